Context: an optimization exercise on an open-source flow, tuned for small area, a short achievable clock period and few clock cycles. The choices shown serve that exercise and are no tape-out recipe.
Only simulation tests tie the RTL to the original design; equivalence was not proved.
Order is by start time. A run may have started before the one above it ended, and the first run may already hold edits.
The series may have gaps, and a smaller design here may also do less where the tests do not look.
Power and IR drop assume default switching activity.

==> design/flow/design.v <==
module lzw_encoder (
    input  wire       clk,
    input  wire       rst,         
    input  wire       in_valid,
    output wire       in_ready,
    input  wire [7:0] in_data,
    input  wire       in_last,
    output wire       out_valid,
    input  wire       out_ready,
    output wire [8:0] out_code,
    output wire       out_last,
    output wire       out_err
);
    localparam [2:0] S_FIRST  = 3'd0,   
                     S_NEXT   = 3'd1,   
                     S_SEARCH = 3'd2,   
                     S_EMIT   = 3'd3,   
                     S_FLUSH  = 3'd4,   
                     S_DRAIN  = 3'd5;   
    reg [8:0] dict_prefix [0:255];
    reg [7:0] dict_byte   [0:255];
    reg [2:0] state;
    reg [9:0] size;        
    reg [8:0] w;           
    reg [7:0] c;           
    reg       c_last;      
    reg [9:0] idx;         
    wire full      = size[9];
    wire in_fire   = in_valid & in_ready;
    wire out_fire  = out_valid & out_ready;
    wire [7:0] slot     = idx[7:0];
    wire       at_end   = (idx == size);
    wire       match    = (dict_prefix[slot] == w) && (dict_byte[slot] == c);
    assign in_ready  = (state == S_FIRST) || (state == S_NEXT) || (state == S_DRAIN);
    assign out_valid = (state == S_EMIT) || (state == S_FLUSH);
    assign out_code  = w;
    assign out_last  = (state == S_FLUSH) || ((state == S_EMIT) && full);
    assign out_err   = (state == S_EMIT) && full;
    always @(posedge clk) begin
        if (rst) begin
            state  <= S_FIRST;
            size   <= 10'd256;
            w      <= 9'd0;
            c      <= 8'd0;
            c_last <= 1'b0;
            idx    <= 10'd0;
        end else begin
            case (state)
                S_FIRST: if (in_fire) begin
                    size <= 10'd256;
                    w    <= {1'b0, in_data};
                    state <= in_last ? S_FLUSH : S_NEXT;
                end
                S_NEXT: if (in_fire) begin
                    c      <= in_data;
                    c_last <= in_last;
                    idx    <= 10'd256;
                    state  <= S_SEARCH;
                end
                S_SEARCH: begin
                    if (at_end) begin
                        state <= S_EMIT;
                    end else if (match) begin
                        w     <= idx[8:0];
                        state <= c_last ? S_FLUSH : S_NEXT;
                    end else begin
                        idx <= idx + 10'd1;
                    end
                end
                S_EMIT: if (out_fire) begin
                    if (full) begin
                        state <= c_last ? S_FIRST : S_DRAIN;
                    end else begin
                        size  <= size + 10'd1;
                        w     <= {1'b0, c};
                        state <= c_last ? S_FLUSH : S_NEXT;
                    end
                end
                S_FLUSH: if (out_fire) begin
                    state <= S_FIRST;
                end
                S_DRAIN: if (in_fire && in_last) begin
                    state <= S_FIRST;
                end
                default: state <= S_FIRST;
            endcase
        end
    end
    always @(posedge clk) begin
        if (!rst && state == S_EMIT && out_fire && !full) begin
            dict_prefix[size[7:0]] <= w;
            dict_byte[size[7:0]]   <= c;
        end
    end
endmodule
==> design/flow/run.sh <==
#!/bin/bash
# synth_recipe.tcl (not shown) runs the flow's synth.tcl, then flattens the netlist and writes it again
# the make line also repeats each setting of config.mk as NAME=value (left out here)
make -C /OpenROAD-flow-scripts/flow DESIGN_CONFIG=/design/flow/config.mk WORK_HOME=/design/flow/orfs CLKGATE_MAP_FILE= SYNTH_SCRIPT=/design/flow/synth_recipe.tcl finish
==> design/flow/config.mk <==
export PLATFORM = sky130hd
export DESIGN_NAME = lzw_encoder
export DESIGN_NICKNAME = lzw_encoder
export VERILOG_FILES = /design/flow/design.v
export SDC_FILE = /design/flow/constraint.sdc
export NUM_CORES = 4
export LEC_CHECK = 0
export CAP_MARGIN = 20
export CORE_MARGIN = 2
export CORE_UTILIZATION = 45
export SLEW_MARGIN = 20
==> design/flow/constraint.sdc <==
create_clock -name core_clock -period 8.0 [get_ports {clk}]
set_input_delay 1.6000 -clock core_clock [delete_from_list [all_inputs] [get_ports {clk}]]
set_output_delay 1.6000 -clock core_clock [all_outputs]
set_load 0.01 [all_outputs]
==> summary.txt, run 1 <==
- For this design the static power due to leakage is between 0.06 and 0.07 uW.
- The routed length per instance is 37.4 um.
- The arrival time of data at the critical path endpoint is 7.81 ns.
- The post-synthesis instance area is 172000 um2.
- Setup repair after global routing left no endpoint under its margin.
- The number of nets with antenna violations after detailed routing is 0.
- The predominant post-synthesis flop cell is edfxtp_1.
- Dividing the final minimum period by the clock period gives 85.9%.
- The die is 623 um wide.
- The most crowded layer after global routing is met2.
- The total overflow left after global routing is 0.
- By startpoint and endpoint, the worst setup path is classified as register to register.
- In the layout the commonest cells are edfxtp_1, mux2i_1, mux4_2.
- The met1 layer usage reported by global route is 37.1%.
- Net switching is 20.6% of the power.
- The worst-case vdd ir drop is 209 uV.
- The worst relative slew slack is between 10% and 20%.
- The number of buffers added by the clock tree synthesis step is between 400 and 500.
- The floorplan step defined a die boundary enclosing 388000 um2.
- In this run the post-CTS setup repair buffer count came out at 0.
- The routed via count is around 90000.
- The run finished with no timing, DRC or antenna violations.
- The share of power burned in combinational logic is ~1.9%.
- The path class of the tightest hold or removal check is register to register.
- The number of register bits inferred by synthesis is 4401.
- The share of cells above drive strength 1 is about 23%.
- For met2 alone, demand over resource in global routing was 41.2%.
- The die height is 623 um.
- The maximum root-to-sink buffer count is 4.
- The insertion delay to the later sink of the worst-skew pair is just over 1 ns.
- For this design, the CTS-stage hold fixing added 0 buffers.
- The arithmetic-cell share of the synthesized area counting full adders, half adders and majority gates is 0.0509%.
- The multiplexer share of the synthesized area is 15.3%.
- The initial antenna violation count is 27.
- A synthesized cell averages 20.7 um2.
- The count of final hold-check violations is 0.
- The number of max-slew violations in the final report is 0.
- Of the total synthesized cell area, the portion taken by AND, OR, NAND and NOR gates is 2.49%.
- The clock tree from TritonCTS is built.
- The largest clock skew in the final design is 0.0624 ns.
- The core region is ~380000 um2.
- The post-detailed-routing wire length is about 530 mm.
- For the pin with the worst max-slew slack, the measured transition is 1.26 ns.
- Leaving out fill and tap cells, the most frequent cell in the layout is edfxtp_1.
- The I/O pin total is 26.
- Synthesis produced a netlist with a net count of 8347.
- The highest net fanout along the worst path is between 50 and 60.
- The distinct cell type count of the synthesized netlist is 95.
- The part of the power in the clock network is a little over two fifths.
- For this design the ratio of total power to cell area is 240 nW/um2.
- The max-cap check violation count is 0.
- After synthesis, the largest family of logic cells by area is multiplexers.
- The post-synthesis instance total is 8327.
- In this run the number of H-tree levels came out at 5.
- In the synthesized netlist the async set-or-reset flop fraction comes to 0%.
- Setup violations remaining at the end of the flow were counted as 0.
- The sort of element at the end of the critical path is a register.
- The final net count is 8740.
- For this run, the detailed router's first-pass iteration total came to 6.
- Sequential elements use 76.5% of the synthesized area.
- The final weighted congestion of routability-driven global placement is 0.915.
- In the global route stage, met3 resource usage came out at 6.31%.
- The number of global-route vias before repair is a little under 90000.
- The area growth from synthesis to final layout is 12.9%.
- The tree is rooted in a clkbuf_16.
- The clock sink count is roughly 4400.
- In this run the core area contains 227 standard-cell rows.
- The pin count of the biggest net entering global routing is ~210.
- The number of buffers inserted by port buffering is 25.
- Subtracting the final worst setup slack from the clock period gives roughly 7 ns.
- The fraction of synthesized cell area in xor and xnor cells is 0.173%.
- The synthesized design contains between 4000 and 5000 enable-type register cells.
- The launching element type of the critical path is a register.
- The net switching power figure is 9610 uW.
- After the first detailed-routing iteration, the DRC count stood at 13500.
- Per report_power, the sequential group accounts for 54.6% of the total.
- The number of gates resized after CTS was 0.
- The setup TNS is 0 ns.
- The first global-routing pass estimated 724 mm of wire.
- For this run, the total global-route usage over all layers was measured as 26.8%.
- The post-route total power is 46700 uW.
- The clock-pin slew on the worst setup and hold paths is around 0.060 ns.
- The number of inserted filler cells in the final layout is 30100.
- The maximum clock frequency is between 100 and 150 MHz.
- The synthesized netlist devotes 3.40% of its cell area to compound gates.
- For this run, the number of Yosys warnings is 1.
- The effective utilization at floorplan is 45.1%.
- The half-perimeter wire length after detailed placement is 314 mm.
- The DRC violations left is 0.
- The internal power is approximately 37000 uW.
- At the worst endpoint, the required time is between 8 and 9 ns.
- The via count normalized by instance count is 6.40.
-- cell type report --
cell class	instances	area (um2)	area share (%)
inverters	12	57.6	0.0296
diodes	16	40.0	0.0206
flip-flops and latches	4401	132000	67.8
well taps	5038	6300	3.24
multi-input cells	3427	38300	19.7
clock buffers	535	11500	5.92
repair buffers	436	3940	2.03
clock inverters	278	2530	1.30
-- worst max-delay path: stages, from the launching register on --
cell and delay (ns):
dfxtp_4 1.10, buf_12 0.48, mux4_2 0.56, mux2i_1 0.51, nor2_1 0.09, o32ai_1 0.72, nor3b_1 0.90, nor4_1 0.16
xnor2_1 0.24, nand4_1 0.15, nor4b_1 0.74, a21boi_1 0.44, or3_1 0.47, a21oi_1 0.14
-- cells by family (layout without fill, tap and decap cells) --
family | Yosys count | after routing
buf+inv | 499 | 1261
fa+ha+maj | 7 | 7
simple gates | 941 | 941
xor+xnor | 34 | 34
flops | 4401 | 4401
mux | 1604 | 1604
compound gates | 841 | 841
other cells | 0 | 16
-- sequential cells by signal, summed over array words and instances (netlist names), named ones only --
| register | cells |
|---|---|
| dict_prefix | 2304 |
| dict_byte | 2048 |
| c | 8 |
| state | 3 |
| w | 9 |
| c_last | 1 |
| idx | 10 |
| size | 10 |
-- final timing paths --
kind | from | end | slack (ns) | depth (start not counted)
max | register | state[2] | 1.13 | 13
min | c_last | c_last | 0.52 | 2
max reg2reg | register | state[2] | 1.13 | 13
min reg2reg | c_last | c_last | 0.52 | 2
-- routing by layer --
| layer | wire (um) | vias to the layer above |
|---|---|---|
| met2 | 242000 | 5436 |
| met3 | 55900 | 1036 |
| met1 | 205000 | 48400 |
| met5 | 46 | - |
| met4 | 25200 | 8 |
| li1 | - | 35600 |
-- through the flow --
| step | util, % | hold slack (ns) | worst slack, ns | cell area [um2] | cells |
|---|---|---|---|---|---|
| floorplan | - | 0.460 | 2.48 | 172000 | 8327 |
| global placement | 47.2 | 0.484 | 0.514 | 180000 | 13300 |
| detailed placement | 47.2 | 0.501 | 1.37 | 180000 | 13300 |
| CTS | 50.9 | 0.510 | 1.35 | 194000 | 14100 |
| global route | 50.9 | 0.540 | 1.17 | 194000 | 14100 |
| finish | 50.9 | 0.517 | 1.13 | 194000 | 14100 |
-- cell usage after synthesis, types with 12 or more instances --
master    count  area [um2]
edfxtp_1   4352      131000
nor3_1       24         120
o221ai_1     19         166
buf_12       22         440
mux2i_1     795        7960
dfxtp_1      49         981
o21ai_0      47         235
xnor2_1      14         123
nand2b_1     20         125
nor2_1      337        1260
nand4_1      34         213
a32oi_1      33         289
mux2_2       18         203
a21oi_1     181         906
nor4_1       30         188
buf_8        36         541
nand3_1     112         561
buf_2       101         505
nor2b_1      34         213
xor2_1       20         175
o211ai_1     15         113
buf_1        37         139
mux4_1      116        3050
clkbuf_1    149         559
mux4_2      674       15200
a22oi_1     314        2360
buf_6        41         462
nand2_1     270        1010
a221oi_1     33         289
a211oi_1     22         165
o22ai_1      48         300
clkbuf_8     23         317
buf_4        73         548
and2_1       12        75.1
a22o_1       12         105
a31oi_1      42         263
-- power groups by stage --
stage / Combinational, uW / Clock, uW / Sequential, uW
after floorplan: 353 / 0 / 26200
after global placement: 814 / 0 / 26000
after detailed placement: 843 / 0 / 26000
after CTS: 843 / 20500 / 25500
after global routing: 907 / 21300 / 25500
final: 868 / 20300 / 25500
Testbench counts, summed over its fixed seeds: cycles 540,263.
==> inputs of run 2 (changes only) <==
==> design/flow/design.v (replaced) <==
module lzw_encoder (
    input  wire       clk,
    input  wire       rst,         
    input  wire       in_valid,
    output wire       in_ready,
    input  wire [7:0] in_data,
    input  wire       in_last,
    output wire       out_valid,
    input  wire       out_ready,
    output wire [8:0] out_code,
    output wire       out_last,
    output wire       out_err
);
    reg [8:0] dict_prefix [0:255];
    reg [7:0] dict_byte   [0:255];
    reg       v0;
    reg [7:0] c0;
    reg       l0;
    reg       first;       
    reg       drop;        
    reg [8:0] n;           
    reg [8:0] w;           
    reg [1:0]  qcnt;
    reg [10:0] q0, q1, q2;    
    wire full = n[8];
    wire room = ~qcnt[1];                  
    wire proc = v0 & room;                 
    assign in_ready  = ~v0 | room;
    assign out_valid = (qcnt != 2'd0);
    assign out_code  = q0[8:0];
    assign out_last  = q0[9];
    assign out_err   = q0[10];
    reg [255:0] m;
    reg         hit;
    reg [7:0]   idx;
    integer j, b;
    always @* begin
        for (j = 0; j < 256; j = j + 1)
            m[j] = (j < n) && !first && (dict_prefix[j] == w) && (dict_byte[j] == c0);
        hit = |m;
        for (b = 0; b < 8; b = b + 1) begin
            idx[b] = 1'b0;
            for (j = 0; j < 256; j = j + 1)
                if (j[b]) idx[b] = idx[b] | m[j];
        end
    end
    wire        miss   = ~first & ~hit;
    wire [8:0]  w_next = {hit, hit ? idx : c0};
    wire        va = ~drop & (l0 | miss);
    wire [10:0] da = {miss & full, miss ? full : l0, miss ? w : w_next};
    wire        vb = ~drop & miss & ~full & l0;
    wire [10:0] db = {1'b0, 1'b1, 1'b0, c0};
    wire        ea = proc & va;
    wire        eb = proc & vb;
    wire in_fire  = in_valid & in_ready;
    wire out_fire = out_valid & out_ready;
    always @(posedge clk) begin
        if (rst) begin
            v0    <= 1'b0;
            first <= 1'b1;
            drop  <= 1'b0;
            n     <= 9'd0;
            w     <= 9'd0;
        end else begin
            if (in_fire) begin
                v0 <= 1'b1;
                c0 <= in_data;
                l0 <= in_last;
            end else if (proc) begin
                v0 <= 1'b0;
            end
            if (proc) begin
                if (drop) begin
                    if (l0) begin
                        drop  <= 1'b0;
                        first <= 1'b1;
                        n     <= 9'd0;
                    end
                end else begin
                    w <= w_next;
                    if (l0) begin
                        first <= 1'b1;
                        n     <= 9'd0;
                    end else begin
                        first <= 1'b0;
                        if (miss) begin
                            if (full) drop <= 1'b1;
                            else      n <= n + 9'd1;
                        end
                    end
                end
            end
        end
    end
    always @(posedge clk) begin
        if (!full) begin
            dict_prefix[n[7:0]] <= w;
            dict_byte[n[7:0]]   <= c0;
        end
    end
    reg [1:0]  cnt1;
    reg [10:0] s0, s1, s2;
    always @* begin
        s0 = out_fire ? q1 : q0;
        s1 = out_fire ? q2 : q1;
        s2 = q2;
        cnt1 = qcnt - {1'b0, out_fire};
        if (ea) begin
            case (cnt1)
                2'd0: s0 = da;
                2'd1: s1 = da;
                default: s2 = da;
            endcase
        end
        if (eb) begin
            case (cnt1 + {1'b0, ea})
                2'd0: s0 = db;
                2'd1: s1 = db;
                default: s2 = db;
            endcase
        end
    end
    always @(posedge clk) begin
        if (rst) qcnt <= 2'd0;
        else     qcnt <= cnt1 + {1'b0, ea} + {1'b0, eb};
        q0 <= s0;
        q1 <= s1;
        q2 <= s2;
    end
endmodule
==> run 2 against run 1 <==
Effect of this change: flip-flop and latch count grew 16; first-iteration DRC count fell by 11%; still clean on timing, DRC and antenna; setup slack lost 0.30 ns; clock power grew 3%; critical endpoint is now q0[3]; fmax fell by 4.2%; sequential share of layout area fell by 7.3 points.
==> summary.txt, run 2 <==
- The sequential share of the synthesized area is 69.1%.
- The post-cts gate resize count is 0.
- The highest routed metal layer is met5.
- The placed instances occupy a cell area of 204000 um2.
- The hold-fix buffer count after cts is 0.
- The count of nets left with antenna violations once routing finished came out at 0.
- Synthesis produced a netlist with a net count of 12200.
- In this run the core area contains about 240 standard-cell rows.
- Of the total synthesized cell area, the portion taken by XOR and XNOR cells is 20.0%.
- The area growth from synthesis to final layout is 14.2%.
- Of all nets on the critical path, the largest fanout is 21.
- The effective utilization at floorplan is 45.2%.
- The worst relative slew slack is under 10%.
- The total placed cells including tap cells is 18200.
- The number of design-rule violations left by the first detailed-router iteration is 12100.
- The number of buffers added by the clock tree synthesis step is 453.
- After synthesis, the largest area contributor takes up between 60% and 70% of total cell area.
- The slew of the pin with the lowest slew margin is approximately 1.4 ns.
- Yosys instantiated no cell more often than edfxtp_1.
- The largest clock skew in the final design is 0.105 ns.
- At the end of routability-driven placement, the weighted congestion stood at 0.973.
- The maximum root-to-sink buffer count is 4.
- The number of cells in the finished layout apart from fillers is 19100.
- For this design, the slowest cell found on the critical path is a211oi_1.
- For this run, design rule violations remaining after detail routing come to 0.
- Of the total synthesized cell area, the portion taken by full adders, half adders and majority gates is 0.0458%.
- After detailed routing, the number of vias per cell comes to between 5 and 6.
- The core box area is ~420000 um2.
- Net switching is around 23% of the power.
- The final-report setup violation count is 0.
- Internal power comes to 38900 uW.
- Summing all non-filler instances in the final layout gives an area of ~220000 um2.
- CTS placed an instance of clkbuf_16 at the clock tree root.
- The half-perimeter wire length after detailed placement is slightly below 400 mm.
- The number of max-slew violations in the final report is 0.
- The critical path goes through buf_4, o21ai_1, nand2_1, o211ai_1, o22ai_1, a211oi_1, nand4_1, or4_1, nor4_4, a31o_2, and2_1, ha_1, xnor2_1, buf_4, nor4_4, a2111oi_0, buf_4, a221oi_2.
- The multiplexer share of the synthesized area is 0.272%.
- The count of buffer and inverter cells on the critical path is 3.
- The min-delay analysis places its worst path in the category register to register.
- The initial antenna violation count came to 51.
- Hold timing on the final database bottoms out at a slack of roughly 0.50 ns.
- The post-synthesis instance area is 191000 um2.
- The synthesized netlist contains 98 unique library cells.
- The sort of element at the end of the critical path is a register.
- The combined global-route utilization of all metal layers is 27.2%.
- STA classifies the critical path startpoint as a register.
- The predominant post-synthesis flop cell is edfxtp_1.
- The time the worst path needs with I/O delays and setup is about 7 ns.
- The number of register bits inferred by synthesis is 4417.
- The die is approximately 660 um wide.
- The final net count is 13000.
- Synthesis produced between 10000 and 15000 cells.
- In the final routing, the length of wire on met1 measures 247 mm.
- The analysis attributes to net switching a power of between 10000 and 15000 uW.
- The flow ran to the end and the layout has no timing, DRC or antenna violations.
- The number of buffers inserted by port buffering is 25.
- The first detailed-routing pass took 6 iterations.
- For this design the ratio of total power to cell area is 231 nW/um2.
- The synthesized netlist devotes 6.72% of its cell area to simple gates.
- The number of enable flip-flop cells after synthesis is around 4400.
- The kind of cell with the highest combined delay on the critical path is compound AO/OA/AOI/OAI gates.
- Setup repair after global routing left no endpoint under its margin.
- The count of final hold-check violations was 0.
- The reported leakage power is between 0.07 and 0.08 uW.
- The kind of critical path is register to register.
- CTS built an H-tree with a depth of 5.
- The later pin in the worst-skew pair is clocked with a latency of approximately 1.1 ns.
- The total met3 wirelength after detailed routing is around 49 mm.
- Data on the critical path is required at its endpoint by between 8 and 9 ns.
- The global-route wire length before repair is 833 mm.
- Registers are responsible for 51.0% of the overall power.
- The met2 wire length is 273 mm.
- The per-instance average area after synthesis is 15.7 um2.
- The share of power burned in combinational logic is 7.5%.
- The floorplan step set the die height to 656 um.
- The part of the power in the clock network is 41.5%.
- In the final layout, the share of cells above drive strength 1 is 13.3%.
- The register with the most flip-flops in the layout has roughly 2300 of them.
- The clock-pin slew on the worst setup and hold paths is 0.07 ns.
- In the synthesized netlist, the cells that appear most often are edfxtp_1, xor2_1, xnor2_1.
- The critical path's most frequent cell is buf_4.
- The total setup buffers inserted after CTS is 0.
- The pin count of the biggest net entering global routing is between 70 and 80.
- Global routing finished with a remaining overflow of 0.
- Of all flip-flops after synthesis, the portion carrying an async set or reset was 0%.
- The biggest area consumer among synthesized cells is edfxtp_1.
- The clock tree from TritonCTS is built.
- The routed via count is 108000.
- The worst-case vdd ir drop is 190 uV.
- For this run, the top clock speed supported by timing is between 100 and 150 MHz.
- The total die area is between 400000 and 500000 um2.
- The routed design has 598 mm of wire.
- The most frequent standard cell in the layout excluding fill and tap cells is edfxtp_1.
- Summing the areas of all compound-gate instances in the mapped netlist gives 1.51% of the synthesized area.
- By area, the combinational part of the netlist is dominated by XOR/XNOR gates.
- STA puts the critical path data arrival time at 8.05 ns.
- The setup TNS is 0 ns.
- The library cells used most frequently in the layout, excluding fill and tap cells, are edfxtp_1, xor2_1, xnor2_1.
- The number of global-route vias before repair came to between 100k and 150k.
- In the post-synthesis netlist, the biggest area contributors are edfxtp_1, xor2_1, xnor2_1.
- The count of yosys warnings during synthesis is 1.
- The I/O pin total is 26.
- The routed length per instance is about 31 um.
- The tool flagged a number of max-cap violations equal to 0.
- The final cycle utilization of the critical path is 89.7%.
- The clock sink count is between 4000 and 5000.
- The delay of the slowest critical-path stage is 1.08 ns.
## run 2: cell types whose count changed after synthesis, moves of 134 or more
cell,before,now
a21oi_1,181,47
xnor2_1,14,1548
nor3_1,24,182
nand4_1,34,460
nor4_1,30,703
mux4_2,674,0
mux2i_1,795,25
buf_4,73,366
xor2_1,20,2809
a22oi_1,314,1
## run 2: cell type report
type / instances / area, um2
fill: 34800 / 205000
tap: 5663 / 7090
inverter: 23 / 86.3
clock inverter: 298 / 2810
timing repair buffer: 991 / 9400
antenna: 18 / 45.0
multi-input combinational: 7124 / 55200
sequential: 4417 / 132000
clock buffer: 538 / 11800
## run 2: kinds of logic (layout without fill, tap and decap cells)
family,after synthesis,in the layout
muxes,49,49
AOI/OAI and AO/OA,389,389
xor gates and xnor gates,4357,4357
DFF,4417,4417
adders and majority gates,7,7
and+or+nand+nor,2322,2322
other,0,18
buffers and inverters,632,1850
## run 2: final timing paths
kind	from	end	slack [ns]	cells past startpoint
setup / recovery	n[3]	q0[3]	0.82	18
hold / removal	q2[10]	q2[10]	0.50	2
hold reg to reg	q2[10]	q2[10]	0.50	2
setup reg to reg	n[3]	q0[3]	0.82	18
## run 2: per-layer routing
| metal | vias to the layer above | track usage (%) |
|---|---|---|
| li1 | 46400 | - |
| met1 | 56100 | 37.1 |
| met2 | 4537 | 42.5 |
| met3 | 1092 | 5.44 |
| met4 | 28 | 11.4 |
| met5 | - | 0 |
## run 2: power by group through the flow
stage,combinational [uW],clock (uW),sequential (uW)
global route,4060,22100,25800
floorplan,2220,0,26500
detailed placement,3810,0,26300
CTS,3830,21200,25800
global placement,3760,0,26300
finish,3810,20900,25800
## run 2: worst reg2reg max path, cell delays in order (launching register included)
cell	delay (ns)
dfxtp_1	0.62
buf_4	0.36
o21ai_1	0.58
nand2_1	0.59
o211ai_1	0.39
o22ai_1	0.15
a211oi_1	1.08
nand4_1	0.37
or4_1	0.72
nor4_4	0.38
a31o_2	0.31
and2_1	0.16
ha_1	0.16
xnor2_1	0.14
buf_4	0.17
nor4_4	0.05
a2111oi_0	0.53
buf_4	0.21
a221oi_2	0.03
## run 2: per-stage QoR
step / utilization (%) / worst slack [ns] / total power (uW)
after global placement: 48.0 / -0.310 / 30000
final: 51.6 / 0.824 / 50500
after detailed placement: 48.1 / 1.16 / 30100
after CTS: 51.6 / 1.14 / 50800
after global routing: 51.6 / 0.943 / 51900
after floorplan: - / 0.0199 / 28700
Testbench counts for the RTL of run 2, summed over its fixed seeds: cycles 9,447.
==> inputs of run 3 (changes only) <==
--- a/design/flow/design.v
+++ b/design/flow/design.v
@@ -30,13 +30,22 @@
     assign out_code  = q0[8:0];
     assign out_last  = q0[9];
     assign out_err   = q0[10];
+    reg [15:0]  hi_gt, hi_eq, lo_gt;
+    reg [255:0] valid;
     reg [255:0] m;
     reg         hit;
     reg [7:0]   idx;
-    integer j, b;
+    integer j, b, k;
     always @* begin
+        for (k = 0; k < 16; k = k + 1) begin
+            hi_gt[k] = full | (n[7:4] > k);
+            hi_eq[k] = (n[7:4] == k);
+            lo_gt[k] = (n[3:0] > k);
+        end
         for (j = 0; j < 256; j = j + 1)
-            m[j] = (j < n) && !first && (dict_prefix[j] == w) && (dict_byte[j] == c0);
+            valid[j] = ~first & (hi_gt[j / 16] | (hi_eq[j / 16] & lo_gt[j % 16]));
+        for (j = 0; j < 256; j = j + 1)
+            m[j] = valid[j] && (dict_prefix[j] == w) && (dict_byte[j] == c0);
         hit = |m;
         for (b = 0; b < 8; b = b + 1) begin
             idx[b] = 1'b0;
@@ -105,20 +114,12 @@
         s1 = out_fire ? q2 : q1;
         s2 = q2;
         cnt1 = qcnt - {1'b0, out_fire};
-        if (ea) begin
-            case (cnt1)
-                2'd0: s0 = da;
-                2'd1: s1 = da;
-                default: s2 = da;
-            endcase
-        end
-        if (eb) begin
-            case (cnt1 + {1'b0, ea})
-                2'd0: s0 = db;
-                2'd1: s1 = db;
-                default: s2 = db;
-            endcase
-        end
+        case (cnt1)
+            2'd0: begin s0 = da; s1 = db; end
+            2'd1: begin s1 = da; s2 = db; end
+            2'd2: s2 = da;
+            default: ;
+        endcase
     end
     always @(posedge clk) begin
         if (rst) qcnt <= 2'd0;
--- a/design/flow/config.mk
+++ b/design/flow/config.mk
@@ -5,7 +5,9 @@
 export SDC_FILE = /design/flow/constraint.sdc
 export NUM_CORES = 4
 export LEC_CHECK = 0
+export ABC_CLOCK_PERIOD_IN_PS = 3000
 export CAP_MARGIN = 20
 export CORE_MARGIN = 2
 export CORE_UTILIZATION = 45
+export SETUP_SLACK_MARGIN = 4.5
 export SLEW_MARGIN = 20
==> run 3 against run 2 <==
Effect of this change: utilization rose by 2.5 points; worst hold slack improved by 0.028 ns; flip-flop and latch count did not move; clock skew fell by 0.0093 ns; setup slack improved by 2.3 ns; fmax rose by 47%; register-to-register slack improved by 2.3 ns; final cell count rose by 3.3%; routed wire length rose by 15%; area after synthesis rose by 0.82%; die area rose by 0.82%; critical path type unchanged; highest routed layer unchanged.
==> summary.txt, run 3 <==
- edfxtp_1 is the most common cell in the netlist.
- The kind of cell with the highest combined delay on the critical path is simple AND/OR/NAND/NOR gates.
- The count of final hold-check violations came to 0.
- The final weighted congestion of routability-driven global placement is just over 1.
- The number of global-route vias before repair came to 110000.
- The wire-length estimate of the detail-placed layout is ~410 mm.
- The number of buffers inserted by port buffering is 25.
- Net switching is 24.3% of the power.
- In the synthesized netlist the dominant register cell turns out to be edfxtp_1.
- In the synthesized netlist, the number of instances is 12300.
- Setup repair after global routing could not meet its margin everywhere.
- The die covers between 400000 and 500000 um2.
- Once layout is complete, the cells apart from fillers number 19700.
- The largest clock skew in the final design is 0.0955 ns.
- The area growth from synthesis to layout is 19.9%.
- In the finished design, the share of the clock period the worst path needs comes to 60.9%.
- The power density of the placed cells is 225 nW/um2.
- Per report_power, the clock group accounts for 40.4% of the total.
- The max-cap check violation count is 0.
- The share of synthesized area in the top cell type comes to 68.4%.
- The first detailed-routing pass ran for 9 iterations.
- The root cell of the clock tree is clkbuf_16.
- Global routing used 30.8% of the available tracks across all layers.
- The number of buffers added by the clock tree synthesis step is 461.
- The post-route total power is 52100 uW.
- Combinational logic is responsible for 10.0% of the overall power.
- The number of enable flip-flop cells after synthesis is 4394.
- In this run, placement finished with an instance count of 18200.
- The time the worst path needs with I/O delays and setup is 4.87 ns.
- TritonCTS built the clock tree.
- The post-synthesis instance area is 193000 um2.
- The worst setup path is launched from a register.
- The number of core rows is 240.
- Summing over every cut layer, the via total after detailed routing is ~120k.
- After detailed placement, the total cell area comes to 204000 um2.
- The insertion delay to the later sink of the worst-skew pair is 1.05 ns.
- The netlist uses 101 different library cells.
- The arrival time of data at the critical path endpoint is about 5.6 ns.
- The cell with the largest stage delay on the worst path is a311oi_4.
- For this design the total switching power over the nets is around 13000 uW.
- The count of buffer and inverter cells on the critical path is 6.
- The routed length per instance is 35.0 um.
- The number of nets handed over by synthesis was 12300.
- The worst hold path belongs to the class register to register.
- The number of max-slew violations in the final report is 0.
- The global-route wire length before repair is 929 mm.
- The final net count is 13600.
- The worst-case vdd ir drop is ~230 uV.
- The highest net fanout along the worst path is 15.
- The reported leakage power is 0.0790 uW.
- The total area inside the core boundary comes to 427000 um2.
- By area the synthesized netlist is led by edfxtp_1, xor2_1, xnor2_1.
- edfxtp_1 takes more of the synthesized area than any other cell.
- Leaving out fill and tap cells, the most frequent cell in the layout is edfxtp_1.
- The share of cells above drive strength 1 is between 15 and 20%.
- In the routed layout, each cell is associated on average with a via count of 5.91.
- The run finished with no timing, DRC or antenna violations.
- The worst relative slew slack is between 8 and 9%.
- The sort of element at the end of the critical path is a register.
- The DRC violations left is 0.
- Counting every sink on the clock net gives 4417.
- Static timing analysis puts the maximum clock frequency at 205 MHz.
- The sequential power share is around 50%.
- The horizontal extent of the die is 659 um.
- The number of register bits inferred by synthesis is 4417.
- The number of nets with antenna violations after detailed routing is 0.
- Clock-pin slew was measured on the worst setup and hold paths at around 0.060 ns.
- For this block, the routed nets add up to 690 mm of wire.
- Each instance of the synthesized netlist takes up on average between 15 and 20 um2.
- The tightest hold margin is 0.529 ns.
- For this run the aggregate overflow at the end of global routing stands at 0.
- The count of yosys warnings during synthesis is 1.
- The die is 659 um tall.
- Of all flip-flops after synthesis, the portion carrying an async set or reset was 0%.
- The flip-flop count of the largest register, all copies and words added is 2304.
- Sequential cells were found to cover 68.7% of the synthesized design area.
- The delay of the slowest critical-path stage is between 0.5 and 0.6 ns.
- Leaving out fill and tap cells, the most frequent cells in the layout are edfxtp_1, xor2_1, xnor2_1.
- By startpoint and endpoint, the worst setup path is classified as register to register.
- Setup violations remaining at the end of the flow were counted as 0.
- The pin count of the biggest net entering global routing is 69.
- The initial antenna violation count is 48.
- For this design the top-level I/O count stands at 26.
- The signal on the critical path passes through buf_12, buf_16, buf_12, buf_16, xor2_1, nor4_1, o2111ai_1, nor2_2, buf_4, a311oi_4, nand4_1, or4_4, or4_4, a2111oi_4, buf_4, a21oi_4, mux2_4.
- Summing all non-filler instances in the final layout gives an area of 231000 um2.
- The H-tree was split into 5 levels.
- For the pin with the worst max-slew slack, the measured transition is 1.36 ns.
- For this configuration, the core starts out at a cell density of 45.1%.
- The setup TNS is 0 ns.
- Internal power comes to 39400 uW.
- No sink is reached through more buffers than the 4 on the longest clock path.
- By count the netlist is led by edfxtp_1, xor2_1, xnor2_1.
- The number of hold buffers added after CTS was 0.
- Data on the critical path is required at its endpoint by 8.76 ns.
- The number of design-rule violations left by the first detailed-router iteration is 15200.
==> run 3: worst register-to-register path, stage by stage, from the launching register on <==
cell,delay (ns)
edfxtp_1,0.41
buf_12,0.17
buf_16,0.18
buf_12,0.15
buf_16,0.16
xor2_1,0.26
nor4_1,0.15
o2111ai_1,0.17
nor2_2,0.14
buf_4,0.22
a311oi_4,0.53
nand4_1,0.35
or4_4,0.49
or4_4,0.46
a2111oi_4,0.27
buf_4,0.20
a21oi_4,0.05
mux2_4,0.26
==> run 3: layer usage <==
metal	global-route usage (%)	wire (um)	part of all wire [%]	vias up
met4	15.7	43100	6.2	34
met1	41.5	272000	39	60600
met3	7.27	68600	9.9	1576
met2	46.7	307000	44	6276
met5	0.0332	263	0.038	-
li1	-	-	-	48000
==> run 3: repair_timing <==
action / in CTS / in global routing
resized for setup: 732 / 226
pin swaps: 132 / 86
gates cloned: 80 / 15
setup buffers: 326 / 147
endpoints found under the setup margin: 896 / 124
==> run 3: cells by family after synthesis <==
| family | share of synthesized area [%] |
|---|---|
| AO/OA/AOI/OAI | 1.69 |
| XOR/XNOR | 19.8 |
| adder cells (fa/ha/maj) | 0.0623 |
| buffers and inverters | 2.86 |
| flip-flops | 68.7 |
| multiplexers | 0.0850 |
| AND/OR/NAND/NOR | 6.83 |
==> run 3: final timing paths <==
| kind | end | slack, ns | cells after the start | from |
|---|---|---|---|---|
| worst min-delay path | v0 | 0.53 | 2 | v0 |
| worst max-delay path | q2[2] | 3.13 | 17 | c0[4] |
| worst min register to register | v0 | 0.53 | 2 | v0 |
| worst max register to register | q2[2] | 3.13 | 17 | c0[4] |
==> run 3: layout make-up <==
| cell class | instances | area [um2] |
|---|---|---|
| Sequential cell | 4417 | 132000 |
| Timing Repair Buffer | 1489 | 17800 |
| Fill cell | 34000 | 196000 |
| Clock buffer | 562 | 12000 |
| Tap cell | 5687 | 7120 |
| Inverter | 21 | 86.3 |
| Multi-Input combinational cell | 7201 | 58900 |
| Clock inverter | 297 | 2710 |
| Antenna cell | 21 | 52.6 |
==> run 3: power groups by stage <==
| stage | sequential [uW] | clock, uW | combinational (uW) |
|---|---|---|---|
| final | 25800 | 21100 | 5210 |
| after global routing | 25800 | 22200 | 5380 |
| after CTS | 25800 | 21300 | 5010 |
| after detailed placement | 26400 | 0 | 4120 |
| after global placement | 26400 | 0 | 4050 |
| after floorplan | 26600 | 0 | 2450 |
==> run 3: metrics by stage <==
stage	setup WS, ns	utilization (%)
floorplan	0.797	-
global placement	0.0288	47.7
detailed placement	1.30	47.8
CTS	3.28	53.5
global route	3.15	54.1
finish	3.13	54.1
Testbench counts for the RTL of run 3, summed over its fixed seeds: cycles 9,447.
==> inputs of run 4 (changes only) <==
==> design/flow/config.mk (replaced) <==
export PLATFORM = sky130hd
export DESIGN_NAME = lzw_encoder
export DESIGN_NICKNAME = lzw_encoder
export VERILOG_FILES = /design/flow/design.v
export SDC_FILE = /design/flow/constraint.sdc
export NUM_CORES = 4
export LEC_CHECK = 0
export ABC_CLOCK_PERIOD_IN_PS = 4500
export CAP_MARGIN = 20
export CORE_MARGIN = 2
export CORE_UTILIZATION = 45
export SETUP_SLACK_MARGIN = 3.0
export SLEW_MARGIN = 20
==> run 4 against run 3 <==
Effect of this change: final cell count is 2.3% lower; routed wire length is 7.7% lower; sequential power hardly changed; fmax is 4.9% lower; combinational power is 14% lower; critical endpoint is now q0[7]; largest cell class unchanged.
==> summary.txt, run 4 <==
- The run finished with no timing, DRC or antenna violations.
- In this run the horizontal extent of the chip is 659 um.
- The post-synthesis net count is about 12000.
- In the finished design, the share of the clock period the worst path needs comes to approximately 64%.
- The core box area is 427000 um2.
- The final-report setup violation count is 0.
- The biggest area consumer among synthesized cells is edfxtp_1.
- The capturing point of the worst reg2reg path is q0[7].
- The worst-case IR drop observed on VDD is 216 uV.
- Fill cells in the final layout number approximately 35000.
- The worst relative slew slack is 16.2%.
- In this run the remaining antenna-violating nets after routing total 0.
- The startpoint identified for the worst hold timing path is v0.
- The post-route total power is 51500 uW.
- The number of global-route vias before repair is 107000.
- The count of cells in the finished layout, fillers not included, comes to 19200.
- The area growth from synthesis to final layout is 15.5%.
- For this run, the number of Yosys warnings is 1.
- The H-tree depth is 5.
- The post-synthesis instance area is just under 200000 um2.
- The slew of the pin with the lowest slew margin is approximately 1.3 ns.
- Cells fill between 50% and 60% of the core in the end.
- The number of max-slew violations in the final report was 0.
- The total die area is approximately 430000 um2.
- For this run, the register share of the synthesized area comes to 68.7%.
- The worst reg2reg path startpoint is n[1].
- Across the run, the number of max-cap violations was 0.
- Along the worst hold path, the cell count comes to 2.
- The worst hold path terminates at v0.
- Setup repair after global routing could not meet its margin everywhere.
- The effective utilization at floorplan is 45.1%.
- The highest net fanout along the worst path is 14.
- The die is between 600 and 700 um tall.
- The cell that appears most often on the critical path is buf_4.
- The final layout contains routed wiring with a total length of 637 mm.
- The synthesized design contains around 4400 enable-type register cells.
- In the routed design, unresolved DRC markers number 0.
- No sink is reached through more buffers than the 4 on the longest clock path.
- After floorplanning, the core was divided into 240 placement rows.
- The initial antenna violation count is 57.
- The cell with the largest stage delay on the worst path is or4_1.
- The insertion delay to the later sink of the worst-skew pair is between 1 and 1.5 ns.
- Counting flops with an async set or reset pin after synthesis yields a share of 0%.
- In the synthesized netlist the dominant register cell turns out to be edfxtp_1.
- The number of cell instances on the worst register-to-register path is 14.
- The number of design-rule violations left by the first detailed-router iteration is 13900.
- In the final design database the tool counted 13200 nets.
- By count the netlist is led by edfxtp_1, xor2_1, xnor2_1.
- The final weighted congestion of routability-driven global placement is 1.03.
- The I/O pin total is 26.
- The clock tree from TritonCTS is built.
- The routed via count is between 100k and 150k.
- STA puts the critical path data required time at 8.76 ns.
- The time the worst path needs with I/O delays and setup is 5.12 ns.
- The largest clock skew in the final design is 0.0832 ns.
- Dividing the detail-routed via count by the number of cells gives 5.82.
- The delay of the slowest critical-path stage is 0.67 ns.
- The cell sitting at the root of the clock tree is a clkbuf_16.
- Dividing total power by cell area gives a power density of 231 nW/um2.
- Counting distinct cell types in the post-synthesis netlist gives 101.
- The fraction of post-synthesis cell area in the top cell type by area is 68.4%.
- The post-synthesis instance total is between 10000 and 15000.
- The worst setup path startpoint is n[1].
- The critical path goes through inv_1, ha_4, buf_4, nand3b_1, buf_4, o2111ai_1, nor2_2, o21ai_1, nand4b_1, or4_1, or4_4, a311oi_4, a221oi_1, mux2_2.
- The library cell used most frequently in the layout, excluding fill and tap cells, is edfxtp_1.
- The register with the most flip-flops in the layout has 2304 of them.
- The total placed cells including tap cells is 18200.
- Global routing finished with a remaining overflow of 0.
- The worst-case register-to-register setup slack is 2.88 ns.
- The routed length per instance is 33.1 um.
- Ranked by total cell area, the synthesized netlist is headed by edfxtp_1, xor2_1, xnor2_1.
- Entering global routing, the biggest net connects 83 pins.
- The reported leakage power is 0.0750 uW.
- The count of final hold-check violations was 0.
- The most frequent cell after synthesis is edfxtp_1.
- The number of register bits inferred by synthesis is 4417.
- Buffers placed on the I/O ports in this run total 25.
- Across every metal layer, demand over resource in global routing totals 28.4%.
- The setup TNS is 0 ns.
- Each instance of the synthesized netlist takes up on average 15.7 um2.
- Static timing analysis puts the maximum clock frequency at 195 MHz.
- The HPWL after detailed placement is approximately 390 mm.
- Data on the critical path arrives at its endpoint at 5.89 ns.
- Leaving out fill and tap cells, the most frequent cells in the layout are edfxtp_1, xor2_1, xnor2_1.
- The clock sink count is 4417.
- The sort of element at the end of the critical path is a register.
- The first detailed-routing pass took 6 iterations.
- The min-delay analysis places its worst path in the category register to register.
- In this run, CTS created clock tree buffers numbering 458.
- By startpoint and endpoint, the worst setup path is classified as register to register.
- The launching element type of the critical path is a register.
- The clock-pin slew on the worst setup and hold paths is 0.07 ns.
- The first global-routing pass estimated 867 mm of wire.
- The share of cells above drive strength 1 is 14.9%.
==> run 4: report_power, final <==
part | switching [uW] | leakage (uW) | total [uW] | internal [uW]
registers | 126 | 0.0403 | 25900 | 25800
logic | 3000 | 0.0275 | 4500 | 1510
clock network | 9140 | 0.00712 | 21100 | 11900
total | 12300 | 0.0750 | 51500 | 39200
==> run 4: cell type report <==
class                      instances  area [um2]  area share [%]
antenna                           17        42.5          0.0191
clock buffer                     573       12000            5.37
tap                             5687        7120            3.20
timing repair buffer            1040       11200            5.03
sequential                      4417      132000            59.5
multi-input combinational       7201       57000            25.6
inverter                          21        83.8          0.0377
clock inverter                   278        2710            1.22
==> run 4: repair_timing <==
action                                 CTS  global route
cloned                                  21            15
gates resized for setup                194           127
pin swaps                               24            19
setup endpoints to repair               54            41
endpoints found under the hold margin    0             0
hold buffers                             0             0
setup buffers                          102            51
==> run 4: cells by family after synthesis <==
kind of cell             Yosys count  synth area share (%)
adder cells (fa/ha/maj)            9                0.0623
AO/OA/AOI/OAI                    466                  1.69
flip-flops                      4417                  68.7
multiplexers                      15                0.0850
buffers and inverters            673                  2.86
XOR/XNOR                        4356                  19.8
AND/OR/NAND/NOR                 2355                  6.83
==> run 4: how the worst max path moves through the flow <==
stage | endpoint | slack, ns
2_1_floorplan | qcnt[0] | 0.80
3_3_place_gp | qcnt[1] | 0.85
3_5_place_dp | q0[4] | 1.18
4_1_cts | q0[7] | 2.99
5_1_grt | q0[7] | 2.96
6_report | q0[7] | 2.88
==> run 4: stage by stage <==
stage | setup slack, ns | cell area, um2 | hold slack, ns
after detailed placement | 1.18 | 203000 | 0.511
after global placement | 0.846 | 203000 | 0.501
after floorplan | 0.797 | 193000 | 0.465
after CTS | 2.99 | 221000 | 0.538
final | 2.88 | 223000 | 0.528
after global routing | 2.96 | 223000 | 0.564
==> run 4: worst max-delay path, delay by kind of cell (launching register included) <==
kind | cells | cell delay (ns)
AO/OA/AOI/OAI | 4 | 1.06
adder cells (fa/ha/maj) | 1 | 0.27
buffers and inverters | 3 | 0.79
flip-flops | 1 | 0.41
multiplexers | 1 | 0.28
AND/OR/NAND/NOR | 5 | 2.01
==> run 4: layer usage <==
metal  up-vias  track usage (%)  routed length (um)
met5         -                0                 231
met4        28             13.7               35900
met3      1344             6.40               60800
met2      5459             42.8              282000
met1     58100             38.9              258000
li1      47000                -                   -
==> inputs of run 5 (changes only) <==
--- a/design/flow/design.v
+++ b/design/flow/design.v
@@ -33,7 +33,7 @@
     reg [15:0]  hi_gt, hi_eq, lo_gt;
     reg [255:0] valid;
     reg [255:0] m;
-    reg         hit;
+    reg [255:0] sel [0:7];
     reg [7:0]   idx;
     integer j, b, k;
     always @* begin
@@ -45,24 +45,26 @@
         for (j = 0; j < 256; j = j + 1)
             valid[j] = ~first & (hi_gt[j / 16] | (hi_eq[j / 16] & lo_gt[j % 16]));
         for (j = 0; j < 256; j = j + 1)
-            m[j] = valid[j] && (dict_prefix[j] == w) && (dict_byte[j] == c0);
-        hit = |m;
+            m[j] = valid[j] & ({dict_prefix[j], dict_byte[j]} == {w, c0});
         for (b = 0; b < 8; b = b + 1) begin
-            idx[b] = 1'b0;
             for (j = 0; j < 256; j = j + 1)
-                if (j[b]) idx[b] = idx[b] | m[j];
+                sel[b][j] = j[b] & m[j];
+            idx[b] = |sel[b];
         end
     end
+    wire        hit    = |m;
     wire        miss   = ~first & ~hit;
-    wire [8:0]  w_next = {hit, hit ? idx : c0};
-    wire        va = ~drop & (l0 | miss);
-    wire [10:0] da = {miss & full, miss ? full : l0, miss ? w : w_next};
-    wire        vb = ~drop & miss & ~full & l0;
+    wire [8:0]  w_next = {hit, idx | (c0 & {8{~hit}})};
+    wire        act  = proc & ~drop;
+    wire [8:0]  codea = {hit | (miss & w[8]),
+                         idx | (c0 & {8{first}}) | (w[7:0] & {8{miss}})};
+    wire [10:0] da = {miss & full, miss ? full : l0, codea};
     wire [10:0] db = {1'b0, 1'b1, 1'b0, c0};
-    wire        ea = proc & va;
-    wire        eb = proc & vb;
     wire in_fire  = in_valid & in_ready;
     wire out_fire = out_valid & out_ready;
+    wire [1:0] cnt1   = qcnt - {1'b0, out_fire};
+    wire [1:0] cnt_m  = cnt1 + (act ? ((l0 & ~full) ? 2'd2 : 2'd1) : 2'd0);
+    wire [1:0] cnt_h  = cnt1 + {1'b0, act & l0};
     always @(posedge clk) begin
         if (rst) begin
             v0    <= 1'b0;
@@ -70,7 +72,9 @@
             drop  <= 1'b0;
             n     <= 9'd0;
             w     <= 9'd0;
+            qcnt  <= 2'd0;
         end else begin
+            qcnt <= miss ? cnt_m : cnt_h;
             if (in_fire) begin
                 v0 <= 1'b1;
                 c0 <= in_data;
@@ -107,13 +111,11 @@
             dict_byte[n[7:0]]   <= c0;
         end
     end
-    reg [1:0]  cnt1;
     reg [10:0] s0, s1, s2;
     always @* begin
         s0 = out_fire ? q1 : q0;
         s1 = out_fire ? q2 : q1;
         s2 = q2;
-        cnt1 = qcnt - {1'b0, out_fire};
         case (cnt1)
             2'd0: begin s0 = da; s1 = db; end
             2'd1: begin s1 = da; s2 = db; end
@@ -122,8 +124,6 @@
         endcase
     end
     always @(posedge clk) begin
-        if (rst) qcnt <= 2'd0;
-        else     qcnt <= cnt1 + {1'b0, ea} + {1'b0, eb};
         q0 <= s0;
         q1 <= s1;
         q2 <= s2;
==> design/flow/config.mk (replaced) <==
export PLATFORM = sky130hd
export DESIGN_NAME = lzw_encoder
export DESIGN_NICKNAME = lzw_encoder
export VERILOG_FILES = /design/flow/design.v
export SDC_FILE = /design/flow/constraint.sdc
export NUM_CORES = 4
export LEC_CHECK = 0
export CAP_MARGIN = 20
export CORE_MARGIN = 2
export CORE_UTILIZATION = 60
export SETUP_SLACK_MARGIN = 4.5
export SLEW_MARGIN = 20
==> run 5 against run 4 <==
Effect of this change: first-iteration DRC count is 13% higher; design area is 2.2% higher; combinational power is 25% higher; utilization is 20 points higher; via count is 3.2% higher; sequential power hardly changed; die area is 25% lower; register-to-register slack better by 0.16 ns.
==> summary.txt, run 5 <==
- Summed over its instances, the top area cell type makes up 69.0% of the synthesized netlist area.
- The count of final hold-check violations is 0.
- For this run the aggregate overflow at the end of global routing stands at 0.
- The initial antenna violation count is 50.
- The Yosys step of the flow raised 2 warnings.
- The global-route wire length before repair is 884 mm.
- STA classifies the critical path startpoint as a register.
- Power spread over the standard cell area amounts to 228 nW/um2.
- The highest net fanout along the worst path is 25.
- The register with the most flip-flops in the layout has 2304 of them.
- The arrival time of data at the critical path endpoint is around 5.9 ns.
- For this run, the top clock speed supported by timing is 202 MHz.
- The number of design-rule violations left by the first detailed-router iteration is 15700.
- The kind of critical path is register to register.
- Counting flops with an async set or reset pin after synthesis yields a share of 0%.
- The flow ran to the end and the layout has no timing, DRC or antenna violations.
- The area growth from synthesis to final layout is 19.0%.
- The worst register-to-register path ends at qcnt[1].
- The kind of cell with the highest combined delay on the critical path is compound AO/OA/AOI/OAI gates.
- The number of nets with antenna violations after detailed routing is 0.
- The predominant post-synthesis flop cell is edfxtp_1.
- The post-synthesis net count is 12200.
- In this run the standard cell core region covers 318000 um2.
- The critical path ends at qcnt[1].
- The worst-case register-to-register setup slack is between 3 and 4 ns.
- The met1 layer usage reported by global route is about 52%.
- The final-report setup violation count is 0.
- The routed via count is 116000.
- Global routing used between 30% and 40% of the available tracks.
- The maximum root-to-sink buffer count is 4.
- Across the VDD grid, the largest voltage drop is between 200 and 250 uV.
- The time the worst path needs with I/O delays and setup is 4.96 ns.
- The distinct cell type count of the synthesized netlist is 97.
- In this run, CTS created clock tree buffers numbering 450.
- The horizontal extent of the die is 569 um.
- The post-synthesis instance area is 191000 um2.
- The final layout contains 13500 nets.
- The clock-pin slew on the worst setup and hold paths is 0.07 ns.
- Yosys attributes the largest share of cell area to edfxtp_1, xor2_1, xnor2_1.
- The number of max-slew violations in the final report was 0.
- During I/O placement, the number of pins put on the boundary was 26.
- Leaving out fill and tap cells, the most frequent cell in the layout is edfxtp_1.
- After detailed routing, the number of vias per cell comes to 6.42.
- Summed over all instances, the cell type with the most area after synthesis is edfxtp_1.
- The floorplan step defined a die boundary enclosing between 300000 and 400000 um2.
- The share of cells above drive strength 1 is approximately a fifth.
- The number of buffers inserted by port buffering is 25.
- Together, buffers and inverters on the worst path number 1.
- For the worst setup path, the data required time is ~8.9 ns.
- The cell count after synthesis came out at 12200.
- The final cycle utilization of the critical path is 62.0%.
- The worst setup path startpoint is n[4].
- The clock tree from TritonCTS is built.
- The sequential share of the synthesized area is 69.2%.
- Setup slack closes at 3.04 ns.
- The worst reg2reg path startpoint is n[4].
- The half-perimeter wire length after detailed placement is 382 mm.
- On the critical path, the stage with the largest delay is an instance of a31oi_2.
- Each instance of the synthesized netlist takes up on average 15.7 um2.
- Clock skew on the completed layout was measured at 0.0558 ns.
- The worst register-to-register path has a depth of 15.
- The worst hold-check path type is register to register.
- The die height is 569 um.
- The H-tree depth is 5.
- The largest single stage delay on the critical path is 0.61 ns.
- The final weighted congestion of routability-driven global placement is 1.07.
- The most crowded layer after global routing is met2.
- Setup total negative slack on the finished layout was measured at 0 ns.
- Counting buffers and inverters, the worst setup path is 15 cells deep.
- The setup slack at placement is roughly 1.2 ns.
- The number of search-and-repair iterations in the first detailed-routing pass is 10.
- For the worst-skew pair, the clock arrives at the later sink with an insertion delay of ~1.0 ns.
- The number of global-route vias before repair is around 110k.
- In this run the tightest slew margin relative to its limit is 22.5%.
- The max-cap check violation count is 0.
- Summed over all cells, the static leakage comes to between 0.07 and 0.08 uW.
- After detailed routing, the number of remaining DRC violations is 0.
- Setup repair after global routing could not meet its margin everywhere.
- The floorplan has 207 rows.
- The routed length per instance is approximately 36 um.
- The met2 usage is between 50 and 60%.
- The most frequent cell after synthesis is edfxtp_1.
- The number of enable flip-flop cells after synthesis is 4394.
- The effective utilization at floorplan is 60.2%.
- The pin count of the biggest net entering global routing is 72.
- The post-detailed-routing wire length is ~650 mm.
- Clock tree synthesis selected as its root buffer the cell clkbuf_16.
- The sort of element at the end of the critical path is a register.
- Walking the worst path, the cells encountered are buf_8, o211a_1, nor2_4, o21ai_0, a31oi_2, o2111a_2, and4_4, nand4_1, or3_4, nand2_2, a21oi_4, ha_4, xor2_1, or4_1, a21oi_2.
- At the pin with the least slew margin, the transition time is between 1 and 1.5 ns.
- The clock sink count is roughly 4400.
- The met3 demand-to-capacity share in global routing is between 10% and 20%.
- In this run, synthesis produced a sequential element count of 4417.
- In the layout the commonest cells are edfxtp_1, xor2_1, xnor2_1.
- The commonest cells after synthesis are edfxtp_1, xor2_1, xnor2_1.
-- run 5: kinds of logic after synthesis --
kind of cell / synth area share, %
DFF: 69.2
xor gates and xnor gates: 19.9
and+or+nand+nor: 6.58
buffers and inverters: 2.35
AOI/OAI and AO/OA: 1.73
muxes: 0.128
adders and majority gates: 0.0589
-- run 5: area by class of cell --
| class | count | area [um2] |
|---|---|---|
| clock buffers | 570 | 11800 |
| fillers | 20500 | 90000 |
| well taps | 4180 | 5230 |
| inverters | 26 | 110 |
| flip-flops and latches | 4417 | 132000 |
| multi-input cells | 7096 | 58400 |
| clock inverters | 246 | 2080 |
| repair buffers | 1439 | 17400 |
| diodes | 16 | 40.0 |
-- run 5: layer usage --
| layer | up-vias | routed length, um |
|---|---|---|
| li1 | 47400 | - |
| met4 | 46 | 49200 |
| met1 | 59400 | 238000 |
| met5 | - | 597 |
| met3 | 1716 | 73400 |
| met2 | 7053 | 292000 |
-- run 5: per-stage QoR --
stage	instances	power (uW)	util, %	hold slack, ns	area (um2)
6_report	18000	51800	71.7	0.553	228000
3_5_place_dp	16600	31000	63.4	0.518	201000
5_1_grt	18000	53000	71.6	0.561	228000
3_3_place_gp	16600	30900	63.2	0.491	201000
4_1_cts	17800	51600	70.7	0.532	224000
2_1_floorplan	12200	29300	-	0.465	192000
-- run 5: worst min-delay path by stage --
| stage | slack [ns] | endpoint | startpoint | cells after the start |
|---|---|---|---|---|
| detailed placement | 0.52 | v0 | v0 | 2 |
| global placement | 0.49 | v0 | v0 | 2 |
| floorplan | 0.47 | v0 | v0 | 2 |
| CTS | 0.53 | v0 | v0 | 2 |
| finish | 0.55 | q1[10] | q2[10] | 1 |
| global route | 0.56 | q0[2] | q1[2] | 1 |
-- run 5: power by group --
part / switching, uW / internal, uW
clock: 8850 / 11400
combinational: 3610 / 2030
sequential: 101 / 25800
-- run 5: what timing repair did --
item                                    in CTS  in global routing
resized for setup                          789                237
setup buffers                              301                156
cloned                                      71                 19
endpoints found under the setup margin     901                120
pin swaps                                   93                 74
hold buffers                                 0                  0
-- run 5: worst reg2reg max path, stage by stage (launching register included) --
cell      delay, ns
dfxtp_4        0.44
buf_8          0.20
o211a_1        0.43
nor2_4         0.29
o21ai_0        0.43
a31oi_2        0.61
o2111a_2       0.35
and4_4         0.27
nand4_1        0.24
or3_4          0.49
nand2_2        0.13
a21oi_4        0.08
ha_4           0.19
xor2_1         0.17
or4_1          0.45
a21oi_2        0.12
Testbench counts for the RTL of run 5, summed over its fixed seeds: cycles 9,447.
==> inputs of run 6 (changes only) <==
==> design/flow/design.v (replaced) <==
module lzw_encoder (
    input  wire       clk,
    input  wire       rst,         
    input  wire       in_valid,
    output wire       in_ready,
    input  wire [7:0] in_data,
    input  wire       in_last,
    output wire       out_valid,
    input  wire       out_ready,
    output wire [8:0] out_code,
    output wire       out_last,
    output wire       out_err
);
    reg [8:0] dict_prefix [0:255];
    reg [7:0] dict_byte   [0:255];
    reg       v0;
    reg [7:0] c0;
    reg       l0;
    reg       first;       
    reg       drop;        
    reg [8:0] n;           
    reg [8:0] w;           
    reg       e_act;       
    reg       e_miss;      
    reg       e_l0;        
    reg       e_full;      
    reg [8:0] e_w;         
    reg [2:0]  qcnt;
    reg [10:0] q [0:4];    
    wire full = n[8];
    wire       ea = e_act & (e_l0 | e_miss);
    wire       eb = e_act & e_miss & ~e_full & e_l0;
    wire [1:0] ecnt = {1'b0, ea} + {1'b0, eb};
    wire [10:0] da = {e_miss & e_full, e_miss ? e_full : e_l0, e_miss ? e_w : w};
    wire [10:0] db = {1'b0, 1'b1, w};
    wire room = ({1'b0, qcnt} + {2'b0, ecnt}) <= 4'd3;
    wire proc = v0 & room;
    wire act  = proc & ~drop;
    assign in_ready  = ~v0 | room;
    assign out_valid = (qcnt != 3'd0);
    assign out_code  = q[0][8:0];
    assign out_last  = q[0][9];
    assign out_err   = q[0][10];
    reg [15:0]  hi_gt, hi_eq, lo_gt;
    reg [255:0] valid;
    reg [255:0] m;
    reg [255:0] sel [0:7];
    reg [7:0]   idx;
    integer j, b, k;
    always @* begin
        for (k = 0; k < 16; k = k + 1) begin
            hi_gt[k] = full | (n[7:4] > k);
            hi_eq[k] = (n[7:4] == k);
            lo_gt[k] = (n[3:0] > k);
        end
        for (j = 0; j < 256; j = j + 1)
            valid[j] = ~first & (hi_gt[j / 16] | (hi_eq[j / 16] & lo_gt[j % 16]));
        for (j = 0; j < 256; j = j + 1)
            m[j] = valid[j] & ({dict_prefix[j], dict_byte[j]} == {w, c0});
        for (b = 0; b < 8; b = b + 1) begin
            for (j = 0; j < 256; j = j + 1)
                sel[b][j] = j[b] & m[j];
            idx[b] = |sel[b];
        end
    end
    wire       hit    = |m;
    wire       miss   = ~first & ~hit;
    wire [8:0] w_next = {hit, idx | (c0 & {8{~hit}})};
    wire in_fire  = in_valid & in_ready;
    wire out_fire = out_valid & out_ready;
    always @(posedge clk) begin
        if (rst) begin
            v0    <= 1'b0;
            first <= 1'b1;
            drop  <= 1'b0;
            n     <= 9'd0;
            e_act <= 1'b0;
        end else begin
            if (in_fire) begin
                v0 <= 1'b1;
                c0 <= in_data;
                l0 <= in_last;
            end else if (proc) begin
                v0 <= 1'b0;
            end
            e_act <= act;
            if (proc) begin
                if (drop) begin
                    if (l0) begin
                        drop  <= 1'b0;
                        first <= 1'b1;
                        n     <= 9'd0;
                    end
                end else begin
                    if (l0) begin
                        first <= 1'b1;
                        n     <= 9'd0;
                    end else begin
                        first <= 1'b0;
                        if (miss) begin
                            if (full) drop <= 1'b1;
                            else      n <= n + 9'd1;
                        end
                    end
                end
            end
        end
    end
    always @(posedge clk) begin
        if (act) begin
            w      <= w_next;
            e_w    <= w;
            e_miss <= miss;
            e_l0   <= l0;
            e_full <= full;
        end
    end
    always @(posedge clk) begin
        if (!full) begin
            dict_prefix[n[7:0]] <= w;
            dict_byte[n[7:0]]   <= c0;
        end
    end
    wire [2:0] cnt1 = qcnt - {2'b0, out_fire};
    integer p;
    always @(posedge clk) begin
        for (p = 0; p < 5; p = p + 1) begin
            if (p == cnt1)
                q[p] <= da;
            else if (p == cnt1 + 3'd1)
                q[p] <= db;
            else if (out_fire && p < 4)
                q[p] <= q[p + 1];
        end
        if (rst) qcnt <= 3'd0;
        else     qcnt <= cnt1 + {1'b0, ecnt};
    end
endmodule
==> run 6 against run 5 <==
Effect of this change: still clean; total power grew 1.7%; register-to-register slack gained 0.79 ns; clock-buffer cell count shrank 26; design area up 0.78%; global-route usage decreased by 0.48 points; non-clock buffer count shrank 126; critical path depth down 7; area after synthesis rose by 0.94%; routed wire length rose by 3.1%.
==> summary.txt, run 6 <==
- The H-tree depth is 5.
- The first global-routing pass estimated 880 mm of wire.
- The synthesized design spends more area on one cell type than any other, namely edfxtp_1.
- On the worst path, the slowest cell contributes a delay of around 0.51 ns.
- By area, the combinational part of the netlist is dominated by XOR/XNOR gates.
- The per-instance average area after synthesis is between 15 and 20 um2.
- Of the available clock period, the critical path in the final layout requires 55.3%.
- The clock tree from TritonCTS is built.
- The count of final hold-check violations came to 0.
- The run finished with no timing, DRC or antenna violations.
- The post-synthesis instance total is around 12000.
- After detailed routing, the met2 layer carries 292 mm of wire.
- The share of synthesized area in the top cell type comes to about 69%.
- The number of buffers added by the clock tree synthesis step is between 400 and 500.
- In the final timing run, aggregate negative setup slack is 0 ns.
- The total overflow reported by the global router is 0.
- The number of global-route vias before repair is 110000.
- The die covers 326000 um2.
- The cell with the largest stage delay on the worst path is edfxtp_1.
- In the synthesized netlist, mux cells make up 0.0629% of the area.
- The worst hold-check path type is register to register.
- In the post-synthesis netlist, the biggest area contributors are edfxtp_1, xor2_1, xnor2_1.
- The count of yosys warnings during synthesis is 3.
- Setup repair after global routing could not meet its margin everywhere.
- The slew of the pin with the lowest slew margin is 1.11 ns.
- In this run the tool buffered the top-level ports with 25 buffer cells.
- The maximum clock frequency is about 230 MHz.
- At the end of the flow, the number of nets in the layout was about 13000.
- The number of cells in the finished layout apart from fillers is 18200.
- The synthesized design contains 4453 register bits.
- The core box area is 321000 um2.
- In the layout the commonest cells are edfxtp_1, xor2_1, xnor2_1.
- Among all flip-flop cells after synthesis, the most frequent one is edfxtp_1.
- The worst-case vdd ir drop is around 240 uV.
- Counting every sink on the clock net gives around 4500.
- The combined global-route utilization of all metal layers is around 39%.
- Data on the critical path arrives at its endpoint at 2.82 ns.
- The initial antenna violation count was 56.
- The post-detailed-routing wire length is 674 mm.
- The sort of element at the end of the critical path is a primary output.
- The highest metal layer carrying signal wires in the routed design is met5.
- The register with the most flip-flops in the layout has approximately 2300 of them.
- The time the worst path needs with I/O delays and setup is 4.42 ns.
- The wire length on met1 is roughly 250 mm.
- The area growth from synthesis to final layout is 18.8%.
- The horizontal extent of the die is roughly 570 um.
- The worst pin sits at a relative slew slack of 25.5%.
- In the post-route analysis, the smallest setup slack over all paths is 3.58 ns.
- The routed design uses 82.4 mm of met3 wire.
- The share of cells above drive strength 1 is 18.1%.
- The half-perimeter wire length after detailed placement is 353 mm.
- In the synthesized netlist the async set-or-reset flop fraction comes to 0%.
- The detailed router placed 118000 vias in this run.
- The clock-pin slew on the worst setup and hold paths is around 0.060 ns.
- The sequential share of the synthesized area is just under 70%.
- After detailed routing, the average wire length per cell comes to 37.1 um.
- The detail route stage leaves a number of antenna-violating nets equal to 0.
- The synthesized-area fraction occupied by and/or/nand/nor cells is 6.68%.
- Summing all non-filler instances in the final layout gives an area of ~230000 um2.
- The final weighted congestion of routability-driven global placement is 0.969.
- The via count normalized by instance count is 6.50.
- Across the routed clock network, the largest skew measured is 0.0308 ns.
- Dividing total power by cell area gives a power density of 230 nW/um2.
- The max-cap check violation count is 0.
- The synthesized netlist devotes between 15 and 20% of its cell area to XOR and XNOR gates.
- The kind of critical path is register to primary output.
- The launching element type of the critical path is a register.
- Walking the worst path, the cells encountered are and4b_1, ha_4, ha_4, a311oi_2, buf_6, nor2b_4, inv_2, buf_6.
- The most frequent standard cell in the layout excluding fill and tap cells is edfxtp_1.
- The I/O pin total is 26.
- The post-synthesis net count is about 12000.
- The DRC violations left is 0.
- The most frequent cell after synthesis is edfxtp_1.
- Hold repair after CTS inserted 0 buffers.
- The die height is 571 um.
- The synthesized netlist devotes 0.0816% of its cell area to adder and majority cells.
- In this run the worst path has a maximum fanout of 2.
- The detailed router finished its first iteration with roughly 17000 violations.
- The number of enable flip-flop cells after synthesis is approximately 4400.
- The distinct cell type count of the synthesized netlist is 106.
- The reported leakage power is about 0.077 uW.
- The insertion delay to the later sink of the worst-skew pair is around 1.0 ns.
- The pin count of the biggest net entering global routing is 85.
- For this run, the detailed router's first-pass iteration total came to 8.
- After synthesis, the most frequently instantiated cells are edfxtp_1, xor2_1, xnor2_1.
- The root cell of the clock tree is clkbuf_16.
- The worst-case register-to-register setup slack is 3.83 ns.
- The required time of the critical path is about 6.4 ns.
- The final-report setup violation count is 0.
- The number of core rows is between 200 and 250.
- The fraction of the mapped netlist area in compound gates is 1.86%.
- At the placement stage, the worst setup path has a slack of 2.13 ns.
- The placed instances occupy a cell area of 202000 um2.
- The total placed cells including tap cells is 16700.
- The number of max-slew violations in the final report came to 0.
- The initial utilization of the core area, before any placement, comes to 60.2%.
- The maximum root-to-sink buffer count is 4.
- Summing every instance area after synthesis gives 193000 um2.
==> run 6: cell count changes after synthesis, moves of 32 or more <==
| cell | previous run | this run |
|---|---|---|
| nand4_1 | 477 | 382 |
| xor2_1 | 2605 | 3149 |
| o22ai_1 | 39 | 94 |
| nor3_1 | 187 | 127 |
| xnor2_1 | 1749 | 1202 |
| edfxtp_1 | 4394 | 4437 |
| nor2_1 | 408 | 490 |
| buf_4 | 388 | 356 |
| nor4_1 | 668 | 832 |
==> run 6: what timing repair did <==
| item | in CTS | in global routing |
|---|---|---|
| setup endpoints to repair | 925 | 161 |
| gates cloned | 85 | 43 |
| setup buffers | 306 | 168 |
| resized for setup | 698 | 274 |
| pin swaps | 98 | 117 |
==> run 6: per-stage QoR <==
stage               hold WS [ns]  utilization [%]  total power, uW
CTS                        0.529             70.3            52300
floorplan                  0.437                -            29800
global route               0.541             71.5            53900
global placement           0.518             62.7            30800
finish                     0.537             71.5            52700
detailed placement         0.517             62.9            30900
==> run 6: kinds of logic (layout without fill, tap and decap cells) <==
family | after synthesis | count (layout)
buffers and inverters | 680 | 2174
DFF | 4453 | 4453
and+or+nand+nor | 2312 | 2313
other | 0 | 26
muxes | 11 | 11
adders and majority gates | 12 | 12
xor gates and xnor gates | 4351 | 4351
AOI/OAI and AO/OA | 511 | 511
==> run 6: routing by layer <==
layer | global-route usage [%] | vias to the layer above
met5 | 0 | -
met4 | 22.1 | 54
met3 | 9.17 | 1802
met2 | 57.1 | 7911
met1 | 53.7 | 60500
li1 | - | 47800
==> run 6: path summary, 6_finish.rpt <==
| kind | cells after the start | endpoint | from |
|---|---|---|---|
| max | 8 | in_ready | e_full |
| min | 1 | drop | drop |
| max reg2reg | 16 | n[4] | c0[4] |
| min reg2reg | 1 | drop | drop |
==> run 6: critical path: cells and delay by family, from the launching register on <==
family                   cells  cell delay, ns
buffers and inverters        3            0.32
flip-flops                   1            0.51
adder cells (fa/ha/maj)      2            0.37
AND/OR/NAND/NOR              2            0.41
AO/OA/AOI/OAI                1            0.21
==> run 6: cell type report <==
cell class / count / area (um2)
Antenna cell: 26 / 65.1
Clock buffer: 544 / 11800
Clock inverter: 284 / 2720
Fill cell: 20700 / 91300
Inverter: 33 / 146
Multi-Input combinational cell: 7198 / 58800
Sequential cell: 4453 / 134000
Tap cell: 4305 / 5390
Timing Repair Buffer: 1313 / 16800
==> run 6: power by group <==
| group | internal (uW) | switching (uW) |
|---|---|---|
| combinational | 1940 | 3530 |
| clock | 12000 | 8980 |
| sequential | 26100 | 80.9 |
| total | 40100 | 12600 |
Testbench counts for the RTL of run 6, summed over its fixed seeds: cycles 9,429.
==> inputs of run 7 (changes only) <==
--- a/design/flow/design.v
+++ b/design/flow/design.v
@@ -33,11 +33,13 @@
     wire [1:0] ecnt = {1'b0, ea} + {1'b0, eb};
     wire [10:0] da = {e_miss & e_full, e_miss ? e_full : e_l0, e_miss ? e_w : w};
     wire [10:0] db = {1'b0, 1'b1, w};
-    wire room = ({1'b0, qcnt} + {2'b0, ecnt}) <= 4'd3;
+    reg  room;
+    reg  in_ready_r;
+    reg  out_valid_r;
     wire proc = v0 & room;
     wire act  = proc & ~drop;
-    assign in_ready  = ~v0 | room;
-    assign out_valid = (qcnt != 3'd0);
+    assign in_ready  = in_ready_r;
+    assign out_valid = out_valid_r;
     assign out_code  = q[0][8:0];
     assign out_last  = q[0][9];
     assign out_err   = q[0][10];
@@ -68,6 +70,14 @@
     wire [8:0] w_next = {hit, idx | (c0 & {8{~hit}})};
     wire in_fire  = in_valid & in_ready;
     wire out_fire = out_valid & out_ready;
+    wire [2:0] cnt1    = qcnt - {2'b0, out_fire};
+    wire [2:0] qcnt_nx = cnt1 + {1'b0, ecnt};
+    wire [1:0] ecnt_m  = act ? ((l0 & ~full) ? 2'd2 : 2'd1) : 2'd0;
+    wire [1:0] ecnt_h  = {1'b0, act & l0};
+    wire       room_m  = ({1'b0, qcnt_nx} + {2'b0, ecnt_m}) <= 4'd3;
+    wire       room_h  = ({1'b0, qcnt_nx} + {2'b0, ecnt_h}) <= 4'd3;
+    wire       room_nx = miss ? room_m : room_h;
+    wire       v0_nx   = in_fire | (v0 & ~proc);
     always @(posedge clk) begin
         if (rst) begin
             v0    <= 1'b0;
@@ -75,7 +85,13 @@
             drop  <= 1'b0;
             n     <= 9'd0;
             e_act <= 1'b0;
+            room  <= 1'b1;
+            in_ready_r  <= 1'b1;
+            out_valid_r <= 1'b0;
         end else begin
+            room        <= room_nx;
+            in_ready_r  <= ~v0_nx | room_nx;
+            out_valid_r <= (qcnt_nx != 3'd0);
             if (in_fire) begin
                 v0 <= 1'b1;
                 c0 <= in_data;
@@ -121,7 +137,6 @@
             dict_byte[n[7:0]]   <= c0;
         end
     end
-    wire [2:0] cnt1 = qcnt - {2'b0, out_fire};
     integer p;
     always @(posedge clk) begin
         for (p = 0; p < 5; p = p + 1) begin
@@ -133,6 +148,6 @@
                 q[p] <= q[p + 1];
         end
         if (rst) qcnt <= 3'd0;
-        else     qcnt <= cnt1 + {1'b0, ecnt};
+        else     qcnt <= qcnt_nx;
     end
 endmodule
--- a/design/flow/config.mk
+++ b/design/flow/config.mk
@@ -7,6 +7,6 @@
 export LEC_CHECK = 0
 export CAP_MARGIN = 20
 export CORE_MARGIN = 2
-export CORE_UTILIZATION = 60
-export SETUP_SLACK_MARGIN = 4.5
+export CORE_UTILIZATION = 65
+export SETUP_SLACK_MARGIN = 5.0
 export SLEW_MARGIN = 20
==> run 7 against run 6 <==
Effect of this change: sequential power about the same; routed wire length increased by 1.1%; first-iteration DRC count increased by 16%; clock power decreased by 3%; total power increased by 1.0%; clock-buffer cell count increased by 8; fmax increased by 4.5%; combinational power increased by 21%; critical path depth increased by 7; highest routed layer unchanged.
==> summary.txt, run 7 <==
- The max-cap check violation count is 0.
- The netlist uses 99 different library cells.
- The effective utilization at floorplan is 65.2%.
- The power density of the placed cells is about 230 nW/um2.
- The number of core rows is 200.
- The core box area is 297000 um2.
- At the end of routability-driven placement, the weighted congestion stood at 1.01.
- In the final layout, the share of cells above drive strength 1 is 17.8%.
- STA puts the critical path data arrival time at 4.99 ns.
- Counting I/O delays and the setup requirement, the final critical path takes 4.23 ns.
- Summed over all failing endpoints, the final setup total negative slack is 0 ns.
- The reported leakage power is between 0.07 and 0.08 uW.
- The worst hold path passes through 2 cells.
- The hold-fix buffer count after cts is 0.
- The share of flip-flops with an asynchronous set or reset after synthesis is 0%.
- Dividing the final minimum period by the clock period gives 52.9%.
- The slowest stage of the critical path belongs to the cell edfxtp_1.
- The total overflow left after global routing is 0.
- The synthesized design contains between 4000 and 5000 register bits.
- The predominant post-synthesis flop cell is edfxtp_1.
- edfxtp_1 takes more of the synthesized area than any other cell.
- The routed length per instance is 38.3 um.
- The number of inserted filler cells in the final layout is 17000.
- The path class of the tightest hold or removal check is register to register.
- Counting the buffers created by CTS gives 443.
- The sequential share of the synthesized area is 69.1%.
- The net count of the finished layout is ~13000.
- The horizontal extent of the die is 550 um.
- The number of global-route vias before repair is 114000.
- The count of final hold-check violations came to 0.
- The worst setup path is launched from a register.
- By area, the combinational part of the netlist is dominated by XOR/XNOR gates.
- The flip-flop count of the largest register, all copies and words added is 2304.
- The worst register-to-register path begins at c0[4].
- The portion of synthesized area spent on multiplexers is 0.0731%.
- The post-synthesis instance total is between 10000 and 15000.
- The H-tree was split into 5 levels.
- Measured in cells, the most critical reg-to-reg path has a length of 15.
- The clock sink count is 4456.
- The sort of element at the end of the critical path is a register.
- The area occupied by registers is 134000 um2.
- After clock tree synthesis, the clock-pin slew on the worst setup and hold paths is 0.07 ns.
- The kind of critical path is register to register.
- The floorplan step defined a die boundary enclosing 302000 um2.
- The number of design-rule violations left by the first detailed-router iteration is 19600.
- The later pin in the worst-skew pair is clocked with a latency of roughly 1 ns.
- Summing every instance area after synthesis gives 193000 um2.
- Across all hold checks on the routed design, the worst slack comes to 0.535 ns.
- The signal on the critical path passes through buf_12, buf_8, buf_16, buf_4, xor2_1, nor4_2, nand4_1, o22ai_4, buf_4, nor4_2, buf_4, nand4_1, nor4_2, nand4_1, a21o_1.
- After synthesis, the most frequently instantiated cells are edfxtp_1, xor2_1, xnor2_1.
- The number of nets with antenna violations after detailed routing is 0.
- In this design, the stage delay of the slowest critical-path cell is about 0.42 ns.
- The routed via count is around 120k.
- At the pin with the least slew margin, the transition time is 1.24 ns.
- Of the total synthesized cell area, the portion taken by XOR and XNOR cells is between 10% and 20%.
- The I/O pin total is 26.
- The most frequent standard cell in the layout excluding fill and tap cells is edfxtp_1.
- Across the VDD grid, the largest voltage drop is roughly 260 uV.
- For this run, design rule violations remaining after detail routing come to 0.
- The number of buffers inserted by port buffering is 25.
- Setup slack on the worst reg-to-reg path comes out at 3.77 ns.
- Entering global routing, the biggest net connects 96 pins.
- The highest net fanout along the worst path is 13.
- The first TritonRoute pass finished after 10 iterations.
- Summing the areas of all compound-gate instances in the mapped netlist gives under 10% of the synthesized area.
- In this run the most critical hold path is launched from q[4][3].
- The clock passes through at most 4 buffers.
- The worst relative slew slack is 16.6%.
- TritonCTS built the clock tree.
- The area of combinational cells with multiple inputs is approximately 59000 um2.
- In the routed layout, each cell is associated on average with a via count of 6.83.
- The initial antenna violation count is between 60 and 70.
- The top cell types in the final layout, fill and taps aside, are edfxtp_1, xor2_1, xnor2_1.
- For this run, the number of Yosys warnings is 3.
- The run finished with no timing, DRC or antenna violations.
- The number of max-slew violations in the final report is 0.
- In this run the vertical extent of the chip is around 550 um.
- The synthesized-area fraction occupied by and/or/nand/nor cells is 6.68%.
- After synthesis, the largest area contributor takes up 68.9% of total cell area.
- Global routing consumed, over all layers together, 44.6% of the routing resources.
- The per-instance average area after synthesis is 15.7 um2.
- The post-detailed-routing wire length is a little under 700 mm.
- The global-route wire length before repair is slightly above 900 mm.
- The required time of the critical path is 8.76 ns.
- Summed over all nets, the half-perimeter wirelength after detailed placement is 352 mm.
- By area the synthesized netlist is led by edfxtp_1, xor2_1, xnor2_1.
- The end point of the worst hold path is q[3][3].
- Clock tree synthesis selected as its root buffer the cell clkbuf_16.
- The synthesized netlist devotes 0.0750% of its cell area to adder and majority cells.
- In this run the critical register-to-register path is captured at w[0].
- Setup violations remaining at the end of the flow were counted as 0.
- The largest clock skew in the final design is ~0.052 ns.
- Setup repair after global routing could not meet its margin everywhere.
- The area growth from synthesis to final layout is 18.7%.
- The maximum clock frequency is 236 MHz.
- The post-synthesis net count is 12400.
- The synthesized design contains around 4400 enable-type register cells.
- The most frequent cell after synthesis is edfxtp_1.
run 7: cell types whose count changed after synthesis, moves of 60 or more:
cell	before	now
nand3_1	193	126
xor2_1	3149	2857
nor4_1	832	751
or3_1	3	63
buf_6	82	145
xnor2_1	1202	1498
nand4_1	382	461
run 7: timing repair:
item                                    in CTS  in global routing
cloned                                     155                  7
pin swaps                                  127                 38
endpoints found under the setup margin    2899                992
resized for setup                         1038                119
setup buffers                              338                 79
hold endpoints to repair                     0                  0
run 7: stage by stage:
| stage | area, um2 | cells | utilization (%) | setup slack (ns) | power [uW] |
|---|---|---|---|---|---|
| after floorplan | 194000 | 12300 | - | 1.58 | 30200 |
| after global placement | 200000 | 16300 | 67.6 | 1.17 | 31300 |
| after detailed placement | 201000 | 16300 | 67.8 | 2.36 | 31500 |
| after CTS | 228000 | 17600 | 76.9 | 4.09 | 52900 |
| after global routing | 229000 | 17700 | 77.4 | 3.81 | 54300 |
| final | 230000 | 17800 | 77.4 | 3.77 | 53200 |
run 7: cells by family (layout without fill, tap and decap cells):
family / Yosys count / after routing
AOI/OAI and AO/OA: 503 / 504
and+or+nand+nor: 2320 / 2321
other: 0 / 40
muxes: 13 / 13
xor gates and xnor gates: 4355 / 4355
adders and majority gates: 11 / 11
DFF: 4456 / 4456
buffers and inverters: 669 / 2130
run 7: area by class of cell:
| class | count | area share, % |
|---|---|---|
| antenna | 40 | 0.0436 |
| clock inverter | 264 | 1.02 |
| sequential | 4456 | 58.2 |
| clock buffer | 552 | 5.05 |
| multi-input combinational | 7204 | 25.7 |
| timing repair buffer | 1283 | 7.74 |
| tap | 3939 | 2.15 |
| inverter | 31 | 0.0610 |
run 7: how the worst max path moves through the flow:
stage | startpoint | end | slack, ns | cells after the start
global placement | n[1] | w[2] | 1.17 | 11
finish | c0[4] | w[0] | 3.77 | 15
detailed placement | w[6] | n[3] | 2.36 | 12
floorplan | c0[4] | n[3] | 1.58 | 14
global route | w[6] | n[3] | 3.81 | 14
CTS | c0[3] | n[3] | 4.09 | 16
run 7: worst max-delay path: cells and delay by family, from the launching register on:
family,cells,cell delay [ns]
and+or+nand+nor,6,1.54
AOI/OAI and AO/OA,2,0.34
buffers and inverters,6,1.44
xor gates and xnor gates,1,0.21
DFF,1,0.42
run 7: power by group:
group | switching (uW) | total [uW] | internal (uW) | leakage, uW
Clock | 8950 | 20400 | 11400 | 0.00681
Combinational | 4220 | 6600 | 2380 | 0.0295
Sequential | 87.8 | 26300 | 26200 | 0.0401
Total | 13300 | 53200 | 40000 | 0.0764
run 7: layer usage:
metal	global-route usage [%]	wire length, um	up-vias
met5	2.30	1030	-
met4	30.9	57700	42
met3	14.9	98400	2451
met2	64.2	293000	9810
met1	57.5	231000	61300
li1	-	-	47700
Testbench counts for the RTL of run 7, summed over its fixed seeds: cycles 9,429.

==> afterwards: timing with drivers on the ports <==
How much do the figures lean on ideal ports? The routed layouts below were timed once more, with nothing changed but the port constraints.
Step 1: set_driving_cell puts a clkbuf_16 on clk and a buf_2 on each other input, an assumption about the parent block.
Step 2 also shifts input and output timing later by t, the mid clock arrival at the registers, as if the neighbouring blocks saw the same clock.
a / b / c = ideal ports / drivers / drivers and shift; a / b = the first two.
| run | t (ns) | setup WS [ns] | slew at the worst register clock pin (ns) | worst slew at a driven data input, ns |
|---|---|---|---|---|
| run 1 | 1.107 | 1.129 / 1.129 / 1.129 | 0.07 / 0.07 | 0.07 |
| run 2 | 1.113 | 0.824 / 0.824 / 0.824 | 0.07 / 0.07 | 0.09 |
| run 3 | 1.125 | 3.128 / 3.128 / 3.128 | 0.07 / 0.07 | 0.04 |
| run 4 | 1.115 | 2.876 / 2.876 / 2.876 | 0.07 / 0.07 | 0.06 |
| run 5 | 1.105 | 3.040 / 3.040 / 3.040 | 0.07 / 0.07 | 0.04 |
| run 6 | 1.093 | 3.577 / 3.469 / 3.620 | 0.07 / 0.07 | 0.04 |
| run 7 | 1.123 | 3.769 / 3.769 / 3.453 | 0.07 / 0.07 | 0.13 |
After both steps setup and hold are still met in every run listed. The setup slack of run 7, which loses most, moves by 0.000 ns with the drivers and by -0.316 ns with both steps.
